This is an optimization exercise on Yosys and OpenROAD, whose aim is small area and few clock cycles per item, not a production implementation.
At most, simulation tests tie the RTL to the original design; equivalence was not proved.
The runs stand in the order in which they began. Some may have run side by side, so a run need not build on the results above it, and the first need not be the original design.
The series may have gaps, and a smaller design here may also do less where the tests do not look.
The RTL of run 3 was laid out without a check of its function.
Power and IR drop assume default switching activity.

===== design/flow/design.v =====
module rcb_md5 (
    input  wire         clk,
    input  wire         rst,      
    input  wire         start,    
    input  wire         chain,    
    input  wire [511:0] block,    
    output wire         ready,
    output reg          done,
    output wire [127:0] digest    
);
    localparam [31:0] IV_A = 32'h67452301;
    localparam [31:0] IV_B = 32'hefcdab89;
    localparam [31:0] IV_C = 32'h98badcfe;
    localparam [31:0] IV_D = 32'h10325476;
    localparam [1:0] S_IDLE = 2'd0, S_ROUND = 2'd1, S_FINAL = 2'd2;
    reg [1:0]   state;
    reg [5:0]   round;
    reg [511:0] msg;
    reg [31:0]  h0, h1, h2, h3;    
    reg [31:0]  a, b, c, d;        
    assign ready  = (state == S_IDLE);
    assign digest = {h3, h2, h1, h0};
    reg [31:0] kc;
    always @(*) begin
        case (round)
            6'd0:  kc = 32'hd76aa478; 6'd1:  kc = 32'he8c7b756;
            6'd2:  kc = 32'h242070db; 6'd3:  kc = 32'hc1bdceee;
            6'd4:  kc = 32'hf57c0faf; 6'd5:  kc = 32'h4787c62a;
            6'd6:  kc = 32'ha8304613; 6'd7:  kc = 32'hfd469501;
            6'd8:  kc = 32'h698098d8; 6'd9:  kc = 32'h8b44f7af;
            6'd10: kc = 32'hffff5bb1; 6'd11: kc = 32'h895cd7be;
            6'd12: kc = 32'h6b901122; 6'd13: kc = 32'hfd987193;
            6'd14: kc = 32'ha679438e; 6'd15: kc = 32'h49b40821;
            6'd16: kc = 32'hf61e2562; 6'd17: kc = 32'hc040b340;
            6'd18: kc = 32'h265e5a51; 6'd19: kc = 32'he9b6c7aa;
            6'd20: kc = 32'hd62f105d; 6'd21: kc = 32'h02441453;
            6'd22: kc = 32'hd8a1e681; 6'd23: kc = 32'he7d3fbc8;
            6'd24: kc = 32'h21e1cde6; 6'd25: kc = 32'hc33707d6;
            6'd26: kc = 32'hf4d50d87; 6'd27: kc = 32'h455a14ed;
            6'd28: kc = 32'ha9e3e905; 6'd29: kc = 32'hfcefa3f8;
            6'd30: kc = 32'h676f02d9; 6'd31: kc = 32'h8d2a4c8a;
            6'd32: kc = 32'hfffa3942; 6'd33: kc = 32'h8771f681;
            6'd34: kc = 32'h6d9d6122; 6'd35: kc = 32'hfde5380c;
            6'd36: kc = 32'ha4beea44; 6'd37: kc = 32'h4bdecfa9;
            6'd38: kc = 32'hf6bb4b60; 6'd39: kc = 32'hbebfbc70;
            6'd40: kc = 32'h289b7ec6; 6'd41: kc = 32'heaa127fa;
            6'd42: kc = 32'hd4ef3085; 6'd43: kc = 32'h04881d05;
            6'd44: kc = 32'hd9d4d039; 6'd45: kc = 32'he6db99e5;
            6'd46: kc = 32'h1fa27cf8; 6'd47: kc = 32'hc4ac5665;
            6'd48: kc = 32'hf4292244; 6'd49: kc = 32'h432aff97;
            6'd50: kc = 32'hab9423a7; 6'd51: kc = 32'hfc93a039;
            6'd52: kc = 32'h655b59c3; 6'd53: kc = 32'h8f0ccc92;
            6'd54: kc = 32'hffeff47d; 6'd55: kc = 32'h85845dd1;
            6'd56: kc = 32'h6fa87e4f; 6'd57: kc = 32'hfe2ce6e0;
            6'd58: kc = 32'ha3014314; 6'd59: kc = 32'h4e0811a1;
            6'd60: kc = 32'hf7537e82; 6'd61: kc = 32'hbd3af235;
            6'd62: kc = 32'h2ad7d2bb; default: kc = 32'heb86d391;
        endcase
    end
    reg [4:0] sh;
    always @(*) begin
        case ({round[5:4], round[1:0]})
            4'b00_00: sh = 5'd7;  4'b00_01: sh = 5'd12;
            4'b00_10: sh = 5'd17; 4'b00_11: sh = 5'd22;
            4'b01_00: sh = 5'd5;  4'b01_01: sh = 5'd9;
            4'b01_10: sh = 5'd14; 4'b01_11: sh = 5'd20;
            4'b10_00: sh = 5'd4;  4'b10_01: sh = 5'd11;
            4'b10_10: sh = 5'd16; 4'b10_11: sh = 5'd23;
            4'b11_00: sh = 5'd6;  4'b11_01: sh = 5'd10;
            4'b11_10: sh = 5'd15; default:  sh = 5'd21;
        endcase
    end
    wire [5:0] gr = round;
    wire [3:0] gi = gr[3:0];
    reg  [3:0] g;
    always @(*) begin
        case (gr[5:4])
            2'd0:    g = gi;
            2'd1:    g = {gi[1:0], 2'b00} + gi + 4'd1;    
            2'd2:    g = {gi[2:0], 1'b0} + gi + 4'd5;     
            default: g = {gi[0], 3'b000} - gi;            
        endcase
    end
    reg  [31:0] f;
    wire [31:0] w   = msg[32*g +: 32];
    wire [31:0] sum = f + a + kc + w;
    wire [63:0] dbl = {sum, sum} << sh;
    wire [31:0] rot = dbl[63:32];
    always @(*) begin
        case (round[5:4])
            2'd0:    f = (b & c) | (~b & d);
            2'd1:    f = (d & b) | (~d & c);
            2'd2:    f = b ^ c ^ d;
            default: f = c ^ (b | ~d);
        endcase
    end
    always @(posedge clk) begin
        if (rst) begin
            state <= S_IDLE;
            round <= 6'd0;
            done  <= 1'b0;
            h0 <= IV_A; h1 <= IV_B; h2 <= IV_C; h3 <= IV_D;
        end else begin
            done <= 1'b0;
            case (state)
                S_IDLE: begin
                    if (start) begin
                        msg   <= block;
                        round <= 6'd0;
                        state <= S_ROUND;
                        if (chain) begin
                            a <= h0; b <= h1; c <= h2; d <= h3;
                        end else begin
                            a <= IV_A; b <= IV_B; c <= IV_C; d <= IV_D;
                            h0 <= IV_A; h1 <= IV_B; h2 <= IV_C; h3 <= IV_D;
                        end
                    end
                end
                S_ROUND: begin
                    a <= d;
                    b <= b + rot;
                    c <= b;
                    d <= c;
                    round <= round + 6'd1;
                    if (round == 6'd63)
                        state <= S_FINAL;
                end
                default: begin
                    h0 <= h0 + a;
                    h1 <= h1 + b;
                    h2 <= h2 + c;
                    h3 <= h3 + d;
                    done  <= 1'b1;
                    state <= S_IDLE;
                end
            endcase
        end
    end
endmodule

===== design/flow/run.sh =====
#!/bin/bash
# synth_recipe.tcl (not shown) runs the flow's synth.tcl, then flattens the netlist and writes it again
# the make line also repeats each setting of config.mk as NAME=value (left out here)
make -C /OpenROAD-flow-scripts/flow DESIGN_CONFIG=/design/flow/config.mk WORK_HOME=/design/flow/orfs CLKGATE_MAP_FILE= SYNTH_SCRIPT=/design/flow/synth_recipe.tcl finish

===== design/flow/config.mk =====
export PLATFORM = sky130hd
export DESIGN_NAME = rcb_md5
export DESIGN_NICKNAME = rcb_md5
export VERILOG_FILES = /design/flow/design.v
export SDC_FILE = /design/flow/constraint.sdc
export NUM_CORES = 4
export LEC_CHECK = 0
export CAP_MARGIN = 20
export CORE_MARGIN = 2
export CORE_UTILIZATION = 40
export SLEW_MARGIN = 20

===== design/flow/constraint.sdc =====
create_clock -name core_clock -period 15.0 [get_ports {clk}]
set_input_delay 3.0000 -clock core_clock [delete_from_list [all_inputs] [get_ports {clk}]]
set_output_delay 3.0000 -clock core_clock [all_outputs]
set_load 0.01 [all_outputs]

==> flow_summary.ini, run 1 <==
[grt]
grt_max_degree = 185
grt_pass1_vias = 38500
grt_pass1_wl_um = 270000
antenna_found_initial = 20
grt_usage = 0.293
grt_overflow_total = 0

[worst_setup_path]
endpoint = b[30]
r2r_setup_slack_ns = 3.81
startpoint = round[2]
reg2reg_from = round[2]
crit_type = register to register
r2r_cells = 38
arrival_ns = 11.60
r2r_end = b[30]
cp-end-kind = register
slowest_delay_ns = 0.86
worstPathMaxFanout = 45
critical_path.slowest_cell = mux4_4
cp-start-kind = register
crit_required_ns = 15.40

[floorplan]
die_x_um = 354
pin_count = 646
placementRows = 128
initial_core_util = 0.403
coreArea_um2 = 122000
dieArea_um2 = 126000
die_h_um = 354

[pwr]
power_w = 0.00969
leakage_nw = 22.3
clkPwrFrac = 0.237
p_comb_frac = 0.471
ir_drop_mv = 0.148
p_sw_frac = 0.401
p_per_area_nw_per_um2 = 161
p_int_w = 0.00581
pwr-share-seq = 0.292
switchingPower_w = 0.00389

[synthesis]
netlist_area_um2 = 49100
ys_types = 89
syn_inst = 4661
synthFlopType = edfxtp_1
synth_fp_nets = 5457
synth-async-reset-ratio = 0
avgSynthCellArea_um2 = 10.5
synth_edf_count = 640
yosysWarnings = 1
yosysSeqAreaShare = 0.462
ys_ff_latch = 814

[timing]
finClkSkew_ns = 0.0641
rsz0062_at_grt = false
hold_violations = 0
worst_pin_slew_ns = 1.12
fin_hold_ws_ns = 0.511
setup_tns_ns = 0
fmax_mhz = 89.3
slew_viol_final = 0
finalCriticalPeriod_ns = 11.19
max_slew_margin = 0.255
final.period_utilization = 0.746
setup_viol_count_final = 0

[clock_tree]
cts_resized = 0
clkLatencyLatePin_ns = 0.75
cts_buffer_depth = 3
cts_buffers = 93
cts.sinks = 814
htreeDepth = 3
clkTransAtPathRegs_ns = 0.06
cts_hold_buffers = 0
root_buffer = clkbuf_16
cts_setup_buffers = 0
cts_tree = built

[status]
status = no timing/DRC/antenna violations

[final_layout]
drive_above_1_share = 0.0847
fin_util = 0.495
final_nets = 5973
syn_to_final_growth_pct = 22.7

[drt]
first_pass_iters = 6
via_per_inst = 5.91
routed_wl_um = 189000
drtAntennaViolNets = 0
routedWlPerCell_um = 27.4
initialDrtViolationCount = 5314
drc = 0
via_count = 40700

[placed_design]
portBuffers = 645
gp_congestion = 0.940
hpwl_um = 143000

[min_path]
hp-class = register to register
whs_path_depth = 2

[run]
drv_cap = 0
## sequential cells by signal, indices dropped and copies added (netlist names)
name	flops
a	32
c	32
msg	512
round	6
h1	32
kc	32
sh	5
done	1
h2	32
d	32
h0	32
state	2
b	32
h3	32
## per-stage QoR
stage	instances	area [um^2]	setup slack, ns
after floorplan	4661	49100	3.32
after global placement	6707	57100	4.14
after global routing	6886	60200	3.07
after CTS	6878	60200	3.88
after detailed placement	6707	57100	3.96
final	6890	60200	3.81
## power groups by stage
stage | Sequential (W) | Combinational, W | Clock, W
after CTS | 0.00283 | 0.00451 | 0.00232
final | 0.00283 | 0.00457 | 0.00229
after floorplan | 0.00277 | 0.00327 | 0
after global routing | 0.00284 | 0.00500 | 0.00240
after detailed placement | 0.00288 | 0.00447 | 0
after global placement | 0.00287 | 0.00446 | 0
## Yosys cell counts (18+ instances only)
library cell | number | area, um^2
inv_1 | 257 | 965
nor2_1 | 292 | 1100
and3_1 | 38 | 238
mux2_2 | 55 | 619
dfxtp_1 | 174 | 3480
nor3_1 | 152 | 761
mux2i_1 | 98 | 981
o21a_1 | 49 | 368
buf_1 | 49 | 184
clkbuf_1 | 227 | 852
o311a_1 | 30 | 300
xor2_1 | 90 | 788
a31oi_1 | 106 | 663
o21bai_1 | 19 | 143
nor2b_1 | 40 | 250
o211ai_1 | 39 | 293
nand2_1 | 432 | 1620
o22ai_1 | 51 | 319
a21o_1 | 83 | 623
edfxtp_1 | 640 | 19200
o21ai_0 | 352 | 1760
o31ai_1 | 23 | 173
a22oi_1 | 35 | 263
mux4_2 | 133 | 3000
nand2b_1 | 37 | 231
or3_1 | 18 | 113
nand3_1 | 120 | 601
ha_1 | 212 | 2650
fa_1 | 68 | 1360
nor3b_1 | 33 | 248
xnor2_1 | 98 | 858
a211oi_1 | 44 | 330
a21oi_1 | 307 | 1540
## logic make-up after synthesis
group / after synthesis / synth area share
buffers and inverters: 547 / 0.0422
and+or+nand+nor: 1227 / 0.114
adders and majority gates: 282 / 0.0822
xor gates and xnor gates: 189 / 0.0339
muxes: 288 / 0.0942
DFF: 814 / 0.462
AOI/OAI and AO/OA: 1314 / 0.171
## area by class of cell
class,count,area [um^2]
antenna,12,30.0
clock buffer,113,2460
clock inverter,58,597
fill,11000,61500
inverter,262,983
multi-input combinational,3300,24400
sequential,814,22700
tap,1625,2030
timing repair buffer,706,6970
## layout by cell type, fill, tap and decap left out, types with 49 or more instances in the layout
cell / netlist / routed
ha_1: 212 / 212
nor2_1: 292 / 289
nand3_1: 120 / 120
fa_1: 68 / 68
nand2_1: 432 / 431
a21oi_1: 307 / 307
xor2_1: 90 / 90
o22ai_1: 51 / 51
edfxtp_1: 640 / 640
a31oi_1: 106 / 106
xnor2_1: 98 / 94
o21a_1: 49 / 49
inv_1: 257 / 253
mux2i_1: 98 / 98
a21o_1: 83 / 83
o21ai_0: 352 / 352
clkdlybuf4s50_1: 0 / 643
nor3_1: 152 / 152
dfxtp_1: 174 / 170
clkbuf_16: 0 / 94
buf_4: 0 / 57
mux4_2: 133 / 132
mux2_2: 55 / 55
## critical path, delay by kind of cell (launching register included)
family	cells	cell delay [ns]
muxes	6	2.07
and+or+nand+nor	3	0.72
xor gates and xnor gates	1	0.17
DFF	1	0.53
AOI/OAI and AO/OA	17	4.18
adders and majority gates	6	2.38
buffers and inverters	5	0.80
## how the worst min path moves through the flow
stage | from | endpoint
2_1_floorplan | h2[31] | h2[31]
3_3_place_gp | h0[28] | h0[28]
3_5_place_dp | h2[31] | h2[31]
4_1_cts | h2[31] | h2[31]
5_1_grt | h2[31] | h2[31]
6_report | h0[28] | h0[28]
## per-layer routing
| metal | vias to the layer above | GRT usage | routed length (um) |
|---|---|---|---|
| li1 | 18500 | - | - |
| met1 | 19800 | 0.391 | 77000 |
| met2 | 2042 | 0.480 | 89100 |
| met3 | 281 | 0.0557 | 16100 |
| met4 | 16 | 0.0969 | 6450 |
| met5 | - | 0 | 110 |
Testbench counts, summed over its fixed seeds: cycles 91,880, blocks 1,392.
==> run 2: changes to the inputs <==
==> design/flow/design.v (replaced) <==
module rcb_md5 (
    input  wire         clk,
    input  wire         rst,      
    input  wire         start,    
    input  wire         chain,    
    input  wire [511:0] block,    
    output wire         ready,
    output reg          done,
    output wire [127:0] digest    
);
    localparam [127:0] IV = {32'h10325476, 32'h98badcfe, 32'hefcdab89, 32'h67452301};
    reg              busy;
    reg  [4:0]       cnt;
    reg  [511:0]     msg;       
    reg  [127:0]     h;         
    reg  [31:0]      va, vb, vc, vd;   
    assign ready  = ~busy;
    assign digest = {h[127:96] + vd, h[95:64] + vc, h[63:32] + vb, h[31:0] + va};
    wire [127:0] init = chain ? digest : IV;
    wire         accept = ~busy & start;
    wire         last = (cnt == 5'd31);
    wire [4:0]   cnt_n = busy ? cnt + 5'd1 : 5'd0;    
    function [31:0] add3;       
        input [31:0] x, y, z;
        reg   [31:0] s, c;
        begin
            s = x ^ y ^ z;
            c = {(x[30:0] & y[30:0]) | (x[30:0] & z[30:0]) | (y[30:0] & z[30:0]), 1'b0};
            add3 = s + c;
        end
    endfunction
    wire [31:0] a0 = va, b0 = vb, c0 = vc, d0 = vd;
    wire [127:0] v_busy;
    wire [127:0] v_next = busy ? v_busy : init;
    reg  [3:0]  fsel0;     
    reg  [7:0]  rsel0;     
    reg  [3:0]  fseln0;
    reg  [7:0]  rseln0;
    reg  [31:0] wn0, kn0;
    always @(*) begin
        case (cnt_n)
            5'd0: begin wn0 = block[31:0]; kn0 = 32'hd76aa478; fseln0 = 4'd1; rseln0 = 8'd8; end
            5'd1: begin wn0 = msg[95:64]; kn0 = 32'h242070db; fseln0 = 4'd1; rseln0 = 8'd128; end
            5'd2: begin wn0 = msg[95:64]; kn0 = 32'hf57c0faf; fseln0 = 4'd1; rseln0 = 8'd8; end
            5'd3: begin wn0 = msg[95:64]; kn0 = 32'ha8304613; fseln0 = 4'd1; rseln0 = 8'd128; end
            5'd4: begin wn0 = msg[95:64]; kn0 = 32'h698098d8; fseln0 = 4'd1; rseln0 = 8'd8; end
            5'd5: begin wn0 = msg[95:64]; kn0 = 32'hffff5bb1; fseln0 = 4'd1; rseln0 = 8'd128; end
            5'd6: begin wn0 = msg[95:64]; kn0 = 32'h6b901122; fseln0 = 4'd1; rseln0 = 8'd8; end
            5'd7: begin wn0 = msg[95:64]; kn0 = 32'ha679438e; fseln0 = 4'd1; rseln0 = 8'd128; end
            5'd8: begin wn0 = msg[127:96]; kn0 = 32'hf61e2562; fseln0 = 4'd2; rseln0 = 8'd2; end
            5'd9: begin wn0 = msg[383:352]; kn0 = 32'h265e5a51; fseln0 = 4'd2; rseln0 = 8'd16; end
            5'd10: begin wn0 = msg[127:96]; kn0 = 32'hd62f105d; fseln0 = 4'd2; rseln0 = 8'd2; end
            5'd11: begin wn0 = msg[383:352]; kn0 = 32'hd8a1e681; fseln0 = 4'd2; rseln0 = 8'd16; end
            5'd12: begin wn0 = msg[127:96]; kn0 = 32'h21e1cde6; fseln0 = 4'd2; rseln0 = 8'd2; end
            5'd13: begin wn0 = msg[383:352]; kn0 = 32'hf4d50d87; fseln0 = 4'd2; rseln0 = 8'd16; end
            5'd14: begin wn0 = msg[127:96]; kn0 = 32'ha9e3e905; fseln0 = 4'd2; rseln0 = 8'd2; end
            5'd15: begin wn0 = msg[383:352]; kn0 = 32'h676f02d9; fseln0 = 4'd2; rseln0 = 8'd16; end
            5'd16: begin wn0 = msg[255:224]; kn0 = 32'hfffa3942; fseln0 = 4'd4; rseln0 = 8'd1; end
            5'd17: begin wn0 = msg[383:352]; kn0 = 32'h6d9d6122; fseln0 = 4'd4; rseln0 = 8'd64; end
            5'd18: begin wn0 = msg[511:480]; kn0 = 32'ha4beea44; fseln0 = 4'd4; rseln0 = 8'd1; end
            5'd19: begin wn0 = msg[127:96]; kn0 = 32'hf6bb4b60; fseln0 = 4'd4; rseln0 = 8'd64; end
            5'd20: begin wn0 = msg[255:224]; kn0 = 32'h289b7ec6; fseln0 = 4'd4; rseln0 = 8'd1; end
            5'd21: begin wn0 = msg[383:352]; kn0 = 32'hd4ef3085; fseln0 = 4'd4; rseln0 = 8'd64; end
            5'd22: begin wn0 = msg[511:480]; kn0 = 32'hd9d4d039; fseln0 = 4'd4; rseln0 = 8'd1; end
            5'd23: begin wn0 = msg[127:96]; kn0 = 32'h1fa27cf8; fseln0 = 4'd4; rseln0 = 8'd64; end
            5'd24: begin wn0 = msg[95:64]; kn0 = 32'hf4292244; fseln0 = 4'd8; rseln0 = 8'd4; end
            5'd25: begin wn0 = msg[479:448]; kn0 = 32'hab9423a7; fseln0 = 4'd8; rseln0 = 8'd32; end
            5'd26: begin wn0 = msg[351:320]; kn0 = 32'h655b59c3; fseln0 = 4'd8; rseln0 = 8'd4; end
            5'd27: begin wn0 = msg[223:192]; kn0 = 32'hffeff47d; fseln0 = 4'd8; rseln0 = 8'd32; end
            5'd28: begin wn0 = msg[95:64]; kn0 = 32'h6fa87e4f; fseln0 = 4'd8; rseln0 = 8'd4; end
            5'd29: begin wn0 = msg[479:448]; kn0 = 32'ha3014314; fseln0 = 4'd8; rseln0 = 8'd32; end
            5'd30: begin wn0 = msg[351:320]; kn0 = 32'hf7537e82; fseln0 = 4'd8; rseln0 = 8'd4; end
            5'd31: begin wn0 = msg[223:192]; kn0 = 32'h2ad7d2bb; fseln0 = 4'd8; rseln0 = 8'd32; end
            default: begin wn0 = 32'bx; kn0 = 32'bx; fseln0 = 4'bx; rseln0 = 8'bx; end
        endcase
    end
    reg  [31:0] p0;        
    always @(posedge clk) begin
        p0    <= add3(v_next[31:0], kn0, wn0);
        fsel0 <= fseln0;
        rsel0 <= rseln0;
    end
    wire [31:0] f0 = ({32{fsel0[0]}} & ((b0 & c0) | (~b0 & d0)))
                     | ({32{fsel0[1]}} & ((d0 & b0) | (~d0 & c0)))
                     | ({32{fsel0[2]}} & (b0 ^ c0 ^ d0))
                     | ({32{fsel0[3]}} & (c0 ^ (b0 | ~d0)));
    wire [31:0] x0 = f0 + p0;
    wire [31:0] r0 = ({32{rsel0[0]}} & {x0[27:0], x0[31:28]})
                     | ({32{rsel0[1]}} & {x0[26:0], x0[31:27]})
                     | ({32{rsel0[2]}} & {x0[25:0], x0[31:26]})
                     | ({32{rsel0[3]}} & {x0[24:0], x0[31:25]})
                     | ({32{rsel0[4]}} & {x0[17:0], x0[31:18]})
                     | ({32{rsel0[5]}} & {x0[16:0], x0[31:17]})
                     | ({32{rsel0[6]}} & {x0[15:0], x0[31:16]})
                     | ({32{rsel0[7]}} & {x0[14:0], x0[31:15]});
    wire [31:0] a1 = d0, c1 = b0, d1 = c0;
    wire [31:0] b1 = b0 + r0;
    reg  [3:0]  fsel1;     
    reg  [7:0]  rsel1;     
    reg  [3:0]  fseln1;
    reg  [7:0]  rseln1;
    reg  [31:0] wn1, kn1;
    always @(*) begin
        case (cnt_n)
            5'd0: begin wn1 = block[63:32]; kn1 = 32'he8c7b756; fseln1 = 4'd1; rseln1 = 8'd8; end
            5'd1: begin wn1 = msg[127:96]; kn1 = 32'hc1bdceee; fseln1 = 4'd1; rseln1 = 8'd64; end
            5'd2: begin wn1 = msg[127:96]; kn1 = 32'h4787c62a; fseln1 = 4'd1; rseln1 = 8'd8; end
            5'd3: begin wn1 = msg[127:96]; kn1 = 32'hfd469501; fseln1 = 4'd1; rseln1 = 8'd64; end
            5'd4: begin wn1 = msg[127:96]; kn1 = 32'h8b44f7af; fseln1 = 4'd1; rseln1 = 8'd8; end
            5'd5: begin wn1 = msg[127:96]; kn1 = 32'h895cd7be; fseln1 = 4'd1; rseln1 = 8'd64; end
            5'd6: begin wn1 = msg[127:96]; kn1 = 32'hfd987193; fseln1 = 4'd1; rseln1 = 8'd8; end
            5'd7: begin wn1 = msg[127:96]; kn1 = 32'h49b40821; fseln1 = 4'd1; rseln1 = 8'd64; end
            5'd8: begin wn1 = msg[287:256]; kn1 = 32'hc040b340; fseln1 = 4'd2; rseln1 = 8'd1; end
            5'd9: begin wn1 = msg[31:0]; kn1 = 32'he9b6c7aa; fseln1 = 4'd2; rseln1 = 8'd16; end
            5'd10: begin wn1 = msg[287:256]; kn1 = 32'h02441453; fseln1 = 4'd2; rseln1 = 8'd1; end
            5'd11: begin wn1 = msg[31:0]; kn1 = 32'he7d3fbc8; fseln1 = 4'd2; rseln1 = 8'd16; end
            5'd12: begin wn1 = msg[287:256]; kn1 = 32'hc33707d6; fseln1 = 4'd2; rseln1 = 8'd1; end
            5'd13: begin wn1 = msg[31:0]; kn1 = 32'h455a14ed; fseln1 = 4'd2; rseln1 = 8'd16; end
            5'd14: begin wn1 = msg[287:256]; kn1 = 32'hfcefa3f8; fseln1 = 4'd2; rseln1 = 8'd1; end
            5'd15: begin wn1 = msg[31:0]; kn1 = 32'h8d2a4c8a; fseln1 = 4'd2; rseln1 = 8'd16; end
            5'd16: begin wn1 = msg[351:320]; kn1 = 32'h8771f681; fseln1 = 4'd4; rseln1 = 8'd4; end
            5'd17: begin wn1 = msg[479:448]; kn1 = 32'hfde5380c; fseln1 = 4'd4; rseln1 = 8'd128; end
            5'd18: begin wn1 = msg[95:64]; kn1 = 32'h4bdecfa9; fseln1 = 4'd4; rseln1 = 8'd4; end
            5'd19: begin wn1 = msg[223:192]; kn1 = 32'hbebfbc70; fseln1 = 4'd4; rseln1 = 8'd128; end
            5'd20: begin wn1 = msg[351:320]; kn1 = 32'heaa127fa; fseln1 = 4'd4; rseln1 = 8'd4; end
            5'd21: begin wn1 = msg[479:448]; kn1 = 32'h04881d05; fseln1 = 4'd4; rseln1 = 8'd128; end
            5'd22: begin wn1 = msg[95:64]; kn1 = 32'he6db99e5; fseln1 = 4'd4; rseln1 = 8'd4; end
            5'd23: begin wn1 = msg[223:192]; kn1 = 32'hc4ac5665; fseln1 = 4'd4; rseln1 = 8'd128; end
            5'd24: begin wn1 = msg[319:288]; kn1 = 32'h432aff97; fseln1 = 4'd8; rseln1 = 8'd2; end
            5'd25: begin wn1 = msg[191:160]; kn1 = 32'hfc93a039; fseln1 = 4'd8; rseln1 = 8'd32; end
            5'd26: begin wn1 = msg[63:32]; kn1 = 32'h8f0ccc92; fseln1 = 4'd8; rseln1 = 8'd2; end
            5'd27: begin wn1 = msg[447:416]; kn1 = 32'h85845dd1; fseln1 = 4'd8; rseln1 = 8'd32; end
            5'd28: begin wn1 = msg[319:288]; kn1 = 32'hfe2ce6e0; fseln1 = 4'd8; rseln1 = 8'd2; end
            5'd29: begin wn1 = msg[191:160]; kn1 = 32'h4e0811a1; fseln1 = 4'd8; rseln1 = 8'd32; end
            5'd30: begin wn1 = msg[63:32]; kn1 = 32'hbd3af235; fseln1 = 4'd8; rseln1 = 8'd2; end
            5'd31: begin wn1 = msg[447:416]; kn1 = 32'heb86d391; fseln1 = 4'd8; rseln1 = 8'd32; end
            default: begin wn1 = 32'bx; kn1 = 32'bx; fseln1 = 4'bx; rseln1 = 8'bx; end
        endcase
    end
    reg  [31:0] p1;        
    always @(posedge clk) begin
        p1    <= add3(v_next[127:96], kn1, wn1);
        fsel1 <= fseln1;
        rsel1 <= rseln1;
    end
    wire [31:0] f1 = ({32{fsel1[0]}} & ((b1 & c1) | (~b1 & d1)))
                     | ({32{fsel1[1]}} & ((d1 & b1) | (~d1 & c1)))
                     | ({32{fsel1[2]}} & (b1 ^ c1 ^ d1))
                     | ({32{fsel1[3]}} & (c1 ^ (b1 | ~d1)));
    wire [31:0] x1 = f1 + p1;
    wire [31:0] r1 = ({32{rsel1[0]}} & {x1[22:0], x1[31:23]})
                     | ({32{rsel1[1]}} & {x1[21:0], x1[31:22]})
                     | ({32{rsel1[2]}} & {x1[20:0], x1[31:21]})
                     | ({32{rsel1[3]}} & {x1[19:0], x1[31:20]})
                     | ({32{rsel1[4]}} & {x1[11:0], x1[31:12]})
                     | ({32{rsel1[5]}} & {x1[10:0], x1[31:11]})
                     | ({32{rsel1[6]}} & {x1[9:0], x1[31:10]})
                     | ({32{rsel1[7]}} & {x1[8:0], x1[31:9]});
    wire [31:0] a2 = d1, c2 = b1, d2 = c1;
    wire [31:0] b2 = b1 + r1;
    assign v_busy = {d2, c2, b2, a2};
    always @(posedge clk) begin
        msg <= busy ? {msg[63:0], msg[511:64]} : block;
    end
    always @(posedge clk) begin
        if (rst) begin
            busy <= 1'b0;
            done <= 1'b0;
            cnt  <= 5'd0;
            h    <= IV;
            {vd, vc, vb, va} <= 128'd0;
        end else begin
            done <= busy & last;
            if (busy) begin
                {vd, vc, vb, va} <= v_busy;
                cnt <= cnt_n;
                if (last) busy <= 1'b0;
            end else if (start) begin
                busy <= 1'b1;
                cnt  <= 5'd0;
                h    <= init;
                {vd, vc, vb, va} <= init;
            end
        end
    end
endmodule
--- a/design/flow/config.mk
+++ b/design/flow/config.mk
@@ -5,6 +5,7 @@
 export SDC_FILE = /design/flow/constraint.sdc
 export NUM_CORES = 4
 export LEC_CHECK = 0
+export ABC_AREA = 1
 export CAP_MARGIN = 20
 export CORE_MARGIN = 2
 export CORE_UTILIZATION = 40
==> flow_summary.ini, run 2 <==
[final_layout]
largest_reg_flops = 512
final_nets = 10300
design_area_um2 = 70000
drive_above_1_share = 0.0522
regMostFlops = msg
top_regs = msg (512), h (128)
syn_to_final_growth_pct = 21.1
final_common_cell = nand2_1
fin_util = 0.488
final_cell_mix = 2852 x nand2_1, 987 x inv_1, 845 x dfxtp_1

[drt]
routedWlPerCell_um = 29.3
routed_wl_um = 333000
via_count = 66700
drtAntennaViolNets = 0
first_pass_iters = 6
drc = 0
via_per_inst = 5.87
initialDrtViolationCount = 8612

[timing]
final.period_utilization = 0.934
finClkSkew_ns = 0.0648
slew_viol_final = 0
finalCriticalPeriod_ns = 14.00
max_slew_margin = 0.138
rsz0062_at_grt = false
setup_viol_count_final = 0
fmax_mhz = 71.4
setup_tns_ns = 0
timing.final.ws_setup_ns = 0.997
worst_pin_slew_ns = 1.28
hold_violations = 0

[min_path]
worstHoldStart = msg[411]
hp-class = register to register
whs_path_depth = 2
hold_end = msg[347]

[worst_setup_path]
worstPathMaxFanout = 30
slowest_delay_ns = 0.76
crit_required_ns = 15.64
reg2reg_from = fsel0[1]
r2r_cells = 71
r2r_setup_slack_ns = 1.0
cp-start-kind = register
critical_path.slowest_cell = xnor2_1
cp-end-kind = register
r2r_end = vb[19]
crit_top_cell = nand2_1
arrival_ns = 14.64
crit_type = register to register

[synthesis]
syn_inst = 8861
ys_types = 63
synth-async-reset-ratio = 0
synth_edf_count = 0
yosysWarnings = 1
synth_common_cells = 2854 x nand2_1, 993 x inv_1, 851 x dfxtp_1, 626 x a21oi_1, 606 x nor2_1
ys_ff_latch = 851
yosysTopAreaCell = dfxtp_1
avgSynthCellArea_um2 = 6.52
yosysSeqAreaShare = 0.295
yosysMostFrequentCell = nand2_1
ys_top_cells_by_area = dfxtp_1 29%, nand2_1 19%, ha_1 6.6%
synthFlopType = dfxtp_1
synth_fp_nets = 9756
synth_top_area_frac = 0.295
netlist_area_um2 = 57800

[floorplan]
coreArea_um2 = 143000
initial_core_util = 0.403
die_h_um = 384
dieArea_um2 = 147000
pin_count = 646
die_x_um = 384
placementRows = 139

[clock_tree]
cts_resized = 0
cts_buffer_depth = 3
cts_buffers = 99
clkLatencyLatePin_ns = 0.78
cts_setup_buffers = 0
cts.sinks = 851
htreeDepth = 3
root_buffer = clkbuf_16
cts_hold_buffers = 0
cts_tree = built
clkTransAtPathRegs_ns = 0.08

[placed_design]
dpl-instance-area_um2 = 66300
pre_cts_ws_ns = 1.82
portBuffers = 645
hpwl_um = 264000
gp_congestion = 1.08

[grt]
grt_usage = 0.435
grt_overflow_total = 0
grt_pass1_vias = 62500
grt_pass1_wl_um = 461000
grt_max_degree = 210
antenna_found_initial = 35

[status]
status = no timing/DRC/antenna violations

[run]
drv_cap = 0
## run 2: cell count changes after synthesis, moves of 98 or more
cell,change
a21oi_1,+319
nor3_1,-100
nand2_1,+2422
mux4_2,-133
nor2_1,+314
o21ai_0,+132
dfxtp_1,+677
edfxtp_1,-640
mux2i_1,-98
nand3_1,+227
nand4_1,+164
inv_1,+736
clkbuf_1,+106
## run 2: worst max path at each step
stage,start,end,cells past startpoint
floorplan,fsel0[2],vb[17],76
global placement,fsel0[1],vb[31],74
detailed placement,fsel0[1],vb[19],71
CTS,fsel0[1],vb[19],71
global route,vb[19],vb[19],73
finish,fsel0[1],vb[19],71
## run 2: final cells by class
type	count	area [um^2]
multi-input cells	6606	35500
flip-flops and latches	851	17000
diodes	16	40.0
well taps	1903	2380
clock buffers	141	2990
repair buffers	790	7590
inverters	1021	3840
fillers	14900	73500
clock inverters	38	594
## run 2: through the flow
stage / std cells / hold slack (ns)
2_1_floorplan: 8861 / 0.403
3_3_place_gp: 11200 / 0.406
4_1_cts: 11300 / 0.416
5_1_grt: 11400 / 0.427
3_5_place_dp: 11200 / 0.409
6_report: 11400 / 0.413
## run 2: cells by family after synthesis
group / count (synthesis) / share of synthesized area
xor gates and xnor gates: 222 / 0.0338
buffers and inverters: 1404 / 0.0929
and+or+nand+nor: 4215 / 0.301
AOI/OAI and AO/OA: 1790 / 0.186
adders and majority gates: 379 / 0.0914
DFF: 851 / 0.295
## run 2: worst max-delay path, delay by kind of cell (launching register included)
kind / cells / cell delay, ns
simple gates: 30 / 4.83
compound gates: 25 / 4.61
fa+ha+maj: 4 / 1.63
buf+inv: 11 / 1.35
xor+xnor: 1 / 0.76
flops: 1 / 0.57
## run 2: layer usage
layer | GRT usage | vias to the layer above | share of wire
met5 | 0 | - | 0.00050
met4 | 0.341 | 26 | 0.093
met3 | 0.0991 | 1003 | 0.094
met2 | 0.686 | 3931 | 0.44
met1 | 0.510 | 31400 | 0.37
li1 | - | 30300 | -
Testbench counts for the RTL of run 2, summed over its fixed seeds: cycles 45,944, blocks 1,392.
Power of run 2 is not shown: the default activity estimate is doubtful for this run.
==> run 3: changes to the inputs <==
==> design/flow/design.v (replaced) <==
module rcb_md5 (
    input  wire         clk,
    input  wire         rst,      
    input  wire         start,    
    input  wire         chain,    
    input  wire [511:0] block,    
    output wire         ready,
    output reg          done,
    output wire [127:0] digest    
);
    localparam [127:0] IV = {32'h10325476, 32'h98badcfe, 32'hefcdab89, 32'h67452301};
    reg              busy;
    reg  [4:0]       cnt;
    reg  [511:0]     msg;
    reg  [31:0]      h0, h1, h2, h3;   
    reg  [31:0]      va, vb, vc, vd;   
    assign ready  = ~busy;
    assign digest = {h3, h2, h1, h0};
    wire         last  = (cnt == 5'd31);
    wire         fin   = busy & last;
    wire [5:0]   cnt_n = busy ? {1'b0, cnt} + 6'd1 : 6'd0;    
    wire [31:0]  ia = chain ? h0 : IV[31:0];
    wire [31:0]  ib = chain ? h1 : IV[63:32];
    wire [31:0]  ic = chain ? h2 : IV[95:64];
    wire [31:0]  id = chain ? h3 : IV[127:96];
    function [31:0] add3;       
        input [31:0] x, y, z;
        reg   [31:0] s, c;
        begin
            s = x ^ y ^ z;
            c = {(x[30:0] & y[30:0]) | (x[30:0] & z[30:0]) | (y[30:0] & z[30:0]), 1'b0};
            add3 = s + c;
        end
    endfunction
    wire [31:0] a0 = va, b0 = vb, c0 = vc, d0 = vd;
    reg  [31:0] p0;        
    reg  [3:0]  fsel0;     
    reg  [7:0]  rsel0;     
    reg  [3:0]  fseln0;
    reg  [7:0]  rseln0;
    reg  [31:0] wn0, kn0;
    always @(*) begin
        case (cnt_n)
            6'd0: begin wn0 = block[31:0]; kn0 = 32'hd76aa478; fseln0 = 4'd1; rseln0 = 8'd8; end
            6'd1: begin wn0 = msg[95:64]; kn0 = 32'h242070db; fseln0 = 4'd1; rseln0 = 8'd128; end
            6'd2: begin wn0 = msg[127:96]; kn0 = 32'hf57c0faf; fseln0 = 4'd1; rseln0 = 8'd8; end
            6'd3: begin wn0 = msg[351:320]; kn0 = 32'ha8304613; fseln0 = 4'd1; rseln0 = 8'd128; end
            6'd4: begin wn0 = msg[383:352]; kn0 = 32'h698098d8; fseln0 = 4'd1; rseln0 = 8'd8; end
            6'd5: begin wn0 = msg[95:64]; kn0 = 32'hffff5bb1; fseln0 = 4'd1; rseln0 = 8'd128; end
            6'd6: begin wn0 = msg[127:96]; kn0 = 32'h6b901122; fseln0 = 4'd1; rseln0 = 8'd8; end
            6'd7: begin wn0 = msg[351:320]; kn0 = 32'ha679438e; fseln0 = 4'd1; rseln0 = 8'd128; end
            6'd8: begin wn0 = msg[479:448]; kn0 = 32'hf61e2562; fseln0 = 4'd2; rseln0 = 8'd2; end
            6'd9: begin wn0 = msg[383:352]; kn0 = 32'h265e5a51; fseln0 = 4'd2; rseln0 = 8'd16; end
            6'd10: begin wn0 = msg[479:448]; kn0 = 32'hd62f105d; fseln0 = 4'd2; rseln0 = 8'd2; end
            6'd11: begin wn0 = msg[383:352]; kn0 = 32'hd8a1e681; fseln0 = 4'd2; rseln0 = 8'd16; end
            6'd12: begin wn0 = msg[479:448]; kn0 = 32'h21e1cde6; fseln0 = 4'd2; rseln0 = 8'd2; end
            6'd13: begin wn0 = msg[383:352]; kn0 = 32'hf4d50d87; fseln0 = 4'd2; rseln0 = 8'd16; end
            6'd14: begin wn0 = msg[479:448]; kn0 = 32'ha9e3e905; fseln0 = 4'd2; rseln0 = 8'd2; end
            6'd15: begin wn0 = msg[383:352]; kn0 = 32'h676f02d9; fseln0 = 4'd2; rseln0 = 8'd16; end
            6'd16: begin wn0 = msg[351:320]; kn0 = 32'hfffa3942; fseln0 = 4'd4; rseln0 = 8'd1; end
            6'd17: begin wn0 = msg[383:352]; kn0 = 32'h6d9d6122; fseln0 = 4'd4; rseln0 = 8'd64; end
            6'd18: begin wn0 = msg[95:64]; kn0 = 32'ha4beea44; fseln0 = 4'd4; rseln0 = 8'd1; end
            6'd19: begin wn0 = msg[127:96]; kn0 = 32'hf6bb4b60; fseln0 = 4'd4; rseln0 = 8'd64; end
            6'd20: begin wn0 = msg[351:320]; kn0 = 32'h289b7ec6; fseln0 = 4'd4; rseln0 = 8'd1; end
            6'd21: begin wn0 = msg[383:352]; kn0 = 32'hd4ef3085; fseln0 = 4'd4; rseln0 = 8'd64; end
            6'd22: begin wn0 = msg[95:64]; kn0 = 32'hd9d4d039; fseln0 = 4'd4; rseln0 = 8'd1; end
            6'd23: begin wn0 = msg[127:96]; kn0 = 32'h1fa27cf8; fseln0 = 4'd4; rseln0 = 8'd64; end
            6'd24: begin wn0 = msg[383:352]; kn0 = 32'hf4292244; fseln0 = 4'd8; rseln0 = 8'd4; end
            6'd25: begin wn0 = msg[479:448]; kn0 = 32'hab9423a7; fseln0 = 4'd8; rseln0 = 8'd32; end
            6'd26: begin wn0 = msg[383:352]; kn0 = 32'h655b59c3; fseln0 = 4'd8; rseln0 = 8'd4; end
            6'd27: begin wn0 = msg[479:448]; kn0 = 32'hffeff47d; fseln0 = 4'd8; rseln0 = 8'd32; end
            6'd28: begin wn0 = msg[383:352]; kn0 = 32'h6fa87e4f; fseln0 = 4'd8; rseln0 = 8'd4; end
            6'd29: begin wn0 = msg[479:448]; kn0 = 32'ha3014314; fseln0 = 4'd8; rseln0 = 8'd32; end
            6'd30: begin wn0 = msg[383:352]; kn0 = 32'hf7537e82; fseln0 = 4'd8; rseln0 = 8'd4; end
            6'd31: begin wn0 = msg[479:448]; kn0 = 32'h2ad7d2bb; fseln0 = 4'd8; rseln0 = 8'd32; end
            default: begin wn0 = h0; kn0 = 32'h0; fseln0 = 4'bx; rseln0 = 8'bx; end
        endcase
    end
    wire [31:0] pn0 = add3(busy ? c0 : ia, kn0, wn0);
    always @(posedge clk) begin
        p0    <= pn0;
        fsel0 <= fseln0;
        rsel0 <= rseln0;
    end
    wire [31:0] f0 = ({32{fsel0[0]}} & ((b0 & c0) | (~b0 & d0)))
                     | ({32{fsel0[1]}} & ((d0 & b0) | (~d0 & c0)))
                     | ({32{fsel0[2]}} & (b0 ^ c0 ^ d0))
                     | ({32{fsel0[3]}} & (c0 ^ (b0 | ~d0)));
    wire [31:0] x0 = f0 + p0;
    wire [31:0] r0 = ({32{rsel0[0]}} & {x0[27:0], x0[31:28]})
                     | ({32{rsel0[1]}} & {x0[26:0], x0[31:27]})
                     | ({32{rsel0[2]}} & {x0[25:0], x0[31:26]})
                     | ({32{rsel0[3]}} & {x0[24:0], x0[31:25]})
                     | ({32{rsel0[4]}} & {x0[17:0], x0[31:18]})
                     | ({32{rsel0[5]}} & {x0[16:0], x0[31:17]})
                     | ({32{rsel0[6]}} & {x0[15:0], x0[31:16]})
                     | ({32{rsel0[7]}} & {x0[14:0], x0[31:15]});
    wire [31:0] a1 = d0, c1 = b0, d1 = c0;
    wire [31:0] b1 = b0 + r0;
    reg  [31:0] p1;        
    reg  [3:0]  fsel1;     
    reg  [7:0]  rsel1;     
    reg  [3:0]  fseln1;
    reg  [7:0]  rseln1;
    reg  [31:0] wn1, kn1;
    always @(*) begin
        case (cnt_n)
            6'd0: begin wn1 = block[63:32]; kn1 = 32'he8c7b756; fseln1 = 4'd1; rseln1 = 8'd8; end
            6'd1: begin wn1 = msg[127:96]; kn1 = 32'hc1bdceee; fseln1 = 4'd1; rseln1 = 8'd64; end
            6'd2: begin wn1 = msg[479:448]; kn1 = 32'h4787c62a; fseln1 = 4'd1; rseln1 = 8'd8; end
            6'd3: begin wn1 = msg[127:96]; kn1 = 32'hfd469501; fseln1 = 4'd1; rseln1 = 8'd64; end
            6'd4: begin wn1 = msg[479:448]; kn1 = 32'h8b44f7af; fseln1 = 4'd1; rseln1 = 8'd8; end
            6'd5: begin wn1 = msg[127:96]; kn1 = 32'h895cd7be; fseln1 = 4'd1; rseln1 = 8'd64; end
            6'd6: begin wn1 = msg[479:448]; kn1 = 32'hfd987193; fseln1 = 4'd1; rseln1 = 8'd8; end
            6'd7: begin wn1 = msg[127:96]; kn1 = 32'h49b40821; fseln1 = 4'd1; rseln1 = 8'd64; end
            6'd8: begin wn1 = msg[447:416]; kn1 = 32'hc040b340; fseln1 = 4'd2; rseln1 = 8'd1; end
            6'd9: begin wn1 = msg[31:0]; kn1 = 32'he9b6c7aa; fseln1 = 4'd2; rseln1 = 8'd16; end
            6'd10: begin wn1 = msg[191:160]; kn1 = 32'h02441453; fseln1 = 4'd2; rseln1 = 8'd1; end
            6'd11: begin wn1 = msg[287:256]; kn1 = 32'he7d3fbc8; fseln1 = 4'd2; rseln1 = 8'd16; end
            6'd12: begin wn1 = msg[447:416]; kn1 = 32'hc33707d6; fseln1 = 4'd2; rseln1 = 8'd1; end
            6'd13: begin wn1 = msg[31:0]; kn1 = 32'h455a14ed; fseln1 = 4'd2; rseln1 = 8'd16; end
            6'd14: begin wn1 = msg[191:160]; kn1 = 32'hfcefa3f8; fseln1 = 4'd2; rseln1 = 8'd1; end
            6'd15: begin wn1 = msg[287:256]; kn1 = 32'h8d2a4c8a; fseln1 = 4'd2; rseln1 = 8'd16; end
            6'd16: begin wn1 = msg[127:96]; kn1 = 32'h8771f681; fseln1 = 4'd4; rseln1 = 8'd4; end
            6'd17: begin wn1 = msg[479:448]; kn1 = 32'hfde5380c; fseln1 = 4'd4; rseln1 = 8'd128; end
            6'd18: begin wn1 = msg[127:96]; kn1 = 32'h4bdecfa9; fseln1 = 4'd4; rseln1 = 8'd4; end
            6'd19: begin wn1 = msg[479:448]; kn1 = 32'hbebfbc70; fseln1 = 4'd4; rseln1 = 8'd128; end
            6'd20: begin wn1 = msg[127:96]; kn1 = 32'heaa127fa; fseln1 = 4'd4; rseln1 = 8'd4; end
            6'd21: begin wn1 = msg[479:448]; kn1 = 32'h04881d05; fseln1 = 4'd4; rseln1 = 8'd128; end
            6'd22: begin wn1 = msg[127:96]; kn1 = 32'he6db99e5; fseln1 = 4'd4; rseln1 = 8'd4; end
            6'd23: begin wn1 = msg[479:448]; kn1 = 32'hc4ac5665; fseln1 = 4'd4; rseln1 = 8'd128; end
            6'd24: begin wn1 = msg[31:0]; kn1 = 32'h432aff97; fseln1 = 4'd8; rseln1 = 8'd2; end
            6'd25: begin wn1 = msg[191:160]; kn1 = 32'hfc93a039; fseln1 = 4'd8; rseln1 = 8'd32; end
            6'd26: begin wn1 = msg[287:256]; kn1 = 32'h8f0ccc92; fseln1 = 4'd8; rseln1 = 8'd2; end
            6'd27: begin wn1 = msg[447:416]; kn1 = 32'h85845dd1; fseln1 = 4'd8; rseln1 = 8'd32; end
            6'd28: begin wn1 = msg[31:0]; kn1 = 32'hfe2ce6e0; fseln1 = 4'd8; rseln1 = 8'd2; end
            6'd29: begin wn1 = msg[191:160]; kn1 = 32'h4e0811a1; fseln1 = 4'd8; rseln1 = 8'd32; end
            6'd30: begin wn1 = msg[287:256]; kn1 = 32'hbd3af235; fseln1 = 4'd8; rseln1 = 8'd2; end
            6'd31: begin wn1 = msg[447:416]; kn1 = 32'heb86d391; fseln1 = 4'd8; rseln1 = 8'd32; end
            default: begin wn1 = h3; kn1 = 32'h0; fseln1 = 4'bx; rseln1 = 8'bx; end
        endcase
    end
    wire [31:0] pn1 = add3(busy ? b0 : id, kn1, wn1);
    always @(posedge clk) begin
        p1    <= pn1;
        fsel1 <= fseln1;
        rsel1 <= rseln1;
    end
    wire [31:0] f1 = ({32{fsel1[0]}} & ((b1 & c1) | (~b1 & d1)))
                     | ({32{fsel1[1]}} & ((d1 & b1) | (~d1 & c1)))
                     | ({32{fsel1[2]}} & (b1 ^ c1 ^ d1))
                     | ({32{fsel1[3]}} & (c1 ^ (b1 | ~d1)));
    wire [31:0] x1 = f1 + p1;
    wire [31:0] r1 = ({32{rsel1[0]}} & {x1[22:0], x1[31:23]})
                     | ({32{rsel1[1]}} & {x1[21:0], x1[31:22]})
                     | ({32{rsel1[2]}} & {x1[20:0], x1[31:21]})
                     | ({32{rsel1[3]}} & {x1[19:0], x1[31:20]})
                     | ({32{rsel1[4]}} & {x1[11:0], x1[31:12]})
                     | ({32{rsel1[5]}} & {x1[10:0], x1[31:11]})
                     | ({32{rsel1[6]}} & {x1[9:0], x1[31:10]})
                     | ({32{rsel1[7]}} & {x1[8:0], x1[31:9]});
    wire [31:0] a2 = d1, c2 = b1, d2 = c1;
    wire [31:0] bb1 = fin ? b1 + h1 : b1;
    wire [31:0] b2 = bb1 + r1;
    wire [31:0] c_fin = h2 + b1;
    always @(posedge clk) begin
        msg <= busy ? {msg[287:256], msg[191:160], msg[95:64], msg[511:480], msg[415:384], msg[319:288], msg[223:192], msg[127:96], msg[31:0], msg[447:416], msg[351:320], msg[255:224], msg[159:128], msg[63:32], msg[479:448], msg[383:352]} : block;
        if (busy) begin
            va <= a2; vb <= b2; vc <= c2; vd <= d2;
        end else begin
            va <= ia; vb <= ib; vc <= ic; vd <= id;
        end
    end
    always @(posedge clk) begin
        if (rst) begin
            busy <= 1'b0;
            done <= 1'b0;
            cnt  <= 5'd0;
            h0 <= IV[31:0]; h1 <= IV[63:32]; h2 <= IV[95:64]; h3 <= IV[127:96];
        end else begin
            done <= fin;
            if (busy) begin
                cnt <= cnt_n[4:0];
                if (last) begin
                    busy <= 1'b0;
                    h0 <= pn0; h1 <= b2; h2 <= c_fin; h3 <= pn1;
                end
            end else if (start) begin
                busy <= 1'b1;
                cnt  <= 5'd0;
                if (!chain) begin
                    h0 <= IV[31:0]; h1 <= IV[63:32]; h2 <= IV[95:64]; h3 <= IV[127:96];
                end
            end
        end
    end
endmodule
==> design/flow/flow/run.sh (new file) <==
#!/bin/bash
# Own layout flow: the standard flow, unchanged synthesis, with the port
# buffers made of the smallest buffer cell (buf_1) instead of the default.
# Each step's full output goes to a log file of its own in this folder.
set -euo pipefail
export BUFFER_PORTS_ARGS="-buffer_cell sky130_fd_sc_hd__buf_1"
bash standard.sh synth > synth.log 2>&1
bash standard.sh finish > layout.log 2>&1
==> design/flow/standard.sh (new file) <==
#!/bin/bash
# synth_recipe.tcl (not shown) runs the flow's synth.tcl, then flattens the netlist and writes it again
# the make line also repeats each setting of config.mk as NAME=value (left out here)
make -C /OpenROAD-flow-scripts/flow DESIGN_CONFIG=/design/flow/config.mk WORK_HOME=/design/flow/orfs CLKGATE_MAP_FILE= SYNTH_SCRIPT=/design/flow/synth_recipe.tcl "${@:-finish}"
--- a/design/flow/config.mk
+++ b/design/flow/config.mk
@@ -5,8 +5,8 @@
 export SDC_FILE = /design/flow/constraint.sdc
 export NUM_CORES = 4
 export LEC_CHECK = 0
-export ABC_AREA = 1
 export CAP_MARGIN = 20
 export CORE_MARGIN = 2
-export CORE_UTILIZATION = 40
+export CORE_UTILIZATION = 55
+export CTS_BUF_LIST = sky130_fd_sc_hd__clkbuf_4 sky130_fd_sc_hd__clkbuf_8
 export SLEW_MARGIN = 20
removed: design/flow/run.sh
==> flow_summary.ini, run 3 <==
[drt]
via_count = 52000
drc = 0
routedWlPerCell_um = 28.6
first_pass_iters = 13
via_per_inst = 6.57
drtAntennaViolNets = 0
routed_wl_um = 226000
initialDrtViolationCount = 7548

[synthesis]
netlist_area_um2 = 51400
yosysWarnings = 1
synth_fp_nets = 6792
synth_common_cells = 819 x dfxtp_1, 686 x nand2_1, 513 x mux2_2, 402 x nor2_1, 381 x clkbuf_1
yosysSeqAreaShare = 0.319
syn_inst = 5988
yosysTopAreaCell = dfxtp_1
ys_ff_latch = 819
synth_edf_count = 0
ys_top_cells_by_area = dfxtp_1 32%, mux2_2 11%, ha_1 5.3%
yosysMostFrequentCell = dfxtp_1
synth_top_area_frac = 0.319
synth-async-reset-ratio = 0
avgSynthCellArea_um2 = 8.59
synthFlopType = dfxtp_1
ys_types = 95

[grt]
grt_pass1_vias = 49200
antenna_found_initial = 24
grt_overflow_total = 0
grt_pass1_wl_um = 323000
grt_usage = 0.454
grt_max_degree = 128

[timing]
hold_violations = 0
finalCriticalPeriod_ns = 14.35
timing.final.ws_setup_ns = 0.646
final.period_utilization = 0.957
fmax_mhz = 69.7
worst_pin_slew_ns = 1.21
fin_hold_ws_ns = 0.439
setup_viol_count_final = 0
finClkSkew_ns = 0.0531
slew_viol_final = 0
max_slew_margin = 0.190

[worst_setup_path]
crit_type = register to register
cp-end-kind = register
worstPathMaxFanout = 19
crit_required_ns = 15.73
critical_path.slowest_cell = a221o_1
r2r_end = h1[30]
r2r_cells = 68
slowest_delay_ns = 0.48
arrival_ns = 15.09
reg2reg_from = fsel1[0]
cp-start-kind = register
r2r_setup_slack_ns = 0.65
crit_top_cell = a21oi_1

[final_layout]
multi_input_area_um2 = 32800
final_cell_mix = 802 x dfxtp_1, 683 x nand2_1, 643 x buf_1
final_common_cell = dfxtp_1
nFillCells = 7977
final_nets = 7318
fin_cells = 7909
syn_to_final_growth_pct = 14.5
drive_above_1_share = 0.162
largest_reg_flops = 512
regMostFlops = msg
seqCellArea_um2 = 16400

[floorplan]
die_x_um = 310
dieArea_um2 = 96000
coreArea_um2 = 93000
initial_core_util = 0.553
die_h_um = 310
placementRows = 112
pin_count = 646

[clock_tree]
cts.sinks = 819
cts_tree = built
htreeDepth = 4
clkLatencyLatePin_ns = 0.87
cts_buffers = 141
cts_hold_buffers = 0
cts_buffer_depth = 3
root_buffer = clkbuf_8
clkTransAtPathRegs_ns = 0.06

[status]
status = no timing/DRC/antenna violations

[min_path]
hp-class = register to register
worstHoldStart = msg[55]
whs_path_depth = 1
hold_end = msg[87]

[run]
drv_cap = 0

[placed_design]
pre_cts_ws_ns = 0.133
portBuffers = 645
placedCellCount = 7624
hpwl_um = 169000
gp_congestion = 1.05
## run 3: changes by cell type in the layout (fill, tap and decap cells not counted), sizes merged, moves of 143 or more
cell | before | now
o21ai | 531 | 378
nor2 | 622 | 402
nand4 | 177 | 21
a21oi | 629 | 305
buf | 146 | 824
xnor2 | 70 | 213
nand3 | 359 | 66
inv | 1017 | 262
a222oi | 0 | 157
mux2 | 0 | 513
nand2 | 2883 | 686
clkdlybuf4s50 | 643 | 0
## run 3: logic make-up after synthesis
group	share of synthesized area
buf+inv	0.0508
flops	0.319
fa+ha+maj	0.0842
compound gates	0.234
mux	0.113
simple gates	0.135
xor+xnor	0.0637
## run 3: metal layers
layer / global-route usage / share of wire
met4: 0.341 / 0.084
met1: 0.548 / 0.37
met3: 0.113 / 0.11
met5: 0 / 0.00011
met2: 0.698 / 0.44
## run 3: per-stage QoR
step / TNS (ns) / util / instance area (um^2)
finish: 0 / 0.633 / 58900
global route: -0.0716 / 0.633 / 58900
CTS: 0 / 0.630 / 58600
detailed placement: 0 / 0.595 / 55400
global placement: 0 / 0.595 / 55400
floorplan: 0 / - / 51400
## run 3: worst max-delay path by stage
stage               startpoint     end  slack (ns)  depth (start not counted)
floorplan             fsel1[3]  h1[31]        1.88                         72
global placement      fsel1[0]  h1[30]        0.65                         68
detailed placement    fsel1[0]  h1[31]        0.13                         67
CTS                   fsel1[0]  h1[31]        0.09                         67
global route          fsel1[0]  h1[31]       -0.07                         70
finish                fsel1[0]  h1[30]        0.65                         68
## run 3: cell type report
| cell class | count | area share |
|---|---|---|
| clock inverters | 42 | 0.00950 |
| multi-input cells | 4474 | 0.557 |
| repair buffers | 825 | 0.0646 |
| flip-flops and latches | 819 | 0.279 |
| well taps | 1254 | 0.0266 |
| clock buffers | 214 | 0.0458 |
| diodes | 28 | 0.00119 |
| inverters | 253 | 0.0161 |
## run 3: critical path, delay by kind of cell (launching register included)
kind	cells	cell delay, ns
AO/OA/AOI/OAI	48	9.21
XOR/XNOR	3	0.67
adder cells (fa/ha/maj)	5	1.66
buffers and inverters	3	0.66
flip-flops	1	0.47
multiplexers	1	0.11
AND/OR/NAND/NOR	8	1.47
## run 3: timing repair
action                                  in CTS  in global routing
endpoints found under the setup margin       0                 35
endpoints found under the hold margin        0                  0
setup buffers                                0                  1
gates resized for setup                      0                 33
Power of run 3 is not shown: default switching activity piles up to over one toggle a cycle in this logic, so the estimate is an artifact.
==> run 4: changes to the inputs <==
--- a/design/flow/design.v
+++ b/design/flow/design.v
@@ -33,6 +33,7 @@
         end
     endfunction
     wire [31:0] a0 = va, b0 = vb, c0 = vc, d0 = vd;
+    wire [511:0] msg_n = busy ? {msg[287:256], msg[191:160], msg[95:64], msg[511:480], msg[415:384], msg[319:288], msg[223:192], msg[127:96], msg[31:0], msg[447:416], msg[351:320], msg[255:224], msg[159:128], msg[63:32], msg[479:448], msg[383:352]} : block;
     reg  [31:0] p0;        
     reg  [3:0]  fsel0;     
     reg  [7:0]  rsel0;     
@@ -82,19 +83,22 @@
         fsel0 <= fseln0;
         rsel0 <= rseln0;
     end
-    wire [31:0] f0 = ({32{fsel0[0]}} & ((b0 & c0) | (~b0 & d0)))
-                     | ({32{fsel0[1]}} & ((d0 & b0) | (~d0 & c0)))
-                     | ({32{fsel0[2]}} & (b0 ^ c0 ^ d0))
-                     | ({32{fsel0[3]}} & (c0 ^ (b0 | ~d0)));
+    wire [31:0] t10 = ({32{fsel0[0]}} & (c0))
+                     | ({32{fsel0[1]}} & (c0 | d0))
+                     | ({32{fsel0[2]}} & (~(c0 ^ d0)))
+                     | ({32{fsel0[3]}} & (~c0));
+    wire [31:0] t00 = ({32{fsel0[0]}} & (d0))
+                     | ({32{fsel0[1]}} & (c0 & ~d0))
+                     | ({32{fsel0[2]}} & (c0 ^ d0))
+                     | ({32{fsel0[3]}} & (~(c0 ^ d0)));
+    wire [31:0] f0 = (b0 & t10) | (~b0 & t00);
     wire [31:0] x0 = f0 + p0;
-    wire [31:0] r0 = ({32{rsel0[0]}} & {x0[27:0], x0[31:28]})
-                     | ({32{rsel0[1]}} & {x0[26:0], x0[31:27]})
-                     | ({32{rsel0[2]}} & {x0[25:0], x0[31:26]})
-                     | ({32{rsel0[3]}} & {x0[24:0], x0[31:25]})
-                     | ({32{rsel0[4]}} & {x0[17:0], x0[31:18]})
-                     | ({32{rsel0[5]}} & {x0[16:0], x0[31:17]})
-                     | ({32{rsel0[6]}} & {x0[15:0], x0[31:16]})
-                     | ({32{rsel0[7]}} & {x0[14:0], x0[31:15]});
+    wire        rc0 = rsel0[4] | rsel0[5] | rsel0[6] | rsel0[7];
+    wire [31:0] y0 = rc0 ? {x0[17:0], x0[31:18]} : {x0[27:0], x0[31:28]};
+    wire [31:0] r0 = ({32{(rsel0[0] | rsel0[4])}} & y0)
+                     | ({32{(rsel0[1] | rsel0[5])}} & {y0[30:0], y0[31:31]})
+                     | ({32{(rsel0[2] | rsel0[6])}} & {y0[29:0], y0[31:30]})
+                     | ({32{(rsel0[3] | rsel0[7])}} & {y0[28:0], y0[31:29]});
     wire [31:0] a1 = d0, c1 = b0, d1 = c0;
     wire [31:0] b1 = b0 + r0;
     reg  [31:0] p1;        
@@ -146,25 +150,27 @@
         fsel1 <= fseln1;
         rsel1 <= rseln1;
     end
-    wire [31:0] f1 = ({32{fsel1[0]}} & ((b1 & c1) | (~b1 & d1)))
-                     | ({32{fsel1[1]}} & ((d1 & b1) | (~d1 & c1)))
-                     | ({32{fsel1[2]}} & (b1 ^ c1 ^ d1))
-                     | ({32{fsel1[3]}} & (c1 ^ (b1 | ~d1)));
+    wire [31:0] t11 = ({32{fsel1[0]}} & (c1))
+                     | ({32{fsel1[1]}} & (c1 | d1))
+                     | ({32{fsel1[2]}} & (~(c1 ^ d1)))
+                     | ({32{fsel1[3]}} & (~c1));
+    wire [31:0] t01 = ({32{fsel1[0]}} & (d1))
+                     | ({32{fsel1[1]}} & (c1 & ~d1))
+                     | ({32{fsel1[2]}} & (c1 ^ d1))
+                     | ({32{fsel1[3]}} & (~(c1 ^ d1)));
+    wire [31:0] f1 = (b1 & t11) | (~b1 & t01);
     wire [31:0] x1 = f1 + p1;
-    wire [31:0] r1 = ({32{rsel1[0]}} & {x1[22:0], x1[31:23]})
-                     | ({32{rsel1[1]}} & {x1[21:0], x1[31:22]})
-                     | ({32{rsel1[2]}} & {x1[20:0], x1[31:21]})
-                     | ({32{rsel1[3]}} & {x1[19:0], x1[31:20]})
-                     | ({32{rsel1[4]}} & {x1[11:0], x1[31:12]})
-                     | ({32{rsel1[5]}} & {x1[10:0], x1[31:11]})
-                     | ({32{rsel1[6]}} & {x1[9:0], x1[31:10]})
-                     | ({32{rsel1[7]}} & {x1[8:0], x1[31:9]});
+    wire        rc1 = rsel1[4] | rsel1[5] | rsel1[6] | rsel1[7];
+    wire [31:0] y1 = rc1 ? {x1[11:0], x1[31:12]} : {x1[22:0], x1[31:23]};
+    wire [31:0] r1 = ({32{(rsel1[0] | rsel1[4])}} & y1)
+                     | ({32{(rsel1[1] | rsel1[5])}} & {y1[30:0], y1[31:31]})
+                     | ({32{(rsel1[2] | rsel1[6])}} & {y1[29:0], y1[31:30]})
+                     | ({32{(rsel1[3] | rsel1[7])}} & {y1[28:0], y1[31:29]});
     wire [31:0] a2 = d1, c2 = b1, d2 = c1;
-    wire [31:0] bb1 = fin ? b1 + h1 : b1;
-    wire [31:0] b2 = bb1 + r1;
+    wire [31:0] b2 = add3(b1, r1, h1 & {32{fin}});
     wire [31:0] c_fin = h2 + b1;
     always @(posedge clk) begin
-        msg <= busy ? {msg[287:256], msg[191:160], msg[95:64], msg[511:480], msg[415:384], msg[319:288], msg[223:192], msg[127:96], msg[31:0], msg[447:416], msg[351:320], msg[255:224], msg[159:128], msg[63:32], msg[479:448], msg[383:352]} : block;
+        msg <= msg_n;
         if (busy) begin
             va <= a2; vb <= b2; vc <= c2; vd <= d2;
         end else begin
--- a/design/flow/config.mk
+++ b/design/flow/config.mk
@@ -7,6 +7,6 @@
 export LEC_CHECK = 0
 export CAP_MARGIN = 20
 export CORE_MARGIN = 2
-export CORE_UTILIZATION = 55
-export CTS_BUF_LIST = sky130_fd_sc_hd__clkbuf_4 sky130_fd_sc_hd__clkbuf_8
+export CORE_UTILIZATION = 60
+export CTS_BUF_LIST = sky130_fd_sc_hd__clkbuf_4
 export SLEW_MARGIN = 20
==> flow_summary.ini, run 4 <==
[drt]
routedWlPerCell_um = 31.8
first_pass_iters = 13
routed_wl_um = 246000
drtAntennaViolNets = 0
drc = 0
via_count = 53600
via_per_inst = 6.91
initialDrtViolationCount = 8572

[synthesis]
synth_fp_nets = 6734
yosysWarnings = 1
synth_top_area_frac = 0.323
yosysMostFrequentCell = dfxtp_1
synth-async-reset-ratio = 0
netlist_area_um2 = 50800
ys_top_cells_by_area = dfxtp_1 32%, mux2_2 12%, ha_1 8.7%
synth_common_cells = 819 x dfxtp_1, 583 x nand2_1, 521 x mux2_2, 421 x nor2_1, 396 x inv_1
ys_ff_latch = 819
ys_types = 95
synthFlopType = dfxtp_1
yosysSeqAreaShare = 0.323
yosysTopAreaCell = dfxtp_1
synth_edf_count = 0
syn_inst = 5764
avgSynthCellArea_um2 = 8.81

[run]
drv_cap = 0

[worst_setup_path]
crit_top_cell = a21oi_1
slowest_delay_ns = 0.65
arrival_ns = 15.48
worstPathMaxFanout = 26
critical_path.slowest_cell = o311ai_1
crit_required_ns = 16.06
cp-start-kind = register
crit_type = register to register
cp-end-kind = register
reg2reg_from = fsel1[1]
startpoint = fsel1[1]

[clock_tree]
htreeDepth = 4
clkTransAtPathRegs_ns = 0.07
cts.sinks = 819
cts_buffer_depth = 3
root_buffer = clkbuf_4
cts_tree = built
clkLatencyLatePin_ns = 1.22
cts_buffers = 205

[grt]
antenna_found_initial = 61
grt_pass1_wl_um = 346000
grt_pass1_vias = 52100
grt_max_degree = 90
grt_overflow_total = 0
grt_usage = 0.544

[final_layout]
seqCellArea_um2 = 16400
final_nets = 7394
drive_above_1_share = 0.156
final_cell_mix = 815 x dfxtp_1, 643 x buf_1, 581 x nand2_1
largest_reg_flops = 512
nFillCells = 6301
syn_to_final_growth_pct = 12.7
multi_input_area_um2 = 31900
final_common_cell = dfxtp_1
regMostFlops = msg

[floorplan]
coreArea_um2 = 83700
initial_core_util = 0.607
die_h_um = 295
placementRows = 106
pin_count = 646
dieArea_um2 = 87000
die_x_um = 295

[placed_design]
portBuffers = 645
gp_congestion = 1.12
hpwl_um = 179000

[min_path]
worstHoldStart = msg[60]
hp-class = register to register

[timing]
hold_violations = 0
setup_viol_count_final = 0
final.period_utilization = 0.961
worst_pin_slew_ns = 1.21
slew_viol_final = 0
max_slew_margin = 0.188
finClkSkew_ns = 0.0977
setup_tns_ns = 0
fmax_mhz = 69.4
finalCriticalPeriod_ns = 14.42
rsz0062_at_grt = false

[status]
status = no timing/DRC/antenna violations
[run 4: changes by cell type in the layout (fill, tap and decap cells not counted), moves of 82 or more]
| cell | delta |
|---|---|
| clkbuf_4 | +247 |
| o21ai_0 | -85 |
| clkbuf_8 | -174 |
| a221o_1 | -82 |
| inv_1 | +148 |
| xor2_1 | -100 |
| nand2_1 | -102 |
| ha_1 | +136 |
[run 4: area by class of cell]
class	instances	share of cell area
diodes	60	0.00262
clock buffers	287	0.0376
clock inverters	54	0.00603
inverters	401	0.0263
multi-input cells	4235	0.557
flip-flops and latches	819	0.287
well taps	1134	0.0248
repair buffers	762	0.0587
[run 4: what timing repair did]
item,4_1_cts,5_1_grt
gates resized for setup,0,7
hold buffers,0,0
endpoints found under the setup margin,0,27
setup buffers,0,1
[run 4: layer usage]
| layer | global-route usage | up-vias | part of all wire |
|---|---|---|---|
| met5 | 0.00499 | - | 0.0011 |
| met1 | 0.604 | 24700 | 0.32 |
| met3 | 0.184 | 1667 | 0.14 |
| met4 | 0.541 | 24 | 0.13 |
| li1 | - | 22300 | - |
| met2 | 0.801 | 4869 | 0.41 |
[run 4: worst paths after layout]
| check | to | slack, ns | cells past startpoint |
|---|---|---|---|
| worst max register to register | h1[23] | 0.58 | 54 |
| worst max-delay path | h1[23] | 0.58 | 54 |
| worst min-delay path | msg[92] | 0.42 | 1 |
| worst min register to register | msg[92] | 0.42 | 1 |
[run 4: metrics by stage]
stage | hold WS (ns) | setup WS (ns) | std cells | area [um^2] | util
2_1_floorplan | 0.433 | 2.90 | 5764 | 50800 | -
3_5_place_dp | 0.438 | 0.500 | 7350 | 54500 | 0.651
3_3_place_gp | 0.435 | 0.541 | 7350 | 54500 | 0.651
6_report | 0.421 | 0.581 | 7752 | 57200 | 0.684
4_1_cts | 0.424 | 0.471 | 7691 | 57000 | 0.681
5_1_grt | 0.423 | 0.0675 | 7737 | 57200 | 0.683
[run 4: critical path: cells and delay by family (launching register included)]
| family | cells | cell delay (ns) |
|---|---|---|
| buffers and inverters | 4 | 0.76 |
| muxes | 1 | 0.43 |
| DFF | 1 | 0.34 |
| xor gates and xnor gates | 4 | 0.89 |
| adders and majority gates | 6 | 2.18 |
| and+or+nand+nor | 8 | 1.72 |
| AOI/OAI and AO/OA | 31 | 8.00 |
[run 4: cell families after synthesis]
logic type,after synthesis,synth area share
AOI/OAI and AO/OA,1514,0.205
and+or+nand+nor,1499,0.133
DFF,819,0.323
buffers and inverters,710,0.0527
muxes,567,0.125
adders and majority gates,454,0.127
xor gates and xnor gates,201,0.0353
Testbench counts for the RTL of run 4, summed over its fixed seeds: cycles 45,944, blocks 1,392.
Power of run 4 is left out for the same reason.
==> run 5: changes to the inputs <==
--- a/design/flow/config.mk
+++ b/design/flow/config.mk
@@ -7,6 +7,6 @@
 export LEC_CHECK = 0
 export CAP_MARGIN = 20
 export CORE_MARGIN = 2
-export CORE_UTILIZATION = 60
-export CTS_BUF_LIST = sky130_fd_sc_hd__clkbuf_4
+export CORE_UTILIZATION = 55
+export CTS_BUF_LIST = sky130_fd_sc_hd__clkbuf_4 sky130_fd_sc_hd__clkbuf_8
 export SLEW_MARGIN = 20
==> flow_summary.ini, run 5 <==
[worst_setup_path]
reg2reg_from = vc[0]
slowest_delay_ns = 0.60
crit_top_cell = a21oi_1
r2r_cells = 55
arrival_ns = 14.92
crit_required_ns = 15.76
critical_path.slowest_cell = a2111oi_0
cp-end-kind = register
worstPathMaxFanout = 5
crit_type = register to register
cp-start-kind = register
r2r_setup_slack_ns = 0.85
r2r_end = h1[23]

[timing]
final.period_utilization = 0.944
hold_violations = 0
fmax_mhz = 70.7
setup_tns_ns = 0
max_slew_margin = 0.196
rsz0062_at_grt = false
slew_viol_final = 0
setup_viol_count_final = 0
finClkSkew_ns = 0.0451
finalCriticalPeriod_ns = 14.15
worst_pin_slew_ns = 1.20

[clock_tree]
cts_hold_buffers = 0
cts.sinks = 819
clkLatencyLatePin_ns = 0.87
clkTransAtPathRegs_ns = 0.06
cts_buffers = 140
cts_buffer_depth = 3
cts_tree = built
root_buffer = clkbuf_8
htreeDepth = 4

[grt]
antenna_found_initial = 48
grt_overflow_total = 0
grt_pass1_wl_um = 327000
grt_pass1_vias = 48500
grt_max_degree = 90
grt_usage = 0.470

[placed_design]
gp_congestion = 1.09
dpl-instance-area_um2 = 54600
portBuffers = 645
hpwl_um = 177000

[synthesis]
synth_edf_count = 0
avgSynthCellArea_um2 = 8.81
ys_ff_latch = 819
synth_common_cells = 819 x dfxtp_1, 583 x nand2_1, 521 x mux2_2, 421 x nor2_1, 396 x inv_1
yosysMostFrequentCell = dfxtp_1
synth_fp_nets = 6734
synth_top_area_frac = 0.323
synth-async-reset-ratio = 0
yosysSeqAreaShare = 0.323
ys_top_cells_by_area = dfxtp_1 32%, mux2_2 12%, ha_1 8.7%
ys_types = 95
syn_inst = 5764
netlist_area_um2 = 50800
synthFlopType = dfxtp_1
yosysTopAreaCell = dfxtp_1
yosysWarnings = 1

[floorplan]
pin_count = 646
dieArea_um2 = 94800
die_h_um = 308
die_x_um = 308
placementRows = 111
initial_core_util = 0.555
coreArea_um2 = 91500

[drt]
drc = 0
routedWlPerCell_um = 30.1
via_count = 50400
routed_wl_um = 232000
via_per_inst = 6.55
initialDrtViolationCount = 6661
drtAntennaViolNets = 0
first_pass_iters = 12

[final_layout]
final_cell_mix = 815 x dfxtp_1, 643 x buf_1, 581 x nand2_1
nFillCells = 7788
regMostFlops = msg
final_common_cell = dfxtp_1
drive_above_1_share = 0.149
final_nets = 7335
design_area_um2 = 57900
largest_reg_flops = 512
syn_to_final_growth_pct = 14.1

[min_path]
worstHoldStart = msg[49]
hp-class = register to register
hold_end = msg[81]
whs_path_depth = 1

[status]
status = no timing/DRC/antenna violations

[run]
drv_cap = 0
[run 5: cell counts after synthesis]
No cell type changed its count.
[run 5: cells by family (layout without fill, tap and decap cells)]
family / count (synthesis) / after routing / share of synthesized area
compound gates: 1514 / 1514 / 0.205
simple gates: 1499 / 1499 / 0.133
flops: 819 / 819 / 0.323
buf+inv: 710 / 1413 / 0.0527
mux: 567 / 567 / 0.125
fa+ha+maj: 454 / 454 / 0.127
xor+xnor: 201 / 201 / 0.0353
other cells: 0 / 36 / 0
[run 5: timing repair]
| item | in CTS | in global routing |
|---|---|---|
| setup endpoints to repair | 0 | 17 |
| setup buffers | 0 | 1 |
| resized for setup | 0 | 8 |
[run 5: worst max-delay path, delay by kind of cell, from the launching register on]
family          cells  cell delay, ns
fa+ha+maj           8            2.90
simple gates        8            1.46
mux                 2            0.69
buf+inv             4            0.32
xor+xnor            4            1.30
flops               1            0.41
compound gates     29            6.92
[run 5: how the worst max path moves through the flow]
stage	slack [ns]	start	end	cells past startpoint
6_report	0.85	vc[0]	h1[23]	55
5_1_grt	0.14	vc[0]	h1[30]	57
4_1_cts	0.78	fsel1[0]	h1[30]	54
3_5_place_dp	0.85	fsel1[0]	h1[30]	54
3_3_place_gp	1.03	fsel1[0]	h1[23]	53
2_1_floorplan	2.90	fsel1[0]	h1[23]	60
[run 5: metal layers]
metal	wire (um)	GRT usage	vias to the layer above
met4	21600	0.378	20
met1	82800	0.544	24000
met3	26000	0.135	914
met5	144	0	-
li1	-	-	22100
met2	101000	0.727	3401
[run 5: layout make-up]
| type | count | area (um^2) | share of cell area |
|---|---|---|---|
| clock buffers | 203 | 2600 | 0.0449 |
| diodes | 36 | 90.1 | 0.00155 |
| flip-flops and latches | 819 | 16400 | 0.283 |
| repair buffers | 768 | 3380 | 0.0583 |
| multi-input cells | 4235 | 31900 | 0.550 |
| clock inverters | 41 | 588 | 0.0101 |
| well taps | 1186 | 1480 | 0.0256 |
| inverters | 401 | 1510 | 0.0260 |
[run 5: per-stage QoR]
stage | std cells | setup slack (ns) | hold slack [ns] | util
floorplan | 5764 | 2.90 | 0.433 | -
global placement | 7407 | 1.03 | 0.435 | 0.597
detailed placement | 7407 | 0.846 | 0.439 | 0.597
CTS | 7651 | 0.785 | 0.442 | 0.631
global route | 7682 | 0.136 | 0.450 | 0.633
finish | 7689 | 0.846 | 0.435 | 0.633
Power of run 5 is left out for the same reason.
==> run 6: changes to the inputs <==
--- a/design/flow/config.mk
+++ b/design/flow/config.mk
@@ -7,6 +7,8 @@
 export LEC_CHECK = 0
 export CAP_MARGIN = 20
 export CORE_MARGIN = 2
-export CORE_UTILIZATION = 55
-export CTS_BUF_LIST = sky130_fd_sc_hd__clkbuf_4 sky130_fd_sc_hd__clkbuf_8
+export CORE_UTILIZATION = 58
+export CTS_BUF_LIST = sky130_fd_sc_hd__clkbuf_8
+export CTS_CLUSTER_DIAMETER = 50
+export CTS_CLUSTER_SIZE = 12
 export SLEW_MARGIN = 20
==> flow_summary.ini, run 6 <==
[placed_design]
placedCellCount = 7397
hpwl_um = 177000
gp_congestion = 1.10
portBuffers = 645

[grt]
antenna_found_initial = 43
grt_usage = 0.490
met2_usage = 0.759
met3_usage = 0.131
grt_pass1_vias = 48600
top_usage_layer = met2
grt_max_degree = 85
grt_pass1_wl_um = 325000
grt_overflow_total = 0
met1_usage = 0.568

[drt]
via_count = 50600
initialDrtViolationCount = 7182
routed_wl_um = 229000
routedWlPerCell_um = 30.2
drtAntennaViolNets = 0
via_per_inst = 6.67
drc = 0
first_pass_iters = 13

[synthesis]
ys_top_cells_by_area = dfxtp_1 32%, mux2_2 12%, ha_1 8.7%
yosysTopAreaCell = dfxtp_1
yosysWarnings = 1
synth_fp_nets = 6734
synthFlopType = dfxtp_1
synth_edf_count = 0
yosysSeqAreaShare = 0.323
ys_ff_latch = 819
yosysMostFrequentCell = dfxtp_1
synth_common_cells = 819 x dfxtp_1, 583 x nand2_1, 521 x mux2_2, 421 x nor2_1, 396 x inv_1
avgSynthCellArea_um2 = 8.81
netlist_area_um2 = 50800
synth-async-reset-ratio = 0
syn_inst = 5764
ys_types = 95
synth_top_area_frac = 0.323

[final_layout]
nFillCells = 7179
regMostFlops = msg
fin_cells = 7585
final_nets = 7312
final_cell_mix = 815 x dfxtp_1, 643 x buf_1, 580 x nand2_1
drive_above_1_share = 0.138
syn_to_final_growth_pct = 11.8
largest_reg_flops = 512
fin_util = 0.655
final_common_cell = dfxtp_1

[timing]
finClkSkew_ns = 0.0564
hold_violations = 0
worst_pin_slew_ns = 1.29
fmax_mhz = 69.8
setup_tns_ns = 0
max_slew_margin = 0.136
final.period_utilization = 0.955
slew_viol_final = 0
finalCriticalPeriod_ns = 14.33
setup_viol_count_final = 0
rsz0062_at_grt = false

[floorplan]
coreArea_um2 = 86800
die_h_um = 300
placementRows = 108
pin_count = 646
die_x_um = 300
initial_core_util = 0.585
dieArea_um2 = 89900

[worst_setup_path]
slowest_delay_ns = 0.88
cp-end-kind = register
crit_required_ns = 15.71
crit_type = register to register
worstPathMaxFanout = 62
cp-start-kind = register
arrival_ns = 15.04
crit_top_cell = o21ai_0
critical_path.slowest_cell = xnor2_1

[run]
drv_cap = 0

[clock_tree]
htreeDepth = 3
cts_resized = 0
clkLatencyLatePin_ns = 0.86
cts_setup_buffers = 0
cts_buffer_depth = 3
cts_hold_buffers = 0
root_buffer = clkbuf_8
clkTransAtPathRegs_ns = 0.09
cts_buffers = 98
cts.sinks = 819
cts_tree = built

[min_path]
hp-class = register to register

[status]
status = no timing/DRC/antenna violations
run 6: cell counts after synthesis:
Identical to the previous run, type by type.
run 6: critical path, delay by kind of cell, from the launching register on:
kind	cells	cell delay (ns)
AOI/OAI and AO/OA	33	7.01
adders and majority gates	5	1.82
xor gates and xnor gates	4	1.61
and+or+nand+nor	5	1.29
buffers and inverters	5	1.27
DFF	1	0.86
muxes	1	0.22
run 6: worst paths after layout:
check,from,to,slack (ns),cells after the start
max,fsel1[0],vb[28],0.67,53
min,msg[503],msg[407],0.45,1
max reg2reg,fsel1[0],vb[28],0.67,53
min reg2reg,msg[503],msg[407],0.45,1
run 6: cells by family (layout without fill, tap and decap cells):
logic type,count (synthesis),in the layout,share of synthesized area
AND/OR/NAND/NOR,1499,1499,0.133
flip-flops,819,819,0.323
other,0,38,0
buffers and inverters,710,1338,0.0527
XOR/XNOR,201,201,0.0353
AO/OA/AOI/OAI,1514,1514,0.205
multiplexers,567,567,0.125
adder cells (fa/ha/maj),454,454,0.127
run 6: layer usage:
metal / share of wire / wire length, um / vias to the layer above
met3: 0.12 / 26900 / 1028
li1: - / - / 22000
met4: 0.10 / 23000 / 10
met5: 0.00031 / 70 / -
met2: 0.44 / 99900 / 3734
met1: 0.35 / 79500 / 23800
run 6: stage by stage:
step | instance area, um^2 | hold slack [ns] | worst slack, ns
4_1_cts | 56700 | 0.451 | 1.14
5_1_grt | 56800 | 0.463 | 0.0541
3_5_place_dp | 54800 | 0.440 | 1.20
6_report | 56800 | 0.448 | 0.674
2_1_floorplan | 50800 | 0.433 | 2.90
3_3_place_gp | 54800 | 0.434 | 1.36
run 6: cell type report:
type / instances / area, um^2 / share of cell area
well taps: 1155 / 1450 / 0.0254
multi-input cells: 4235 / 31900 / 0.561
inverters: 401 / 1510 / 0.0265
clock inverters: 45 / 489 / 0.00862
flip-flops and latches: 819 / 16400 / 0.289
repair buffers: 787 / 3530 / 0.0622
diodes: 38 / 95.1 / 0.00167
clock buffers: 105 / 1450 / 0.0254
Power of run 6 is left out for the same reason.

[static timing again, ports no longer ideal]
The flow's constraints put no driver on any port. The routed layouts listed below were extracted and timed again, unchanged, in two steps. Step 1: set_driving_cell puts a clkbuf_16 on clk and a buf_2 on each other input, an assumption about the parent block. Step 2 adds t to the input delays and takes it off the output delays; t is the mean of the earliest and latest rising clock arrival at the registers after step 1. Input paths then give back, and output paths get back, about the clock's delay inside the block. a / b / c = ideal / step 1 / step 2; a / b = the first two.
| run | shift t [ns] | setup WS [ns] | worst hold slack (ns) | worst setup path after step 2 | worst register clock-pin slew, ns |
|---|---|---|---|---|---|
| run 1 | 0.774 | 3.805 / 3.805 / 3.805 | 0.511 / 0.511 / 0.511 | register to register | 0.07 / 0.07 |
| run 2 | 0.837 | 0.997 / 0.997 / 0.997 | 0.413 / 0.413 / 0.413 | register to register | 0.08 / 0.08 |
| run 3 | 0.925 | 0.646 / 0.646 / 0.646 | 0.439 / 0.439 / 0.439 | register to register | 0.08 / 0.08 |
| run 4 | 1.212 | 0.581 / 0.581 / 0.581 | 0.421 / 0.421 / 0.421 | register to register | 0.10 / 0.10 |
| run 5 | 0.901 | 0.846 / 0.846 / 0.846 | 0.435 / 0.435 / 0.435 | register to register | 0.07 / 0.07 |
| run 6 | 0.877 | 0.674 / 0.674 / 0.674 | 0.448 / 0.448 / 0.448 | register to register | 0.09 / 0.09 |
After both steps setup and hold are still met in every run listed.
